This design comes from an exercise in tuning for small area on the open sky130 flow, not from production work. Only simulation tests tie the RTL to the original design; equivalence was not proved. Order is by start time. A run may have started before the one above it ended, and the first run may already hold edits. The series may have gaps, and a smaller design here may also do less where the tests do not look. Power and IR drop assume default switching activity.

File: design/flow/design.v
module cpu32_core (
    input  wire        clk,
    input  wire        rst,
    output wire        mem_valid,
    output wire        mem_we,
    output wire [9:0]  mem_addr,
    output wire [31:0] mem_wdata,
    input  wire        mem_ready,
    input  wire [31:0] mem_rdata,
    output wire        io_valid,
    output wire [1:0]  io_op,
    output wire [31:0] io_wdata,
    input  wire        io_ready,
    input  wire [1:0]  io_rkind,
    input  wire [31:0] io_rdata,
    output wire        retire,
    output wire [2:0]  status,
    output wire [31:0] reg_a,
    output wire [31:0] reg_b,
    output wire [31:0] reg_c,
    output wire [31:0] reg_d,
    output wire [31:0] ip,
    output wire [6:0]  stk_size
);
    localparam [2:0] ST_OK       = 3'd0;
    localparam [2:0] ST_HALTED   = 3'd1;
    localparam [2:0] ST_ILL_INSN = 3'd2;
    localparam [2:0] ST_ILL_OPND = 3'd3;
    localparam [2:0] ST_BAD_ADDR = 3'd4;
    localparam [2:0] ST_BAD_STK  = 3'd5;
    localparam [2:0] ST_DIV_ZERO = 3'd6;
    localparam [2:0] ST_IO_ERR   = 3'd7;
    localparam [4:0] OP_NOP = 5'd0,  OP_HALT = 5'd1,  OP_ADD  = 5'd2,  OP_SUB  = 5'd3;
    localparam [4:0] OP_MUL = 5'd4,  OP_DIV  = 5'd5,  OP_INC  = 5'd6,  OP_DEC  = 5'd7;
    localparam [4:0] OP_LOOP = 5'd8, OP_MOVR = 5'd9,  OP_LOAD = 5'd10, OP_STORE = 5'd11;
    localparam [4:0] OP_IN  = 5'd12, OP_GET  = 5'd13, OP_OUT  = 5'd14, OP_PUT  = 5'd15;
    localparam [4:0] OP_SWAP = 5'd16, OP_PUSH = 5'd17, OP_POP = 5'd18;
    localparam [4:0] S_RST   = 5'd0;    
    localparam [4:0] S_FETCH = 5'd1;    
    localparam [4:0] S_OPC   = 5'd2;    
    localparam [4:0] S_RD1   = 5'd3;    
    localparam [4:0] S_OP1   = 5'd4;    
    localparam [4:0] S_RD2   = 5'd5;    
    localparam [4:0] S_OP2   = 5'd6;    
    localparam [4:0] S_EXEC  = 5'd7;    
    localparam [4:0] S_MUL   = 5'd8;    
    localparam [4:0] S_DIVN  = 5'd9;    
    localparam [4:0] S_DIV   = 5'd10;   
    localparam [4:0] S_DIVF  = 5'd11;   
    localparam [4:0] S_SW2   = 5'd12;   
    localparam [4:0] S_SW3   = 5'd13;   
    localparam [4:0] S_FRAME = 5'd14;   
    localparam [4:0] S_MEMRD = 5'd15;   
    localparam [4:0] S_MEMDT = 5'd16;   
    localparam [4:0] S_MEMWR = 5'd17;   
    localparam [4:0] S_IO    = 5'd18;   
    localparam [4:0] S_EOI   = 5'd19;   
    localparam [4:0] S_FIN   = 5'd20;   
    localparam [4:0] S_DONE  = 5'd21;   
    localparam [4:0] S_STOP  = 5'd22;   
    localparam [2:0] X_ZERO = 3'd0, X_A = 3'd1, X_T = 3'd2, X_TSH = 3'd3;
    localparam [2:0] X_MEM  = 3'd4, X_IO = 3'd5, X_ONES = 3'd6;
    reg [31:0] ra, rb, rc, rd;
    reg [31:0] t;
    reg [9:0]  ipl;
    reg [2:0]  st;
    reg [6:0]  size;
    reg [4:0]  state;
    reg [4:0]  opc;
    reg [1:0]  r1;
    reg [4:0]  cnt;
    reg        qneg;
    assign status   = st;
    assign reg_a    = ra;
    assign reg_b    = rb;
    assign reg_c    = rc;
    assign reg_d    = rd;
    assign ip       = {t[31:10], ipl};
    assign stk_size = size;
    assign retire   = (state == S_DONE);
    wire op_w1 = (opc == OP_NOP) || (opc == OP_HALT);
    wire op_w3 = (opc == OP_MOVR) || (opc == OP_LOAD) || (opc == OP_STORE) || (opc == OP_SWAP);
    wire [1:0] width = op_w1 ? 2'd1 : op_w3 ? 2'd3 : 2'd2;
    wire op_input = (opc == OP_IN) || (opc == OP_GET);
    reg  [2:0] xsel;
    reg        yen, yinv, cin;
    reg  [1:0] rsel;         
    reg  [1:0] wdst;         
    reg        we;           
    reg        we_all;       
    reg        t_we;         
    reg        a_shift;      
    reg        x0_a;         
    reg        p_sel_t, p_sel_ip;
    reg  [1:0] q_off;
    reg        q_size, m_cin;
    wire [31:0] xreg [0:3];
    assign xreg[0] = ra;
    assign xreg[1] = rb;
    assign xreg[2] = rc;
    assign xreg[3] = rd;
    wire [31:0] v1 = xreg[rsel];
    wire v1_hi_zero = (v1[31:8] == 24'd0);
    wire v1_zero    = v1_hi_zero && (v1[7:0] == 8'd0);
    wire [31:0] io_val = (opc == OP_GET) ? {24'd0, io_rdata[7:0]} : io_rdata;
    reg [31:0] xin;
    always @* begin
        case (xsel)
            X_A:     xin = ra;
            X_T:     xin = t;
            X_TSH:   xin = {t[30:0], x0_a & ra[31]};
            X_MEM:   xin = mem_rdata;
            X_IO:    xin = io_val;
            X_ONES:  xin = 32'hFFFF_FFFF;
            default: xin = 32'd0;
        endcase
    end
    wire [31:0] yin = (v1 & {32{yen}}) ^ {32{yinv}};
    wire [32:0] sum33 = {xin[31], xin} + {yin[31], yin} + {32'd0, cin};
    wire [31:0] s = sum33[31:0];
    wire [9:0]  p_in = p_sel_ip ? ipl : p_sel_t ? {4'd0, t[5:0]} : 10'd0;
    wire [9:0]  q_in = q_size ? {3'b111, ~size} : {8'd0, q_off};
    wire [10:0] madd = {1'b0, p_in} + {1'b0, q_in} + {10'd0, m_cin};
    assign mem_addr  = madd[9:0];
    assign mem_wdata = s;
    assign io_wdata  = s;
    assign io_op     = opc[1:0];
    wire a_bit = ra[~cnt];
    wire opc_ok = (mem_rdata[31:5] == 27'd0) && (mem_rdata[4:0] <= 5'd18);
    wire opnd_ok = (mem_rdata[31:2] == 30'd0);
    wire frame_bad = sum33[32] || (s[31:6] != 26'd0);
    wire ip_bad = (t[31:10] != 22'd0) || (ipl[9:6] == 4'hF);
    reg mv, mwe, iov;
    always @* begin
        xsel = X_ZERO; yen = 1'b0; yinv = 1'b0; cin = 1'b0;
        rsel = r1; wdst = r1; we = 1'b0; we_all = 1'b0; t_we = 1'b0;
        a_shift = 1'b0; x0_a = 1'b0;
        p_sel_t = 1'b0; p_sel_ip = 1'b1; q_off = 2'd0; q_size = 1'b0; m_cin = 1'b0;
        mv = 1'b0; mwe = 1'b0; iov = 1'b0;
        case (state)
            S_RST: begin
                we_all = 1'b1; t_we = 1'b1;
            end
            S_FETCH: begin
                mv = 1'b1;
            end
            S_RD1: begin
                mv = 1'b1; q_off = 2'd1;
            end
            S_RD2: begin
                mv = 1'b1; q_off = 2'd2;
            end
            S_OP1: begin
                rsel = 2'd2; xsel = X_MEM;
                t_we = (opc == OP_LOOP) && !v1_zero;
            end
            S_OP2: begin
                case (opc)
                    OP_MOVR: begin
                        xsel = X_MEM; we = 1'b1;
                    end
                    OP_SWAP: begin
                        yen = 1'b1; t_we = opnd_ok;
                    end
                    default: begin   
                        rsel = 2'd3; xsel = X_MEM; yen = 1'b1;
                        t_we = !frame_bad;
                    end
                endcase
            end
            S_EXEC: begin
                yen = 1'b1;
                case (opc)
                    OP_ADD: begin
                        xsel = X_A; wdst = 2'd0; we = 1'b1;
                    end
                    OP_SUB: begin
                        xsel = X_A; yinv = 1'b1; cin = 1'b1; wdst = 2'd0; we = 1'b1;
                    end
                    OP_INC: begin
                        cin = 1'b1; we = 1'b1;
                    end
                    OP_DEC: begin
                        xsel = X_ONES; we = 1'b1;
                    end
                    OP_MUL: begin
                        yen = 1'b0; t_we = 1'b1;
                    end
                    OP_DIV: begin
                        yen = 1'b0;
                        cin = (r1 == 2'd0);
                        wdst = 2'd0;
                        we = (r1 == 2'd0) && !v1_zero;
                        t_we = 1'b1;
                    end
                    default: ;
                endcase
            end
            S_MUL: begin
                xsel = X_TSH; yen = a_bit; t_we = 1'b1;
                wdst = 2'd0; we = (cnt == 5'd31);
            end
            S_DIVN: begin
                rsel = 2'd0; yen = 1'b1; yinv = ra[31]; cin = ra[31];
                wdst = 2'd0; we = 1'b1;
            end
            S_DIV: begin
                xsel = X_TSH; x0_a = 1'b1; yen = 1'b1;
                yinv = ~t[31] ^ v1[31]; cin = ~t[31] ^ v1[31];
                t_we = 1'b1; a_shift = 1'b1;
            end
            S_DIVF: begin
                rsel = 2'd0; yen = 1'b1; yinv = qneg; cin = qneg;
                wdst = 2'd0; we = 1'b1;
            end
            S_SW2: begin
                rsel = cnt[1:0]; yen = 1'b1; we = 1'b1;
            end
            S_SW3: begin
                xsel = X_T; wdst = cnt[1:0]; we = 1'b1;
            end
            S_FRAME: begin
                p_sel_ip = 1'b0; p_sel_t = 1'b1; q_size = 1'b1; m_cin = 1'b1;
            end
            S_MEMRD: begin
                mv = 1'b1;
                p_sel_ip = 1'b0; p_sel_t = (opc == OP_LOAD); q_size = 1'b1; m_cin = 1'b1;
            end
            S_MEMDT: begin
                xsel = X_MEM; we = 1'b1;
            end
            S_MEMWR: begin
                mv = 1'b1; mwe = 1'b1;
                p_sel_ip = 1'b0; p_sel_t = (opc == OP_STORE); q_size = 1'b1;
                m_cin = (opc != OP_PUSH);
                yen = (opc != OP_POP);
            end
            S_IO: begin
                iov = 1'b1;
                if (op_input) begin
                    if (io_rkind == 2'd1) begin
                        wdst = 2'd2;
                    end else begin
                        xsel = X_IO;
                    end
                    we = io_ready && !((opc == OP_IN) && (io_rkind == 2'd2));
                end else begin
                    yen = 1'b1;
                end
            end
            S_EOI: begin
                yinv = 1'b1; we = 1'b1;
            end
            S_FIN: begin
                q_off = width; t_we = 1'b1;
            end
            default: ;
        endcase
    end
    assign mem_valid = mv;
    assign mem_we    = mwe;
    assign io_valid  = iov;
    always @(posedge clk) begin
        if (we_all || (we && wdst == 2'd0)) ra <= s;
        else if (a_shift) ra <= {ra[30:0], ~s[31]};
        if (we_all || (we && wdst == 2'd1)) rb <= s;
        if (we_all || (we && wdst == 2'd2)) rc <= s;
        if (we_all || (we && wdst == 2'd3)) rd <= s;
        if (t_we) t <= s;
    end
    always @(posedge clk) begin
        if (rst) begin
            state <= S_RST;
        end else begin
            case (state)
                S_RST: begin
                    ipl   <= 10'd0;
                    size  <= 7'd0;
                    st    <= ST_OK;
                    state <= S_FETCH;
                end
                S_FETCH: begin
                    if (ip_bad) begin
                        st    <= ST_BAD_ADDR;
                        state <= S_DONE;
                    end else if (mem_ready) begin
                        state <= S_OPC;
                    end
                end
                S_OPC: begin
                    opc <= mem_rdata[4:0];
                    if (!opc_ok) begin
                        st    <= ST_ILL_INSN;
                        state <= S_DONE;
                    end else if (mem_rdata[4:0] == OP_NOP) begin
                        state <= S_FIN;
                    end else if (mem_rdata[4:0] == OP_HALT) begin
                        st    <= ST_HALTED;
                        state <= S_FIN;
                    end else begin
                        state <= S_RD1;
                    end
                end
                S_RD1: if (mem_ready) state <= S_OP1;
                S_RD2: if (mem_ready) state <= S_OP2;
                S_OP1: begin
                    r1 <= mem_rdata[1:0];
                    if (opc == OP_LOOP) begin
                        if (!v1_zero) begin
                            ipl   <= s[9:0];
                            state <= S_DONE;
                        end else begin
                            state <= S_FIN;
                        end
                    end else if (!opnd_ok) begin
                        st    <= ST_ILL_OPND;
                        state <= S_DONE;
                    end else begin
                        state <= op_w3 ? S_RD2 : S_EXEC;
                    end
                end
                S_OP2: begin
                    cnt[1:0] <= mem_rdata[1:0];
                    case (opc)
                        OP_MOVR: state <= S_FIN;
                        OP_SWAP: begin
                            if (!opnd_ok) begin
                                st    <= ST_ILL_OPND;
                                state <= S_DONE;
                            end else begin
                                state <= S_SW2;
                            end
                        end
                        default: begin
                            if (frame_bad) begin
                                st    <= ST_BAD_STK;
                                state <= S_DONE;
                            end else begin
                                state <= S_FRAME;
                            end
                        end
                    endcase
                end
                S_EXEC: begin
                    cnt  <= 5'd0;
                    qneg <= ra[31] ^ v1[31];
                    case (opc)
                        OP_MUL: state <= S_MUL;
                        OP_DIV: begin
                            if (v1_zero) begin
                                st    <= ST_DIV_ZERO;
                                state <= S_DONE;
                            end else if (r1 == 2'd0) begin
                                state <= S_FIN;
                            end else begin
                                state <= S_DIVN;
                            end
                        end
                        OP_IN, OP_GET, OP_OUT: state <= S_IO;
                        OP_PUT: begin
                            if (!v1_hi_zero) begin
                                st    <= ST_ILL_OPND;
                                state <= S_DONE;
                            end else begin
                                state <= S_IO;
                            end
                        end
                        OP_PUSH: begin
                            if (size[6]) begin
                                st    <= ST_BAD_STK;
                                state <= S_DONE;
                            end else begin
                                state <= S_MEMWR;
                            end
                        end
                        OP_POP: begin
                            if (size == 7'd0) begin
                                st    <= ST_BAD_STK;
                                state <= S_DONE;
                            end else begin
                                state <= S_MEMRD;
                            end
                        end
                        default: state <= S_FIN;    
                    endcase
                end
                S_MUL: begin
                    cnt <= cnt + 5'd1;
                    if (cnt == 5'd31) state <= S_FIN;
                end
                S_DIVN: state <= S_DIV;
                S_DIV: begin
                    cnt <= cnt + 5'd1;
                    if (cnt == 5'd31) state <= S_DIVF;
                end
                S_DIVF: state <= S_FIN;
                S_SW2:  state <= S_SW3;
                S_SW3:  state <= S_FIN;
                S_FRAME: begin
                    if (madd[10]) begin
                        st    <= ST_BAD_STK;
                        state <= S_DONE;
                    end else begin
                        state <= (opc == OP_LOAD) ? S_MEMRD : S_MEMWR;
                    end
                end
                S_MEMRD: if (mem_ready) state <= S_MEMDT;
                S_MEMDT: state <= (opc == OP_POP) ? S_MEMWR : S_FIN;
                S_MEMWR: begin
                    if (mem_ready) begin
                        if (opc == OP_PUSH) size <= size + 7'd1;
                        if (opc == OP_POP)  size <= size - 7'd1;
                        state <= S_FIN;
                    end
                end
                S_IO: begin
                    if (io_ready) begin
                        if ((opc == OP_IN) && (io_rkind == 2'd2)) begin
                            st    <= ST_IO_ERR;
                            state <= S_DONE;
                        end else if (op_input && (io_rkind == 2'd1)) begin
                            state <= S_EOI;
                        end else begin
                            state <= S_FIN;
                        end
                    end
                end
                S_EOI: state <= S_FIN;
                S_FIN: begin
                    ipl   <= madd[9:0];
                    state <= S_DONE;
                end
                S_DONE: state <= (st == ST_OK) ? S_FETCH : S_STOP;
                default: state <= S_STOP;
            endcase
        end
    end
endmodule
File: design/flow/run.sh
#!/bin/bash
# synth_recipe.tcl (not shown) runs the flow's synth.tcl, then flattens the netlist and writes it again
# the make line also repeats each setting of config.mk as NAME=value (left out here)
make -C /OpenROAD-flow-scripts/flow DESIGN_CONFIG=/design/flow/config.mk WORK_HOME=/design/flow/orfs CLKGATE_MAP_FILE= SYNTH_SCRIPT=/design/flow/synth_recipe.tcl finish
File: design/flow/config.mk
export PLATFORM = sky130hd
export DESIGN_NAME = cpu32_core
export DESIGN_NICKNAME = cpu32_core
export VERILOG_FILES = /design/flow/design.v
export SDC_FILE = /design/flow/constraint.sdc
export NUM_CORES = 4
export LEC_CHECK = 0
export CAP_MARGIN = 20
export CORE_MARGIN = 2
export CORE_UTILIZATION = 40
export SLEW_MARGIN = 20
File: design/flow/constraint.sdc
create_clock -name core_clock -period 10.0 [get_ports {clk}]
set_input_delay 2.0000 -clock core_clock [delete_from_list [all_inputs] [get_ports {clk}]]
set_output_delay 2.0000 -clock core_clock [all_outputs]
set_load 0.01 [all_outputs]
==> impl_metrics.env, run 1 <==
export IMPL_synth_edff_count=193
export IMPL_yosysSeqAreaShare_pct=40.6
export IMPL_firstDrtPassIters=7
export IMPL_layout_drive_gt1_share_pct=14.5
export IMPL_grt_max_degree=34
export IMPL_pre_cts_ws_ns=1.15
export IMPL_dpl_cell_count=2236
export IMPL_numCtsBuffers=17
export IMPL_vias=14700
export IMPL_power_mw=8.42
export IMPL_fin_skew_ns=0.0180
export IMPL_crit_family="buffers and inverters"
export IMPL_hold_class="register to register"
export IMPL_fmax_mhz=108
export IMPL_path_max_fanout=33
export IMPL_yosysTopAreaCell="edfxtp_1"
export IMPL_hold_depth=1
export IMPL_yosys_warnings=1
export IMPL_final_nets=1912
export IMPL_row_count=69
export IMPL_total_leakage_power_nw=7.32
export IMPL_crit_path_end_kind="output port"
export IMPL_critPathLaunchType="register"
export IMPL_arrival_ns=7.23
export IMPL_grt_setup_unrepaired="false"
export IMPL_diodes=0
export IMPL_yosysUniqueCellTypes=84
export IMPL_synth_nets=1583
export IMPL_ios=320
export IMPL_wl_per_cell_um=30.3
export IMPL_syn_inst=1465
export IMPL_viasPerCell=6.49
export IMPL_final_core_utilization_pct=54.1
export IMPL_clk_path_buf_depth=2
export IMPL_ir_drop_mv=0.255
export IMPL_tightest_slew_ns=1.08
export IMPL_htreeDepth=4
export IMPL_numPortBuffers=319
export IMPL_ys_top_cells_by_area="edfxtp_1 (40%), ha_1 (3.7%), buf_4 (3.3%)"
export IMPL_die_h_um=195
export IMPL_cts_tree="done"
export IMPL_gp_congestion=1.01
export IMPL_cts_setup_buffers=0
export IMPL_setup_tns_ns=0
export IMPL_fin_crit_sh_pct=92.3
export IMPL_clock_sinks=198
export IMPL_outcome="no timing/DRC/antenna violations"
export IMPL_path_depth=23
export IMPL_finalHoldViolCount=0
export IMPL_grt_pass1_vias=14400
export IMPL_clkLatencyLatePin_ns=0.47
export IMPL_crit_type="register to output port"
export IMPL_fill_cells=3212
export IMPL_fin_crit_ns=9.23
export IMPL_postCtsHoldBufs=0
export IMPL_setup_slack_ns=0.770
export IMPL_syn_to_final_growth_pct=32.7
export IMPL_cts_root_buffer="clkbuf_16"
export IMPL_syn_area_per_cell_um2=9.92
export IMPL_async_reset_ff_share_pct=0
export IMPL_grt_usage_pct=35.7
export IMPL_synth_most_common_cell="edfxtp_1"
export IMPL_crit_top_cell="buf_4"
export IMPL_yosys_area_top_type_share_pct=39.9
export IMPL_syn_area_um2=14500
export IMPL_ys_ff_latch=198
export IMPL_antenna_found_initial=1
export IMPL_synth_common_cells="edfxtp_1 (193), nand2_1 (103), nor2_1 (94)"
export IMPL_cts_resized_gates=0
export IMPL_grt_pass1_wl_mm=99.6
export IMPL_max_cap_violations=0
export IMPL_die_w_um=195
export IMPL_slowest_stage="dfxtp_1"
export IMPL_clk_pin_slew_ns=0.08
export IMPL_drtIter0Drc=2135
export IMPL_start_util_pct=40.7
export IMPL_required_ns=8.00
export IMPL_core_area_um2=35700
export IMPL_critPathMaxStageDelay_ns=0.70
export IMPL_finalNonFillerCells=2266
export IMPL_drc_errors=0
export IMPL_path_buf_inv=6
export IMPL_path_cells="nor3b_1 -> and3_1 -> nor3_2 -> buf_4 -> nor3_2 -> mux2i_1 -> mux2i_1 -> buf_4 -> xnor2_1 -> a31oi_1 -> buf_4 -> o21ai_4 -> buf_4 -> xnor2_1 -> inv_1 -> fa_1 -> nor2b_1 -> o2111ai_1 -> a211oi_1 -> o21ai_0 -> a21oi_1 -> xor2_1 -> clkdlybuf4s50_1"
export IMPL_r2r_cells=30
export IMPL_gr_total_overflow=0
export IMPL_ant_nets=0
export IMPL_power_density_nw_per_um2=437
export IMPL_wl_mm=68.7
export IMPL_ys_flop_type="edfxtp_1"
export IMPL_slew_limit_headroom_pct=27.5
export IMPL_hpwl_mm=53.5
export IMPL_dieArea_um2=37900
export IMPL_setup_violations=0
export IMPL_drv_slew=0
-- layout make-up --
class | instances | area, µm² | share of cell area (%)
repair buffers | 462 | 4290 | 22.3
clock buffers | 17 | 425 | 2.21
flip-flops and latches | 198 | 5900 | 30.6
clock inverters | 13 | 143 | 0.740
multi-input cells | 1084 | 7830 | 40.6
well taps | 461 | 577 | 2.99
inverters | 31 | 116 | 0.604
-- state kept, by name, summed over array words and instances, names as in the netlist --
name / cells
st: 3
cnt: 5
ra: 32
rb: 32
opc: 5
r1: 2
qneg: 1
rc: 32
ipl: 10
rd: 32
size: 7
state: 5
t: 32
-- logic make-up after synthesis --
family | Yosys count | share of synthesized area [%]
buf+inv | 183 | 6.47
mux | 85 | 7.05
compound gates | 408 | 20.0
simple gates | 478 | 17.6
fa+ha+maj | 48 | 4.39
flops | 198 | 40.6
xor+xnor | 65 | 3.92
-- stage by stage --
stage	cell area [µm²]	hold WS, ns
floorplan	14500	0.630
detailed placement	18700	0.662
global route	19300	0.705
finish	19300	0.675
global placement	18700	0.654
CTS	19300	0.674
-- where the power goes --
group | leakage, nW | switching (mW) | internal [mW]
Sequential | 1.92 | 0.475 | 1.69
Combinational | 5.13 | 3.11 | 2.45
Clock | 0.278 | 0.354 | 0.351
Total | 7.32 | 3.93 | 4.49
-- metal layers --
| metal | track usage (%) | vias to the layer above | wire (µm) |
|---|---|---|---|
| li1 | - | 6324 | - |
| met2 | 57.0 | 923 | 31600 |
| met4 | 12.5 | 2 | 2460 |
| met1 | 48.3 | 7324 | 28700 |
| met3 | 7.10 | 141 | 5970 |
| met5 | 0 | - | 16 |
-- path summary, 6_finish.rpt --
kind	endpoint	from	slack (ns)
setup / recovery	io_wdata[22]	state[2]	0.77
hold / removal	size[0]	size[0]	0.67
setup reg to reg	t[26]	state[2]	1.52
hold reg to reg	size[0]	size[0]	0.67
-- placed cells by master, fill, tap and decap left out, types with 21 or more instances in the layout --
cell / n
nor3_1: 25
buf_4: 141
nand2b_1: 23
xnor2_1: 43
a22oi_1: 27
xor2_1: 22
ha_1: 43
mux2_2: 39
a21oi_1: 76
o21ai_0: 53
nand3_1: 49
a21o_1: 21
edfxtp_1: 193
a222oi_1: 29
or3_1: 27
inv_1: 30
clkdlybuf4s50_1: 319
nor4b_1: 33
nor2_1: 94
mux2i_1: 36
a211oi_1: 44
nand2_1: 103
==> run 2: changes to the inputs <==
==> design/flow/design.v (replaced) <==
module cpu32_core (
    input  wire        clk,
    input  wire        rst,
    output wire        mem_valid,
    output wire        mem_we,
    output wire [9:0]  mem_addr,
    output wire [31:0] mem_wdata,
    input  wire        mem_ready,
    input  wire [31:0] mem_rdata,
    output wire        io_valid,
    output wire [1:0]  io_op,
    output wire [31:0] io_wdata,
    input  wire        io_ready,
    input  wire [1:0]  io_rkind,
    input  wire [31:0] io_rdata,
    output wire        retire,
    output wire [2:0]  status,
    output wire [31:0] reg_a,
    output wire [31:0] reg_b,
    output wire [31:0] reg_c,
    output wire [31:0] reg_d,
    output wire [31:0] ip,
    output wire [6:0]  stk_size
);
    localparam [2:0] ST_OK       = 3'd0;
    localparam [2:0] ST_HALTED   = 3'd1;
    localparam [2:0] ST_ILL_INSN = 3'd2;
    localparam [2:0] ST_ILL_OPND = 3'd3;
    localparam [2:0] ST_BAD_ADDR = 3'd4;
    localparam [2:0] ST_BAD_STK  = 3'd5;
    localparam [2:0] ST_DIV_ZERO = 3'd6;
    localparam [2:0] ST_IO_ERR   = 3'd7;
    localparam [4:0] OP_NOP = 5'd0,  OP_HALT = 5'd1,  OP_ADD  = 5'd2,  OP_SUB  = 5'd3;
    localparam [4:0] OP_MUL = 5'd4,  OP_DIV  = 5'd5,  OP_INC  = 5'd6,  OP_DEC  = 5'd7;
    localparam [4:0] OP_LOOP = 5'd8, OP_MOVR = 5'd9,  OP_LOAD = 5'd10, OP_STORE = 5'd11;
    localparam [4:0] OP_IN  = 5'd12, OP_GET  = 5'd13, OP_OUT  = 5'd14, OP_PUT  = 5'd15;
    localparam [4:0] OP_SWAP = 5'd16, OP_PUSH = 5'd17, OP_POP = 5'd18;
    localparam [4:0] S_RST   = 5'd0;    
    localparam [4:0] S_FETCH = 5'd1;    
    localparam [4:0] S_OPC   = 5'd2;    
    localparam [4:0] S_RD1   = 5'd3;    
    localparam [4:0] S_OP1   = 5'd4;    
    localparam [4:0] S_RD2   = 5'd5;    
    localparam [4:0] S_OP2   = 5'd6;    
    localparam [4:0] S_EXEC  = 5'd7;    
    localparam [4:0] S_MUL   = 5'd8;    
    localparam [4:0] S_DIVN  = 5'd9;    
    localparam [4:0] S_DIV   = 5'd10;   
    localparam [4:0] S_DIVF  = 5'd11;   
    localparam [4:0] S_SW2   = 5'd12;   
    localparam [4:0] S_SW3   = 5'd13;   
    localparam [4:0] S_FRAME = 5'd14;   
    localparam [4:0] S_MEMRD = 5'd15;   
    localparam [4:0] S_MEMDT = 5'd16;   
    localparam [4:0] S_MEMWR = 5'd17;   
    localparam [4:0] S_IO    = 5'd18;   
    localparam [4:0] S_EOI   = 5'd19;   
    localparam [4:0] S_FIN   = 5'd20;   
    localparam [4:0] S_DONE  = 5'd21;   
    localparam [4:0] S_STOP  = 5'd22;   
    localparam [4:0] S_DIVT  = 5'd23;   
    localparam [4:0] S_DIVQ  = 5'd24;   
    reg [31:0] ra, rb, rc, rd;
    reg [31:0] t;
    reg [9:0]  ipl;
    reg [2:0]  st;
    reg [6:0]  size;
    reg [4:0]  state;
    reg [4:0]  opc;
    reg [1:0]  r1;
    reg [4:0]  cnt;
    reg        flag;          
    assign status   = st;
    assign reg_a    = ra;
    assign reg_b    = rb;
    assign reg_c    = rc;
    assign reg_d    = rd;
    assign ip       = {t[31:10], ipl};
    assign stk_size = size;
    assign retire   = (state == S_DONE);
    wire op_w1 = (opc == OP_NOP) || (opc == OP_HALT);
    wire op_w3 = (opc == OP_MOVR) || (opc == OP_LOAD) || (opc == OP_STORE) || (opc == OP_SWAP);
    wire [1:0] width = op_w1 ? 2'd1 : op_w3 ? 2'd3 : 2'd2;
    wire op_input = (opc == OP_IN) || (opc == OP_GET);
    reg        ren;          
    reg  [1:0] rsel;         
    reg        xs_a, xs_t, xs_tsh, xs_mem, xs_io, xs_ones;
    reg        yinv, cin;
    reg  [1:0] wdst;         
    reg        we;           
    reg        we_all;       
    reg        t_we;         
    reg        x0_a;         
    reg        p_sel_t, p_sel_ip;
    reg  [1:0] q_off;
    reg        q_size, m_cin;
    reg mv, mwe, iov;
    wire [3:0] rhot = {4{ren}} & {rsel == 2'd3, rsel == 2'd2, rsel == 2'd1, rsel == 2'd0};
    wire [31:0] v1 = (ra & {32{rhot[0]}}) | (rb & {32{rhot[1]}}) |
                     (rc & {32{rhot[2]}}) | (rd & {32{rhot[3]}});
    wire v1_hi_zero = (v1[31:8] == 24'd0);
    wire v1_zero    = v1_hi_zero && (v1[7:0] == 8'd0);
    wire xs_io_hi = xs_io && (opc != OP_GET);
    wire [31:0] xin = (ra & {32{xs_a}}) | (t & {32{xs_t}}) |
                      ({t[30:0], x0_a & ra[31]} & {32{xs_tsh}}) |
                      (mem_rdata & {32{xs_mem}}) |
                      ({io_rdata[31:8] & {24{xs_io_hi}}, io_rdata[7:0] & {8{xs_io}}}) |
                      {32{xs_ones}};
    wire [31:0] yin = v1 ^ {32{yinv}};
    wire [32:0] sum33 = {xin[31], xin} + {yin[31], yin} + {32'd0, cin};
    wire [31:0] s = sum33[31:0];
    wire [9:0]  p_in = p_sel_ip ? ipl : p_sel_t ? {4'd0, t[5:0]} : 10'd0;
    wire [9:0]  q_in = q_size ? {3'b111, ~size} : {8'd0, q_off};
    wire [10:0] madd = {1'b0, p_in} + {1'b0, q_in} + {10'd0, m_cin};
    assign mem_addr  = madd[9:0];
    assign mem_wdata = v1;
    assign io_wdata  = v1;
    assign io_op     = opc[1:0];
    assign mem_valid = mv;
    assign mem_we    = mwe;
    assign io_valid  = iov;
    wire a_bit = ra[~cnt];
    wire opc_ok = (mem_rdata[31:5] == 27'd0) && (mem_rdata[4:0] <= 5'd18);
    wire opnd_ok = (mem_rdata[31:2] == 30'd0);
    wire ip_bad = (t[31:10] != 22'd0) || (ipl[9:6] == 4'hF);
    always @* begin
        ren = 1'b1; rsel = r1;
        xs_a = 1'b0; xs_t = 1'b0; xs_tsh = 1'b0; xs_mem = 1'b0; xs_io = 1'b0; xs_ones = 1'b0;
        yinv = 1'b0; cin = 1'b0;
        wdst = r1; we = 1'b0; we_all = 1'b0; t_we = 1'b0;
        x0_a = 1'b0;
        p_sel_t = 1'b0; p_sel_ip = 1'b1; q_off = 2'd0; q_size = 1'b0; m_cin = 1'b0;
        mv = 1'b0; mwe = 1'b0; iov = 1'b0;
        case (state)
            S_RST: begin
                ren = 1'b0; we_all = 1'b1; t_we = 1'b1;
            end
            S_FETCH: begin
                mv = 1'b1;
            end
            S_RD1: begin
                mv = 1'b1; q_off = 2'd1; rsel = 2'd2;
            end
            S_RD2: begin
                mv = 1'b1; q_off = 2'd2;
            end
            S_OP1: begin
                ren = 1'b0; xs_mem = 1'b1;
                t_we = (opc == OP_LOOP) && flag;
            end
            S_OP2: begin
                case (opc)
                    OP_MOVR: begin
                        ren = 1'b0; xs_mem = 1'b1; we = 1'b1;
                    end
                    OP_SWAP: begin
                        t_we = 1'b1;
                    end
                    default: begin   
                        rsel = 2'd3; xs_mem = 1'b1; t_we = 1'b1;
                    end
                endcase
            end
            S_EXEC: begin
                case (opc)
                    OP_ADD: begin
                        xs_a = 1'b1; wdst = 2'd0; we = 1'b1;
                    end
                    OP_SUB: begin
                        xs_a = 1'b1; yinv = 1'b1; cin = 1'b1; wdst = 2'd0; we = 1'b1;
                    end
                    OP_INC: begin
                        cin = 1'b1; we = 1'b1;
                    end
                    OP_DEC: begin
                        xs_ones = 1'b1; we = 1'b1;
                    end
                    OP_MUL: begin   
                        ren = 1'b0; t_we = 1'b1;
                    end
                    default: ;
                endcase
            end
            S_MUL: begin
                ren = a_bit; xs_tsh = 1'b1; t_we = 1'b1;
                wdst = 2'd0; we = (cnt == 5'd31);
            end
            S_DIVT: begin
                ren = 1'b0; cin = (r1 == 2'd0);
                wdst = 2'd0; we = (r1 == 2'd0); t_we = 1'b1;
            end
            S_DIVN: begin
                rsel = 2'd0; yinv = ra[31]; cin = ra[31];
                wdst = 2'd0; we = 1'b1;
            end
            S_DIV: begin
                xs_tsh = 1'b1; x0_a = 1'b1;
                yinv = ~t[31] ^ v1[31]; cin = ~t[31] ^ v1[31];
                t_we = 1'b1;
            end
            S_DIVQ: begin
                xs_a = 1'b1; rsel = 2'd0; cin = ~t[31];
                wdst = 2'd0; we = 1'b1;
            end
            S_DIVF: begin
                rsel = 2'd0; yinv = flag; cin = flag;
                wdst = 2'd0; we = 1'b1;
            end
            S_SW2: begin
                rsel = cnt[1:0]; we = 1'b1;
            end
            S_SW3: begin
                ren = 1'b0; xs_t = 1'b1; wdst = cnt[1:0]; we = 1'b1;
            end
            S_FRAME: begin
                p_sel_ip = 1'b0; p_sel_t = 1'b1; q_size = 1'b1; m_cin = 1'b1;
            end
            S_MEMRD: begin
                mv = 1'b1;
                p_sel_ip = 1'b0; p_sel_t = (opc == OP_LOAD); q_size = 1'b1; m_cin = 1'b1;
            end
            S_MEMDT: begin
                ren = 1'b0; xs_mem = 1'b1; we = 1'b1;
            end
            S_MEMWR: begin
                mv = 1'b1; mwe = 1'b1;
                p_sel_ip = 1'b0; p_sel_t = (opc == OP_STORE); q_size = 1'b1;
                m_cin = (opc != OP_PUSH);
                ren = (opc != OP_POP);
            end
            S_IO: begin
                iov = 1'b1;
                if (op_input) begin
                    ren = 1'b0;
                    if (io_rkind == 2'd1) begin
                        wdst = 2'd2;
                    end else begin
                        xs_io = 1'b1;
                    end
                    we = io_ready && !((opc == OP_IN) && (io_rkind == 2'd2));
                end
            end
            S_EOI: begin
                ren = 1'b0; yinv = 1'b1; we = 1'b1;
            end
            S_FIN: begin
                ren = 1'b0; q_off = width; t_we = 1'b1;
            end
            default: ;
        endcase
    end
    always @(posedge clk) begin
        if (we_all || (we && wdst == 2'd0)) ra <= s;
        if (we_all || (we && wdst == 2'd1)) rb <= s;
        if (we_all || (we && wdst == 2'd2)) rc <= s;
        if (we_all || (we && wdst == 2'd3)) rd <= s;
        if (t_we) t <= s;
    end
    always @(posedge clk) begin
        if (rst) begin
            state <= S_RST;
        end else begin
            case (state)
                S_RST: begin
                    ipl   <= 10'd0;
                    size  <= 7'd0;
                    st    <= ST_OK;
                    state <= S_FETCH;
                end
                S_FETCH: begin
                    if (ip_bad) begin
                        st    <= ST_BAD_ADDR;
                        state <= S_DONE;
                    end else if (mem_ready) begin
                        state <= S_OPC;
                    end
                end
                S_OPC: begin
                    opc <= mem_rdata[4:0];
                    if (!opc_ok) begin
                        st    <= ST_ILL_INSN;
                        state <= S_FIN;
                    end else if (mem_rdata[4:0] == OP_NOP) begin
                        state <= S_FIN;
                    end else if (mem_rdata[4:0] == OP_HALT) begin
                        st    <= ST_HALTED;
                        state <= S_FIN;
                    end else begin
                        state <= S_RD1;
                    end
                end
                S_RD1: begin
                    flag <= !v1_zero;
                    if (mem_ready) state <= S_OP1;
                end
                S_RD2: if (mem_ready) state <= S_OP2;
                S_OP1: begin
                    r1 <= mem_rdata[1:0];
                    if (opc == OP_LOOP) begin
                        if (flag) begin
                            ipl   <= s[9:0];
                            state <= S_DONE;
                        end else begin
                            state <= S_FIN;
                        end
                    end else if (!opnd_ok) begin
                        st    <= ST_ILL_OPND;
                        state <= S_FIN;
                    end else begin
                        state <= op_w3 ? S_RD2 : S_EXEC;
                    end
                end
                S_OP2: begin
                    cnt[1:0] <= mem_rdata[1:0];
                    flag     <= sum33[32];
                    case (opc)
                        OP_MOVR: state <= S_FIN;
                        OP_SWAP: begin
                            if (!opnd_ok) begin
                                st    <= ST_ILL_OPND;
                                state <= S_FIN;
                            end else begin
                                state <= S_SW2;
                            end
                        end
                        default: state <= S_FRAME;
                    endcase
                end
                S_EXEC: begin
                    cnt  <= 5'd0;
                    flag <= ra[31] ^ v1[31];
                    case (opc)
                        OP_MUL: state <= S_MUL;
                        OP_DIV: begin
                            if (v1_zero) begin
                                st    <= ST_DIV_ZERO;
                                state <= S_FIN;
                            end else begin
                                state <= S_DIVT;
                            end
                        end
                        OP_IN, OP_GET, OP_OUT: state <= S_IO;
                        OP_PUT: begin
                            if (!v1_hi_zero) begin
                                st    <= ST_ILL_OPND;
                                state <= S_FIN;
                            end else begin
                                state <= S_IO;
                            end
                        end
                        OP_PUSH: begin
                            if (size[6]) begin
                                st    <= ST_BAD_STK;
                                state <= S_FIN;
                            end else begin
                                state <= S_MEMWR;
                            end
                        end
                        OP_POP: begin
                            if (size == 7'd0) begin
                                st    <= ST_BAD_STK;
                                state <= S_FIN;
                            end else begin
                                state <= S_MEMRD;
                            end
                        end
                        default: state <= S_FIN;    
                    endcase
                end
                S_MUL: begin
                    cnt <= cnt + 5'd1;
                    if (cnt == 5'd31) state <= S_FIN;
                end
                S_DIVT: state <= (r1 == 2'd0) ? S_FIN : S_DIVN;
                S_DIVN: state <= S_DIV;
                S_DIV: state <= S_DIVQ;
                S_DIVQ: begin
                    cnt <= cnt + 5'd1;
                    state <= (cnt == 5'd31) ? S_DIVF : S_DIV;
                end
                S_DIVF: state <= S_FIN;
                S_SW2:  state <= S_SW3;
                S_SW3:  state <= S_FIN;
                S_FRAME: begin
                    if (flag || (t[31:6] != 26'd0) || madd[10]) begin
                        st    <= ST_BAD_STK;
                        state <= S_FIN;
                    end else begin
                        state <= (opc == OP_LOAD) ? S_MEMRD : S_MEMWR;
                    end
                end
                S_MEMRD: if (mem_ready) state <= S_MEMDT;
                S_MEMDT: state <= (opc == OP_POP) ? S_MEMWR : S_FIN;
                S_MEMWR: begin
                    if (mem_ready) begin
                        if (opc == OP_PUSH) size <= size + 7'd1;
                        if (opc == OP_POP)  size <= size - 7'd1;
                        state <= S_FIN;
                    end
                end
                S_IO: begin
                    if (io_ready) begin
                        if ((opc == OP_IN) && (io_rkind == 2'd2)) begin
                            st    <= ST_IO_ERR;
                            state <= S_FIN;
                        end else if (op_input && (io_rkind == 2'd1)) begin
                            state <= S_EOI;
                        end else begin
                            state <= S_FIN;
                        end
                    end
                end
                S_EOI: state <= S_FIN;
                S_FIN: begin
                    if (st[2:1] == 2'b00) ipl <= madd[9:0];
                    state <= S_DONE;
                end
                S_DONE: state <= (st == ST_OK) ? S_FETCH : S_STOP;
                default: state <= S_STOP;
            endcase
        end
    end
endmodule
==> design/flow/flow/run.sh (new file) <==
#!/bin/bash
# The standard layout (standard.sh, unchanged synthesis and steps), with
# - the port buffers made of the smallest buffer (buf_1) instead of clkdlybuf4s50_1
# - clock tree synthesis without dummy loads, from clkbuf_8 cells
set -o pipefail
export BUFFER_PORTS_ARGS="-buffer_cell sky130_fd_sc_hd__buf_1"
export CTS_ARGS="-sink_clustering_enable -repair_clock_nets -dont_use_dummy_load -buf_list sky130_fd_sc_hd__clkbuf_8"
bash standard.sh > standard.log 2>&1
==> design/flow/standard.sh (new file) <==
#!/bin/bash
# synth_recipe.tcl (not shown) runs the flow's synth.tcl, then flattens the netlist and writes it again
# the make line also repeats each setting of config.mk as NAME=value (left out here)
make -C /OpenROAD-flow-scripts/flow DESIGN_CONFIG=/design/flow/config.mk WORK_HOME=/design/flow/orfs CLKGATE_MAP_FILE= SYNTH_SCRIPT=/design/flow/synth_recipe.tcl "${@:-finish}"
removed: design/flow/run.sh
==> run 2 against run 1 <==
Worst hold slack better by 0.023 ns; die area fell by 7.4%; still clean; critical path type is now register to register; setup slack better by 0.84 ns; design area down 22%; synthesized cell count fell by 9.1%; largest power group unchanged; maximum frequency up 10%; first-iteration DRC count down 31%; clock power decreased by about 40%; non-clock buffer count decreased by 112; power down 36%.
==> impl_metrics.env, run 2 <==
export IMPL_gp_congestion=0.984
export IMPL_finalHoldViolCount=0
export IMPL_vias=12700
export IMPL_pwr_share_comb_pct=54.2
export IMPL_yosys_area_top_type_share_pct=43.1
export IMPL_drc_errors=0
export IMPL_synth_nets=1449
export IMPL_p_seq_share_pct=38.0
export IMPL_async_reset_ff_share_pct=0
export IMPL_setup_slack_ns=1.61
export IMPL_htreeDepth=4
export IMPL_slowest_stage="edfxtp_1"
export IMPL_fin_skew_ns=0.0317
export IMPL_diodes=0
export IMPL_hold_class="register to register"
export IMPL_numCtsBuffers=17
export IMPL_clkLatencyLatePin_ns=0.52
export IMPL_p_sw_mw=2.70
export IMPL_yosys_warnings=1
export IMPL_fin_crit_sh_pct=83.9
export IMPL_cts_tree="done"
export IMPL_path_max_fanout=35
export IMPL_yosysTopAreaCell="edfxtp_1"
export IMPL_layout_drive_gt1_share_pct=6.53
export IMPL_final_common_cell="buf_1"
export IMPL_clk_path_buf_depth=2
export IMPL_wl_per_cell_um=27.6
export IMPL_syn_inst=1331
export IMPL_firstDrtPassIters=6
export IMPL_final_core_utilization_pct=44.9
export IMPL_cts_resized_gates=0
export IMPL_grt_setup_unrepaired="false"
export IMPL_numPortBuffers=319
export IMPL_crit_top_cell="a21oi_1"
export IMPL_core_area_um2=33300
export IMPL_grt_max_degree=48
export IMPL_viasPerCell=6.30
export IMPL_cts_root_buffer="clkbuf_8"
export IMPL_crit_path_end_kind="register"
export IMPL_die_w_um=187
export IMPL_gr_total_overflow=0
export IMPL_grt_pass1_vias=12200
export IMPL_dpl_cell_count=1993
export IMPL_drv_slew=0
export IMPL_cts_setup_buffers=0
export IMPL_syn_area_per_cell_um2=10.1
export IMPL_tightest_slew_ns=1.12
export IMPL_ys_top_cells_by_area="edfxtp_1 (43%), nand2_1 (4.4%), xnor2_1 (4.0%)"
export IMPL_hpwl_mm=41.9
export IMPL_postCtsHoldBufs=0
export IMPL_ys_flop_type="edfxtp_1"
export IMPL_outcome="no timing/DRC/antenna violations"
export IMPL_drtIter0Drc=1472
export IMPL_power_frac_clock_pct=7.8
export IMPL_setup_violations=0
export IMPL_critPathLaunchType="register"
export IMPL_fmax_mhz=119
export IMPL_max_cap_violations=0
export IMPL_setup_tns_ns=0
export IMPL_crit_type="register to register"
export IMPL_antenna_found_initial=2
export IMPL_final_nets=1682
export IMPL_clock_sinks=198
export IMPL_yosysUniqueCellTypes=80
export IMPL_fin_hold_ws_ns=0.698
export IMPL_row_count=67
export IMPL_fin_area_um2=14900
export IMPL_slew_limit_headroom_pct=25.1
export IMPL_mostFrequentLayoutCells="buf_1 (319), edfxtp_1 (193), nand2_1 (158), nor2_1 (107), a21oi_1 (83)"
export IMPL_crit_family="compound AO/OA/AOI/OAI gates"
export IMPL_die_h_um=187
export IMPL_synth_most_common_cell="edfxtp_1"
export IMPL_path_buf_inv=2
export IMPL_total_leakage_power_nw=5.45
export IMPL_pre_cts_ws_ns=1.65
export IMPL_rrSetupSlack_ns=1.61
export IMPL_ant_nets=0
export IMPL_ys_ff_latch=198
export IMPL_swShare_pct=50.1
export IMPL_wl_mm=55.5
export IMPL_p_int_mw=2.69
export IMPL_synth_edff_count=193
export IMPL_yosysSeqAreaShare_pct=43.9
export IMPL_critPathMaxStageDelay_ns=0.99
export IMPL_power_density_nw_per_um2=361
export IMPL_grt_pass1_wl_mm=80.6
export IMPL_syn_area_um2=13400
export IMPL_dpl_cell_area_um2=14700
export IMPL_syn_to_final_growth_pct=11.2
export IMPL_arrival_ns=8.67
export IMPL_synth_common_cells="edfxtp_1 (193), nand2_1 (158), nor2_1 (108)"
export IMPL_start_util_pct=40.4
export IMPL_ir_drop_mv=0.181
export IMPL_power_mw=5.40
export IMPL_required_ns=10.28
export IMPL_ios=320
export IMPL_fin_crit_ns=8.39
export IMPL_grt_usage_pct=30.9
export IMPL_finalNonFillerCells=2010
export IMPL_dieArea_um2=35100
export IMPL_clk_pin_slew_ns=0.10
run 2: changes by cell type in the layout (fill, tap and decap cells not counted), moves of 27 or more:
cell,before,now
buf_1,0,319
clkdlybuf4s50_1,319,0
buf_4,141,31
nand2_1,103,158
a211oi_1,44,10
nor4b_1,33,1
a221o_1,2,29
run 2: final cells by class:
cell class                 count  area (µm²)
clock buffer                  17         234
fill                        3340       18300
inverter                      20        75.1
multi-input combinational    977        6750
sequential                   198        5900
tap                          448         561
timing repair buffer         350        1430
run 2: worst paths after layout:
kind | start | end | depth (start not counted)
setup reg to reg | cnt[0] | rc[30] | 25
hold reg to reg | size[0] | size[0] | 1
setup / recovery | cnt[0] | rc[30] | 25
hold / removal | size[0] | size[0] | 1
run 2: power by group through the flow:
stage	sequential [mW]	clock (mW)	combinational [mW]
6_report	2.05	0.420	2.93
5_1_grt	2.09	0.452	3.10
4_1_cts	2.04	0.427	2.89
3_5_place_dp	2.06	0	2.88
3_3_place_gp	2.05	0	2.87
2_1_floorplan	2.07	0	1.74
run 2: cells by family (layout without fill, tap and decap cells):
kind of cell | Yosys count | after routing | synth area share (%)
AND/OR/NAND/NOR | 446 | 446 | 15.7
AO/OA/AOI/OAI | 353 | 353 | 19.1
flip-flops | 198 | 198 | 43.9
buffers and inverters | 156 | 387 | 6.46
XOR/XNOR | 78 | 78 | 5.09
multiplexers | 52 | 52 | 4.97
adder cells (fa/ha/maj) | 48 | 48 | 4.75
run 2: layer usage:
layer	track usage (%)	up-vias	routed length, µm
met5	0	-	13
met4	11.9	2	1840
met3	6.59	113	5230
met2	51.4	836	26500
met1	39.6	6237	21900
li1	-	5474	-
==> run 3: changes to the inputs <==
--- a/design/flow/design.v
+++ b/design/flow/design.v
@@ -58,7 +58,6 @@
     localparam [4:0] S_FIN   = 5'd20;   
     localparam [4:0] S_DONE  = 5'd21;   
     localparam [4:0] S_STOP  = 5'd22;   
-    localparam [4:0] S_DIVT  = 5'd23;   
     localparam [4:0] S_DIVQ  = 5'd24;   
     reg [31:0] ra, rb, rc, rd;
     reg [31:0] t;
@@ -145,8 +144,8 @@
                 mv = 1'b1; q_off = 2'd2;
             end
             S_OP1: begin
-                ren = 1'b0; xs_mem = 1'b1;
-                t_we = (opc == OP_LOOP) && flag;
+                ren = 1'b0; xs_mem = (opc == OP_LOOP);
+                t_we = (opc != OP_LOOP) || flag;
             end
             S_OP2: begin
                 case (opc)
@@ -175,9 +174,6 @@
                     OP_DEC: begin
                         xs_ones = 1'b1; we = 1'b1;
                     end
-                    OP_MUL: begin   
-                        ren = 1'b0; t_we = 1'b1;
-                    end
                     default: ;
                 endcase
             end
@@ -185,12 +181,9 @@
                 ren = a_bit; xs_tsh = 1'b1; t_we = 1'b1;
                 wdst = 2'd0; we = (cnt == 5'd31);
             end
-            S_DIVT: begin
-                ren = 1'b0; cin = (r1 == 2'd0);
-                wdst = 2'd0; we = (r1 == 2'd0); t_we = 1'b1;
-            end
             S_DIVN: begin
-                rsel = 2'd0; yinv = ra[31]; cin = ra[31];
+                rsel = 2'd0; ren = (r1 != 2'd0);
+                yinv = ra[31] && (r1 != 2'd0); cin = ra[31] || (r1 == 2'd0);
                 wdst = 2'd0; we = 1'b1;
             end
             S_DIV: begin
@@ -336,7 +329,7 @@
                                 st    <= ST_DIV_ZERO;
                                 state <= S_FIN;
                             end else begin
-                                state <= S_DIVT;
+                                state <= S_DIVN;
                             end
                         end
                         OP_IN, OP_GET, OP_OUT: state <= S_IO;
@@ -371,8 +364,7 @@
                     cnt <= cnt + 5'd1;
                     if (cnt == 5'd31) state <= S_FIN;
                 end
-                S_DIVT: state <= (r1 == 2'd0) ? S_FIN : S_DIVN;
-                S_DIVN: state <= S_DIV;
+                S_DIVN: state <= (r1 == 2'd0) ? S_FIN : S_DIV;
                 S_DIV: state <= S_DIVQ;
                 S_DIVQ: begin
                     cnt <= cnt + 5'd1;
==> run 3 against run 2 <==
Design area grew 1.4%; clock power down 1%; largest cell class unchanged; highest routed layer is now met4; area after synthesis is 1.3% higher; combinational power shrank 9.6%; largest power group unchanged; maximum frequency rose by 10%; non-clock buffer count down 6.
==> impl_metrics.env, run 3 <==
export IMPL_final_core_utilization_pct=45.2
export IMPL_final_nets=1732
export IMPL_tightest_slew_ns=1.16
export IMPL_syn_to_final_growth_pct=11.4
export IMPL_start_util_pct=40.6
export IMPL_htreeDepth=4
export IMPL_numPortBuffers=319
export IMPL_grt_util_met3_pct=6.87
export IMPL_wl_mm=54.4
export IMPL_firstDrtPassIters=6
export IMPL_fin_skew_ns=0.0385
export IMPL_multiInputGateArea_um2=6940
export IMPL_arrival_ns=7.89
export IMPL_fin_hold_ws_ns=0.689
export IMPL_cts_root_buffer="clkbuf_8"
export IMPL_antenna_found_initial=0
export IMPL_fill_cells=3377
export IMPL_ys_top_cells_by_area="edfxtp_1 (43%), mux2i_1 (4.8%), nand2_1 (4.8%)"
export IMPL_total_leakage_power_nw=5.74
export IMPL_pre_cts_ws_ns=2.56
export IMPL_ys_ff_latch=198
export IMPL_synth_common_cells="edfxtp_1 (193), nand2_1 (173), nor2_1 (90)"
export IMPL_postCtsHoldBufs=0
export IMPL_row_count=67
export IMPL_yosys_area_top_type_share_pct=42.6
export IMPL_syn_area_um2=13600
export IMPL_diodes=0
export IMPL_hold_class="register to register"
export IMPL_met2_usage_pct=48.7
export IMPL_grt_usage_pct=30.0
export IMPL_gp_congestion=0.973
export IMPL_max_cap_violations=0
export IMPL_required_ns=10.27
export IMPL_dieArea_um2=35500
export IMPL_cts_tree="done"
export IMPL_clock_sinks=198
export IMPL_numCtsBuffers=17
export IMPL_fin_crit_ns=7.61
export IMPL_busiest_layer="met2"
export IMPL_setup_tns_ns=0
export IMPL_ios=320
export IMPL_reg2reg_from="state[0]"
export IMPL_synth_nets=1496
export IMPL_drv_slew=0
export IMPL_register_area_um2=5900
export IMPL_fin_crit_sh_pct=76.1
export IMPL_yosysTopAreaCell="edfxtp_1"
export IMPL_final_common_cell="buf_1"
export IMPL_grt_setup_unrepaired="false"
export IMPL_hpwl_mm=41.0
export IMPL_drc_errors=0
export IMPL_clkLatencyLatePin_ns=0.50
export IMPL_ant_nets=0
export IMPL_outcome="no timing/DRC/antenna violations"
export IMPL_wl_per_cell_um=26.4
export IMPL_finalHoldViolCount=0
export IMPL_vias=12700
export IMPL_use_met1_pct=39.4
export IMPL_viasPerCell=6.15
export IMPL_critPathLaunchType="register"
export IMPL_setup_slack_ns=2.39
export IMPL_cts_setup_buffers=0
export IMPL_crit_start="state[0]"
export IMPL_layout_drive_gt1_share_pct=4.96
export IMPL_clk_path_buf_depth=2
export IMPL_die_w_um=188
export IMPL_async_reset_ff_share_pct=0
export IMPL_yosysSeqAreaShare_pct=43.3
export IMPL_path_max_fanout=37
export IMPL_cts_resized_gates=0
export IMPL_synth_most_common_cell="edfxtp_1"
export IMPL_ys_flop_type="edfxtp_1"
export IMPL_yosysUniqueCellTypes=73
export IMPL_synth_edff_count=193
export IMPL_crit_path_end_kind="register"
export IMPL_die_h_um=188
export IMPL_setup_violations=0
export IMPL_yosys_warnings=1
export IMPL_crit_type="register to register"
export IMPL_grt_max_degree=62
export IMPL_syn_inst=1378
export IMPL_drtIter0Drc=1574
export IMPL_min_from="size[0]"
export IMPL_gr_total_overflow=0
export IMPL_power_density_nw_per_um2=342
export IMPL_ir_drop_mv=0.203
export IMPL_mostFrequentLayoutCells="buf_1 (319), edfxtp_1 (193), nand2_1 (171), nor2_1 (88), a21oi_1 (67)"
export IMPL_grt_pass1_wl_mm=79.2
export IMPL_grt_pass1_vias=12100
export IMPL_syn_area_per_cell_um2=9.88
export IMPL_core_area_um2=33500
export IMPL_clk_pin_slew_ns=0.09
export IMPL_slew_limit_headroom_pct=21.5
export IMPL_fmax_mhz=131
==> run 3: worst paths after layout <==
check,endpoint,slack (ns),cells after the start
setup reg to reg,rc[30],2.39,22
hold / removal,size[0],0.69,1
hold reg to reg,size[0],0.69,1
setup / recovery,rc[30],2.39,22
==> run 3: routing by layer <==
metal / wire length (µm) / vias up
li1: - / 5624
met1: 22300 / 6224
met2: 25400 / 701
met3: 4890 / 112
met4: 1930 / 0
met5: 0 / -
==> run 3: power by group <==
group	total (mW)	internal [mW]	switching, mW
combinational	2.65	0.810	1.84
clock	0.416	0.151	0.265
sequential	2.11	1.62	0.482
total	5.18	2.59	2.59
==> run 3: area by class of cell <==
cell class | count | area share [%]
Inverter | 34 | 0.842
Tap cell | 448 | 3.70
Multi-Input combinational cell | 1019 | 45.8
Sequential cell | 198 | 38.9
Clock buffer | 17 | 1.54
Timing Repair Buffer | 344 | 9.22
==> run 3: cells by family after synthesis <==
family | after synthesis | synth area share (%)
AO/OA/AOI/OAI | 323 | 16.7
adder cells (fa/ha/maj) | 48 | 4.69
multiplexers | 79 | 6.68
XOR/XNOR | 79 | 5.08
flip-flops | 198 | 43.3
buffers and inverters | 161 | 6.35
AND/OR/NAND/NOR | 490 | 17.1
==> run 3: worst max-delay path, cell delays in order (launching register included) <==
cell      delay (ns)
dfxtp_1         0.96
inv_1           0.27
nor2_1          0.45
nand2_1         0.35
o22ai_1         0.31
nor4_1          0.13
o31ai_4         0.09
buf_4           0.42
nand2b_1        0.16
xor2_1          0.21
a21oi_4         0.20
buf_4           0.51
xnor2_1         0.19
fa_1            0.46
nor2b_1         0.12
o21ai_0         0.10
a21boi_0        0.33
o21ai_0         0.26
a31oi_1         0.51
a221o_1         0.36
a41oi_1         0.17
o21ai_0         0.48
xor2_1          0.36
==> run 3: stage by stage <==
stage          power, mW  cell area, µm²  instances
2_1_floorplan       3.63           13600       1378
3_3_place_gp        4.69           14900       2042
3_5_place_dp        4.72           14900       2043
4_1_cts             5.13           15100       2060
5_1_grt             5.42           15200       2060
6_report            5.18           15200       2060
==> run 4: changes to the inputs <==
--- a/design/flow/design.v
+++ b/design/flow/design.v
@@ -48,7 +48,7 @@
     localparam [4:0] S_DIV   = 5'd10;   
     localparam [4:0] S_DIVF  = 5'd11;   
     localparam [4:0] S_SW2   = 5'd12;   
-    localparam [4:0] S_SW3   = 5'd13;   
+    localparam [4:0] S_SWR   = 5'd13;   
     localparam [4:0] S_FRAME = 5'd14;   
     localparam [4:0] S_MEMRD = 5'd15;   
     localparam [4:0] S_MEMDT = 5'd16;   
@@ -59,6 +59,7 @@
     localparam [4:0] S_DONE  = 5'd21;   
     localparam [4:0] S_STOP  = 5'd22;   
     localparam [4:0] S_DIVQ  = 5'd24;   
+    localparam [4:0] S_DEC2  = 5'd23;   
     reg [31:0] ra, rb, rc, rd;
     reg [31:0] t;
     reg [9:0]  ipl;
@@ -83,13 +84,14 @@
     wire op_input = (opc == OP_IN) || (opc == OP_GET);
     reg        ren;          
     reg  [1:0] rsel;         
-    reg        xs_a, xs_t, xs_tsh, xs_mem, xs_io, xs_ones;
+    reg        xs_a, xs_tsh, xs_mem, xs_io;
     reg        yinv, cin;
     reg  [1:0] wdst;         
     reg        we;           
     reg        we_all;       
     reg        t_we;         
     reg        x0_a;         
+    reg        x0_t;         
     reg        p_sel_t, p_sel_ip;
     reg  [1:0] q_off;
     reg        q_size, m_cin;
@@ -100,11 +102,10 @@
     wire v1_hi_zero = (v1[31:8] == 24'd0);
     wire v1_zero    = v1_hi_zero && (v1[7:0] == 8'd0);
     wire xs_io_hi = xs_io && (opc != OP_GET);
-    wire [31:0] xin = (ra & {32{xs_a}}) | (t & {32{xs_t}}) |
-                      ({t[30:0], x0_a & ra[31]} & {32{xs_tsh}}) |
+    wire [31:0] xin = (ra & {32{xs_a}}) |
+                      ({t[30:0], (x0_a & ra[31]) | (x0_t & t[31])} & {32{xs_tsh}}) |
                       (mem_rdata & {32{xs_mem}}) |
-                      ({io_rdata[31:8] & {24{xs_io_hi}}, io_rdata[7:0] & {8{xs_io}}}) |
-                      {32{xs_ones}};
+                      ({io_rdata[31:8] & {24{xs_io_hi}}, io_rdata[7:0] & {8{xs_io}}});
     wire [31:0] yin = v1 ^ {32{yinv}};
     wire [32:0] sum33 = {xin[31], xin} + {yin[31], yin} + {32'd0, cin};
     wire [31:0] s = sum33[31:0];
@@ -118,16 +119,17 @@
     assign mem_valid = mv;
     assign mem_we    = mwe;
     assign io_valid  = iov;
+    wire [4:0] cnt_inc = cnt + 5'd1;
     wire a_bit = ra[~cnt];
     wire opc_ok = (mem_rdata[31:5] == 27'd0) && (mem_rdata[4:0] <= 5'd18);
     wire opnd_ok = (mem_rdata[31:2] == 30'd0);
     wire ip_bad = (t[31:10] != 22'd0) || (ipl[9:6] == 4'hF);
     always @* begin
         ren = 1'b1; rsel = r1;
-        xs_a = 1'b0; xs_t = 1'b0; xs_tsh = 1'b0; xs_mem = 1'b0; xs_io = 1'b0; xs_ones = 1'b0;
+        xs_a = 1'b0; xs_tsh = 1'b0; xs_mem = 1'b0; xs_io = 1'b0;
         yinv = 1'b0; cin = 1'b0;
         wdst = r1; we = 1'b0; we_all = 1'b0; t_we = 1'b0;
-        x0_a = 1'b0;
+        x0_a = 1'b0; x0_t = 1'b0;
         p_sel_t = 1'b0; p_sel_ip = 1'b1; q_off = 2'd0; q_size = 1'b0; m_cin = 1'b0;
         mv = 1'b0; mwe = 1'b0; iov = 1'b0;
         case (state)
@@ -171,12 +173,15 @@
                     OP_INC: begin
                         cin = 1'b1; we = 1'b1;
                     end
-                    OP_DEC: begin
-                        xs_ones = 1'b1; we = 1'b1;
+                    OP_DEC: begin    
+                        yinv = 1'b1; cin = 1'b1; we = 1'b1;
                     end
                     default: ;
                 endcase
             end
+            S_DEC2: begin
+                yinv = 1'b1; we = 1'b1;
+            end
             S_MUL: begin
                 ren = a_bit; xs_tsh = 1'b1; t_we = 1'b1;
                 wdst = 2'd0; we = (cnt == 5'd31);
@@ -202,8 +207,9 @@
             S_SW2: begin
                 rsel = cnt[1:0]; we = 1'b1;
             end
-            S_SW3: begin
-                ren = 1'b0; xs_t = 1'b1; wdst = cnt[1:0]; we = 1'b1;
+            S_SWR: begin
+                ren = 1'b0; xs_tsh = 1'b1; x0_t = 1'b1; t_we = 1'b1;
+                we = (cnt == 5'd31);
             end
             S_FRAME: begin
                 p_sel_ip = 1'b0; p_sel_t = 1'b1; q_size = 1'b1; m_cin = 1'b1;
@@ -357,22 +363,31 @@
                                 state <= S_MEMRD;
                             end
                         end
+                        OP_DEC:  state <= S_DEC2;
                         default: state <= S_FIN;    
                     endcase
                 end
+                S_DEC2: state <= S_FIN;
                 S_MUL: begin
-                    cnt <= cnt + 5'd1;
+                    cnt  <= cnt_inc;
                     if (cnt == 5'd31) state <= S_FIN;
                 end
                 S_DIVN: state <= (r1 == 2'd0) ? S_FIN : S_DIV;
                 S_DIV: state <= S_DIVQ;
                 S_DIVQ: begin
-                    cnt <= cnt + 5'd1;
+                    cnt <= cnt_inc;
                     state <= (cnt == 5'd31) ? S_DIVF : S_DIV;
                 end
                 S_DIVF: state <= S_FIN;
-                S_SW2:  state <= S_SW3;
-                S_SW3:  state <= S_FIN;
+                S_SW2: begin
+                    r1    <= cnt[1:0];
+                    cnt   <= 5'd0;
+                    state <= S_SWR;
+                end
+                S_SWR: begin
+                    cnt <= cnt_inc;
+                    if (cnt == 5'd31) state <= S_FIN;
+                end
                 S_FRAME: begin
                     if (flag || (t[31:6] != 26'd0) || madd[10]) begin
                         st    <= ST_BAD_STK;
==> run 4 against run 3 <==
Flip-flop and latch count stayed put; sequential share of layout area rose by 0.38 points; combinational power shrank 4%; non-clock buffer count up 3; via count grew 0.36%; critical path depth grew 1; power decreased by 4.1%; design area down 0.97%; area after synthesis down 0.81%; maximum frequency down 6.7%; clock power about the same.
==> impl_metrics.env, run 4 <==
export IMPL_outcome="no timing/DRC/antenna violations"
export IMPL_grt_setup_unrepaired="false"
export IMPL_synth_xor_xnor_area_share_pct=4.93
export IMPL_grt_usage_pct=29.8
export IMPL_vias=12700
export IMPL_yosys_area_top_type_share_pct=42.9
export IMPL_setup_violations=0
export IMPL_mostFrequentLayoutCells="buf_1 (319), edfxtp_1 (193), nand2_1 (130), nor2_1 (86), a21oi_1 (80)"
export IMPL_clkLatencyLatePin_ns=0.51
export IMPL_crit_type="register to register"
export IMPL_finalHoldViolCount=0
export IMPL_synth_most_common_cell="edfxtp_1"
export IMPL_postCtsHoldBufs=0
export IMPL_drc_errors=0
export IMPL_gp_congestion=1.01
export IMPL_grt_pass1_vias=11700
export IMPL_final_nets=1708
export IMPL_dpl_cell_count=2019
export IMPL_dpl_cell_area_um2=14800
export IMPL_total_leakage_power_nw=5.80
export IMPL_ys_ff_latch=198
export IMPL_clock_sinks=198
export IMPL_antenna_found_initial=1
export IMPL_synth_compound_area_share_pct=20.5
export IMPL_ys_flop_type="edfxtp_1"
export IMPL_yosysSeqAreaShare_pct=43.7
export IMPL_grt_max_degree=46
export IMPL_cts_root_buffer="clkbuf_8"
export IMPL_syn_area_um2=13500
export IMPL_synthAdderAreaFrac_pct=4.73
export IMPL_fmax_mhz=123
export IMPL_grt_pass1_wl_mm=77.6
export IMPL_core_area_um2=33400
export IMPL_final_common_cell="buf_1"
export IMPL_syn_inst=1359
export IMPL_critPathLaunchType="register"
export IMPL_r2r_cells=23
export IMPL_whs_endpoint="cnt[4]"
export IMPL_r2r_end="rc[30]"
export IMPL_min_from="cnt[4]"
export IMPL_wl_per_cell_um=26.7
export IMPL_yosys_warnings=1
export IMPL_hold_depth=2
export IMPL_clk_path_buf_depth=2
export IMPL_die_h_um=188
export IMPL_die_w_um=188
export IMPL_rrSetupSlack_ns=1.84
export IMPL_fin_crit_sh_pct=81.6
export IMPL_power_density_nw_per_um2=331
export IMPL_viasPerCell=6.24
export IMPL_layout_drive_gt1_share_pct=6.11
export IMPL_synth_area_mux_share_pct=1.80
export IMPL_start_util_pct=40.5
export IMPL_yosysUniqueCellTypes=87
export IMPL_path_max_fanout=32
export IMPL_async_reset_ff_share_pct=0
export IMPL_ant_nets=0
export IMPL_gr_total_overflow=0
export IMPL_ios=320
export IMPL_fin_crit_ns=8.16
export IMPL_synth_nets=1477
export IMPL_numPortBuffers=319
export IMPL_firstDrtPassIters=7
export IMPL_tightest_slew_ns=1.13
export IMPL_numCtsBuffers=17
export IMPL_reg2reg_from="state[0]"
export IMPL_crit_path_end_kind="register"
export IMPL_syn_area_per_cell_um2=9.93
export IMPL_syn_to_final_growth_pct=11.2
export IMPL_ys_top_cells_by_area="edfxtp_1 (43%), ha_1 (4.0%), nand2_1 (3.6%)"
export IMPL_hold_class="register to register"
export IMPL_clk_pin_slew_ns=0.08
export IMPL_ir_drop_mv=0.183
export IMPL_synth_edff_count=193
export IMPL_htreeDepth=4
export IMPL_synth_comb_area_leader="compound AO/OA/AOI/OAI gates"
export IMPL_drtIter0Drc=1488
export IMPL_cts_setup_buffers=0
export IMPL_cts_resized_gates=0
export IMPL_wl_mm=54.3
export IMPL_required_ns=10.24
export IMPL_slew_limit_headroom_pct=24.0
export IMPL_synth_common_cells="edfxtp_1 (193), nand2_1 (130), nor2_1 (88)"
export IMPL_dieArea_um2=35200
export IMPL_cts_tree="done"
export IMPL_arrival_ns=8.39
export IMPL_yosysTopAreaCell="edfxtp_1"
export IMPL_drv_slew=0
export IMPL_hpwl_mm=41.8
export IMPL_synth_simple_area_share_pct=17.9
export IMPL_finalNonFillerCells=2037
export IMPL_max_cap_violations=0
export IMPL_setup_tns_ns=0
export IMPL_row_count=67
export IMPL_fin_area_um2=15000
export IMPL_fin_skew_ns=0.0335
[run 4: changes by cell type after synthesis, moves of 13 or more]
cell      delta
nor4_1      -13
a22oi_1     -22
a21oi_1     +13
a211oi_1    +49
nand3_1     -17
xor2_1      +31
o22ai_1     +13
xnor2_1     -34
mux2i_1     -61
a221oi_1    -31
nor3_1      +26
and3_1      +16
nand2_1     -43
a222oi_1    +30
[run 4: worst max path at each step]
stage	to	from	slack, ns	cells after the start
finish	rc[30]	state[0]	1.84	23
global route	t[30]	state[2]	1.35	23
CTS	t[30]	state[0]	2.03	23
detailed placement	rb[30]	state[0]	2.04	23
global placement	rc[30]	state[0]	2.23	23
floorplan	ra[30]	io_rkind[0]	3.41	18
[run 4: where the power goes]
group          leakage (nW)  switching [mW]  internal [mW]
clock network         0.122           0.267          0.151
registers              1.98           0.406           1.60
logic                  3.70            1.79          0.754
[run 4: area by class of cell]
class	instances	area, µm²
multi-input cells	1003	6820
inverters	23	86.3
fillers	3337	18400
well taps	448	561
flip-flops and latches	198	5900
clock buffers	17	234
repair buffers	347	1410
diodes	1	2.50
[run 4: critical path: stages, from the launching register on]
cell and delay, ns:
dfxtp_1 0.32, buf_4 0.24, nor2b_1 0.83, o311ai_4 0.34, a2bb2oi_4 0.32, and3_1 0.30
a211oi_1 0.33, or3_1 0.28, xnor2_1 0.15, o21ai_4 0.57, buf_4 0.43, xor2_1 0.12
ha_1 0.39, a21o_1 0.20, nor3_1 0.06, a211oi_1 0.57, a41oi_1 0.26, or4b_2 0.74
o211a_1 0.25, nor3_1 0.31, a31o_2 0.26, a21o_1 0.13, a21oi_1 0.07, xnor2_1 0.39
[run 4: through the flow]
step | total power [mW] | setup WS, ns | utilization (%) | hold WS [ns]
6_report | 4.97 | 1.84 | 45.0 | 0.735
5_1_grt | 5.20 | 1.35 | 45.0 | 0.769
4_1_cts | 4.94 | 2.03 | 44.9 | 0.737
3_5_place_dp | 4.52 | 2.04 | 44.2 | 0.711
3_3_place_gp | 4.51 | 2.23 | 44.2 | 0.711
2_1_floorplan | 3.47 | 3.41 | - | 0.640
[run 4: cells by family after synthesis]
| group | Yosys count |
|---|---|
| AOI/OAI and AO/OA | 388 |
| xor gates and xnor gates | 76 |
| DFF | 198 |
| and+or+nand+nor | 475 |
| muxes | 16 |
| buffers and inverters | 158 |
| adders and majority gates | 48 |
[run 4: layer usage]
metal	global-route usage, %	part of all wire, %	vias up
met3	5.67	9.2	89
met2	47.2	46	778
met5	0	0	-
met1	41.1	42	6189
li1	-	-	5650
met4	10.3	2.9	0
==> run 5: changes to the inputs <==
--- a/design/flow/config.mk
+++ b/design/flow/config.mk
@@ -5,6 +5,7 @@
 export SDC_FILE = /design/flow/constraint.sdc
 export NUM_CORES = 4
 export LEC_CHECK = 0
+export ABC_AREA = 1
 export CAP_MARGIN = 20
 export CORE_MARGIN = 2
 export CORE_UTILIZATION = 40
==> run 5 against run 4 <==
Largest power group unchanged; synthesized cell count is 16% higher; die area is 1.2% lower; clock skew is 0.0063 ns higher; largest cell class unchanged.
==> impl_metrics.env, run 5 <==
export IMPL_slew_limit_headroom_pct=29.9
export IMPL_r2r_cells=30
export IMPL_syn_to_final_growth_pct=11.4
export IMPL_fin_crit_sh_pct=77.1
export IMPL_crit_type="register to register"
export IMPL_fmax_mhz=130
export IMPL_drc_errors=0
export IMPL_synth_most_common_cell="nand2_1"
export IMPL_synth_common_cells="nand2_1 (319), edfxtp_1 (193), inv_1 (178)"
export IMPL_critPathLaunchType="register"
export IMPL_fin_hold_ws_ns=0.620
export IMPL_yosysSeqAreaShare_pct=44.2
export IMPL_htreeDepth=4
export IMPL_hpwl_mm=41.8
export IMPL_firstDrtPassIters=8
export IMPL_antenna_found_initial=0
export IMPL_yosysUniqueCellTypes=56
export IMPL_cts_setup_buffers=0
export IMPL_vias=13000
export IMPL_final_core_utilization_pct=45.4
export IMPL_gp_congestion=0.954
export IMPL_fin_skew_ns=0.0398
export IMPL_ir_drop_mv=0.207
export IMPL_cts_resized_gates=0
export IMPL_syn_inst=1574
export IMPL_hold_class="register to register"
export IMPL_start_util_pct=40.8
export IMPL_drv_slew=0
export IMPL_syn_area_per_cell_um2=8.47
export IMPL_outcome="no timing/DRC/antenna violations"
export IMPL_layout_drive_gt1_share_pct=5.41
export IMPL_required_ns=10.22
export IMPL_power_mw=6.30
export IMPL_path_max_fanout=47
export IMPL_diodes=0
export IMPL_viasPerCell=5.71
export IMPL_drtIter0Drc=1411
export IMPL_final_nets=1949
export IMPL_setup_tns_ns=0
export IMPL_gr_total_overflow=0
export IMPL_ant_nets=0
export IMPL_yosys_area_top_type_share_pct=43.5
export IMPL_clock_sinks=198
export IMPL_ys_top_cells_by_area="edfxtp_1 (43%), nand2_1 (9.0%), nand3_1 (6.3%)"
export IMPL_grt_usage_pct=30.0
export IMPL_wl_mm=53.5
export IMPL_cts_tree="done"
export IMPL_synth_nets=1692
export IMPL_cts_root_buffer="clkbuf_8"
export IMPL_die_h_um=187
export IMPL_arrival_ns=7.93
export IMPL_grt_max_degree=67
export IMPL_yosysTopAreaCell="edfxtp_1"
export IMPL_ys_ff_latch=198
export IMPL_async_reset_ff_share_pct=0
export IMPL_tightest_slew_ns=1.04
export IMPL_dieArea_um2=34800
export IMPL_core_area_um2=32700
export IMPL_row_count=66
export IMPL_fin_crit_ns=7.71
export IMPL_mostFrequentLayoutCells="nand2_1 (319), buf_1 (319), edfxtp_1 (193), inv_1 (178), nand3_1 (166)"
export IMPL_clk_path_buf_depth=2
export IMPL_ios=320
export IMPL_synth_edff_count=193
export IMPL_wl_per_cell_um=23.6
export IMPL_yosys_warnings=1
export IMPL_slowest_stage="edfxtp_1"
export IMPL_setup_slack_ns=2.29
export IMPL_finalHoldViolCount=0
export IMPL_setup_violations=0
export IMPL_pre_cts_ws_ns=2.41
export IMPL_syn_area_um2=13300
export IMPL_grt_pass1_vias=12500
export IMPL_numPortBuffers=319
export IMPL_crit_path_end_kind="register"
export IMPL_critPathMaxStageDelay_ns=0.88
export IMPL_hold_depth=2
export IMPL_postCtsHoldBufs=0
export IMPL_crit_top_cell="nand2_1"
export IMPL_grt_setup_unrepaired="false"
export IMPL_numCtsBuffers=17
export IMPL_power_density_nw_per_um2=424
export IMPL_ys_flop_type="edfxtp_1"
export IMPL_die_w_um=187
export IMPL_total_leakage_power_nw=6.34
export IMPL_max_cap_violations=0
export IMPL_grt_pass1_wl_mm=78.6
export IMPL_clk_pin_slew_ns=0.08
export IMPL_clkLatencyLatePin_ns=0.51
## run 5: cell types whose count changed in the layout (fill, tap and decap cells not counted), sizes merged, moves of 14 or more
| cell | previous run | this run |
|---|---|---|
| a211oi | 56 | 4 |
| a21o | 27 | 2 |
| a222oi | 31 | 0 |
| and3 | 50 | 0 |
| inv | 23 | 190 |
| nand2 | 131 | 330 |
| nand2b | 14 | 0 |
| nand3 | 39 | 170 |
| nand4 | 9 | 31 |
| nor2 | 90 | 156 |
| nor2b | 18 | 0 |
| nor3 | 55 | 28 |
| xnor2 | 31 | 14 |
## run 5: critical path: cells and delay by family, from the launching register on
family	cells	cell delay [ns]
flops	1	0.88
buf+inv	2	0.74
compound gates	10	2.56
fa+ha+maj	1	0.36
simple gates	15	2.22
xor+xnor	2	0.65
## run 5: metrics by stage
| step | instance area, µm² | cells |
|---|---|---|
| 2_1_floorplan | 13300 | 1574 |
| 6_report | 14900 | 2271 |
| 4_1_cts | 14900 | 2270 |
| 5_1_grt | 14900 | 2271 |
| 3_5_place_dp | 14600 | 2253 |
| 3_3_place_gp | 14600 | 2251 |
## run 5: area by class of cell
class                   count  area [µm²]
inverters                 191         722
flip-flops and latches    198        5900
clock buffers              17         234
fillers                  3392       17800
repair buffers            340        1400
well taps                 442         553
multi-input cells        1083        6060
## run 5: per-layer routing
layer,track usage (%),vias to the layer above,routed length (µm)
met5,0,-,0
li1,-,5843,-
met4,10.6,0,1700
met3,5.62,102,4730
met1,38.8,6266,21400
met2,50.6,750,25700
## run 5: worst paths after layout
kind / startpoint / to / slack [ns]
min reg2reg: state[0] / state[0] / 0.62
max reg2reg: cnt[0] / ra[29] / 2.29
min: state[0] / state[0] / 0.62
max: cnt[0] / ra[29] / 2.29
## run 5: kinds of logic after synthesis
| family | Yosys count | share of synthesized area, % |
|---|---|---|
| compound gates | 225 | 10.6 |
| xor+xnor | 71 | 4.66 |
| fa+ha+maj | 48 | 4.78 |
| buf+inv | 293 | 10.8 |
| flops | 198 | 44.2 |
| simple gates | 739 | 25.0 |
## run 5: power breakdown
part           internal [mW]  leakage [nW]  switching, mW
Clock                  0.151         0.122          0.258
Combinational          0.977          4.29           2.76
Sequential              1.77          1.92          0.380
==> run 6: changes to the inputs <==
--- a/design/flow/design.v
+++ b/design/flow/design.v
@@ -261,7 +261,7 @@
         end else begin
             case (state)
                 S_RST: begin
-                    ipl   <= 10'd0;
+                    ipl   <= s[9:0];    
                     size  <= 7'd0;
                     st    <= ST_OK;
                     state <= S_FETCH;
@@ -400,8 +400,7 @@
                 S_MEMDT: state <= (opc == OP_POP) ? S_MEMWR : S_FIN;
                 S_MEMWR: begin
                     if (mem_ready) begin
-                        if (opc == OP_PUSH) size <= size + 7'd1;
-                        if (opc == OP_POP)  size <= size - 7'd1;
+                        if (opc != OP_STORE) size <= size + {{6{opc[1]}}, 1'b1};
                         state <= S_FIN;
                     end
                 end
==> run 6 against run 5 <==
Non-clock buffer count decreased by 8; largest power group unchanged; wire length decreased by 3.8%; clock-buffer cell count unchanged; setup slack got worse by 0.16 ns; power is 2.9% higher; highest routed layer is now met5; synthesized cell count up 1.5%; still clean; design area rose by 0.13%; sequential power grew 2%; die area grew 0.70%; global-route usage is 1.3 points lower.
==> impl_metrics.env, run 6 <==
export IMPL_yosys_area_top_type_share_pct=43.1
export IMPL_setup_violations=0
export IMPL_drtIter0Drc=1453
export IMPL_async_reset_ff_share_pct=0
export IMPL_cts_root_buffer="clkbuf_8"
export IMPL_viasPerCell=5.60
export IMPL_synth_most_common_cell="nand2_1"
export IMPL_ios=320
export IMPL_syn_to_final_growth_pct=10.8
export IMPL_gr_total_overflow=0
export IMPL_ys_flop_type="edfxtp_1"
export IMPL_postCtsHoldBufs=0
export IMPL_outcome="no timing/DRC/antenna violations"
export IMPL_hold_class="register to register"
export IMPL_final_common_cell="nand2_1"
export IMPL_arrival_ns=8.18
export IMPL_core_area_um2=33300
export IMPL_layout_drive_gt1_share_pct=5.58
export IMPL_cts_setup_buffers=0
export IMPL_yosysSeqAreaShare_pct=43.9
export IMPL_cts_resized_gates=0
export IMPL_yosys_warnings=1
export IMPL_syn_inst=1598
export IMPL_setup_tns_ns=0
export IMPL_synth_nets=1716
export IMPL_start_util_pct=40.4
export IMPL_power_density_nw_per_um2=436
export IMPL_ys_ff_latch=198
export IMPL_gp_congestion=0.976
export IMPL_synth_edff_count=193
export IMPL_wl_mm=51.5
export IMPL_fin_skew_ns=0.0377
export IMPL_total_leakage_power_nw=6.28
export IMPL_numPortBuffers=319
export IMPL_dieArea_um2=35100
export IMPL_synth_common_cells="nand2_1 (361), edfxtp_1 (193), inv_1 (168)"
export IMPL_mostFrequentLayoutCells="nand2_1 (361), buf_1 (319), edfxtp_1 (193), inv_1 (168), nand3_1 (155)"
export IMPL_grt_pass1_wl_mm=75.7
export IMPL_slew_limit_headroom_pct=32.8
export IMPL_firstDrtPassIters=6
export IMPL_grt_pass1_vias=12100
export IMPL_tightest_slew_ns=1.01
export IMPL_drv_slew=0
export IMPL_wl_per_cell_um=22.4
export IMPL_dpl_cell_count=2278
export IMPL_die_h_um=187
export IMPL_drc_errors=0
export IMPL_grt_max_degree=83
export IMPL_required_ns=10.32
export IMPL_hpwl_mm=40.0
export IMPL_grt_setup_unrepaired="false"
export IMPL_clk_path_buf_depth=2
export IMPL_ir_drop_mv=0.317
export IMPL_ys_top_cells_by_area="edfxtp_1 (43%), nand2_1 (10%), nand3_1 (5.8%)"
export IMPL_syn_area_per_cell_um2=8.41
export IMPL_numCtsBuffers=17
export IMPL_clock_sinks=198
export IMPL_die_w_um=187
export IMPL_path_max_fanout=32
export IMPL_row_count=67
export IMPL_clk_pin_slew_ns=0.11
export IMPL_clkLatencyLatePin_ns=0.53
export IMPL_cts_tree="done"
export IMPL_critPathLaunchType="register"
export IMPL_max_cap_violations=0
export IMPL_diodes=0
export IMPL_antenna_found_initial=1
export IMPL_grt_usage_pct=28.8
export IMPL_yosysTopAreaCell="edfxtp_1"
export IMPL_ant_nets=0
export IMPL_final_nets=1967
export IMPL_yosysUniqueCellTypes=55
export IMPL_crit_type="register to register"
export IMPL_crit_path_end_kind="register"
export IMPL_finalHoldViolCount=0
export IMPL_fmax_mhz=127
export IMPL_syn_area_um2=13400
export IMPL_fin_crit_sh_pct=78.7
export IMPL_finalNonFillerCells=2295
export IMPL_fin_crit_ns=7.87
export IMPL_htreeDepth=4
export IMPL_vias=12900
## run 6: worst max-delay path, cell delays in order (launching register included)
cell	delay [ns]
edfxtp_1	0.86
inv_1	0.42
nor2_1	0.24
inv_1	0.07
nand2_1	0.11
nor2_4	0.06
nor2_4	0.78
nand3_1	0.19
nand4_2	0.26
or2_1	0.13
nand3_1	0.12
o211ai_4	0.26
buf_4	0.44
xor2_1	0.15
fa_1	0.45
fa_1	0.42
nand3_1	0.09
nand2_1	0.08
a21boi_0	0.29
o21ai_0	0.20
a21boi_0	0.30
o21ai_0	0.22
a21oi_1	0.24
o21ai_0	0.18
a21boi_0	0.39
o21bai_1	0.16
a21oi_1	0.18
xor2_1	0.32
## run 6: cell type report
| type | instances | area (µm²) |
|---|---|---|
| fill | 3458 | 18400 |
| multi-input combinational | 1114 | 6180 |
| sequential | 198 | 5900 |
| timing repair buffer | 332 | 1320 |
| inverter | 186 | 698 |
| tap | 448 | 561 |
| clock buffer | 17 | 234 |
## run 6: path summary, 6_finish.rpt
path	from	endpoint	slack, ns	cells past startpoint
min reg2reg	state[0]	state[0]	0.62	2
min	state[0]	state[0]	0.62	2
max	cnt[0]	rd[30]	2.13	27
max reg2reg	cnt[0]	rd[30]	2.13	27
## run 6: metal layers
layer | wire, µm | track usage, % | vias to the layer above
met5 | 13 | 0 | -
li1 | - | - | 5890
met2 | 24900 | 48.7 | 708
met4 | 1350 | 9.13 | 2
met3 | 4030 | 5.20 | 78
met1 | 21200 | 37.4 | 6175
## run 6: cells by family (layout without fill, tap and decap cells)
logic type	after synthesis	in the layout	share of synthesized area (%)
xor+xnor	72	72	4.69
buf+inv	286	535	10.6
fa+ha+maj	48	48	4.75
simple gates	781	781	26.4
compound gates	213	213	9.62
flops	198	198	43.9
## run 6: report_power, final
part	switching, mW	internal, mW	total, mW
clock network	0.272	0.151	0.423
registers	0.368	1.83	2.19
logic	2.84	1.03	3.87
total	3.48	3.01	6.48
## run 6: through the flow
step	power [mW]	setup slack [ns]	cell area [µm²]	hold WS (ns)	utilization, %
after floorplan	4.76	4.18	13400	0.552	-
after global placement	5.97	2.47	14600	0.579	43.9
after detailed placement	6.00	2.15	14600	0.599	44.0
after CTS	6.44	2.14	14900	0.616	44.7
after global routing	6.86	1.36	14900	0.641	44.7
final	6.48	2.13	14900	0.620	44.7
==> run 7: changes to the inputs <==
--- a/design/flow/design.v
+++ b/design/flow/design.v
@@ -261,7 +261,7 @@
         end else begin
             case (state)
                 S_RST: begin
-                    ipl   <= s[9:0];    
+                    ipl   <= 10'd0;
                     size  <= 7'd0;
                     st    <= ST_OK;
                     state <= S_FETCH;
@@ -400,7 +400,8 @@
                 S_MEMDT: state <= (opc == OP_POP) ? S_MEMWR : S_FIN;
                 S_MEMWR: begin
                     if (mem_ready) begin
-                        if (opc != OP_STORE) size <= size + {{6{opc[1]}}, 1'b1};
+                        if (opc == OP_PUSH) size <= size + 7'd1;
+                        if (opc == OP_POP)  size <= size - 7'd1;
                         state <= S_FIN;
                     end
                 end
--- a/design/flow/config.mk
+++ b/design/flow/config.mk
@@ -6,7 +6,7 @@
 export NUM_CORES = 4
 export LEC_CHECK = 0
 export ABC_AREA = 1
-export CAP_MARGIN = 20
+export CAP_MARGIN = 5
 export CORE_MARGIN = 2
 export CORE_UTILIZATION = 40
-export SLEW_MARGIN = 20
+export SLEW_MARGIN = 5
==> run 7 against run 6 <==
Power fell by 3.6%; synthesized cell count decreased by 1.5%; via count increased by 0.64%; flip-flop and latch count is the same; worst hold slack lost 0.019 ns; final cell count shrank 1.2%; design area fell by 0.55%; non-clock buffer count grew 5; register-to-register slack better by 0.20 ns; global-route usage increased by 1.2 points; largest cell class unchanged.
==> impl_metrics.env, run 7 <==
export IMPL_outcome="no timing/DRC/antenna violations"
export IMPL_fin_area_um2=14800
export IMPL_fin_skew_ns=0.0444
export IMPL_core_area_um2=32700
export IMPL_yosys_warnings=1
export IMPL_clkLatencyLatePin_ns=0.50
export IMPL_yosysSeqAreaShare_pct=44.2
export IMPL_rrSetupSlack_ns=2.34
export IMPL_yosysUniqueCellTypes=56
export IMPL_firstDrtPassIters=5
export IMPL_crit_top_cell="nand2_1"
export IMPL_required_ns=10.24
export IMPL_hold_class="register to register"
export IMPL_synth_most_common_cell="nand2_1"
export IMPL_path_max_fanout=66
export IMPL_syn_to_final_growth_pct=11.0
export IMPL_fmax_mhz=131
export IMPL_synth_xor_xnor_area_share_pct=4.66
export IMPL_power_density_nw_per_um2=422
export IMPL_gr_total_overflow=0
export IMPL_cts_tree="done"
export IMPL_arrival_ns=7.90
export IMPL_wl_mm=53.4
export IMPL_layout_drive_gt1_share_pct=5.26
export IMPL_drv_slew=0
export IMPL_gp_congestion=0.954
export IMPL_numPortBuffers=319
export IMPL_critPathMaxStageDelay_ns=0.87
export IMPL_row_count=66
export IMPL_synth_simple_area_share_pct=25.0
export IMPL_synthAdderAreaFrac_pct=4.78
export IMPL_viasPerCell=5.70
export IMPL_synth_nets=1692
export IMPL_finalNonFillerCells=2268
export IMPL_diodes=0
export IMPL_ys_top_cells_by_area="edfxtp_1 (43%), nand2_1 (9.0%), nand3_1 (6.3%)"
export IMPL_grt_usage_pct=30.0
export IMPL_finalHoldViolCount=0
export IMPL_die_w_um=187
export IMPL_synth_edff_count=193
export IMPL_fin_crit_sh_pct=76.6
export IMPL_fin_crit_ns=7.66
export IMPL_mostFrequentLayoutCells="nand2_1 (319), buf_1 (319), edfxtp_1 (193), inv_1 (178), nand3_1 (166)"
export IMPL_setup_tns_ns=0
export IMPL_ys_flop_type="edfxtp_1"
export IMPL_synth_common_cells="nand2_1 (319), edfxtp_1 (193), inv_1 (178)"
export IMPL_grt_setup_unrepaired="false"
export IMPL_setup_violations=0
export IMPL_critPathLaunchType="register"
export IMPL_clk_pin_slew_ns=0.10
export IMPL_max_cap_violations=0
export IMPL_dieArea_um2=34800
export IMPL_wl_per_cell_um=23.5
export IMPL_syn_inst=1574
export IMPL_synth_compound_area_share_pct=10.6
export IMPL_hpwl_mm=41.6
export IMPL_power_mw=6.25
export IMPL_slowest_stage="edfxtp_1"
export IMPL_yosys_area_top_type_share_pct=43.5
export IMPL_cts_root_buffer="clkbuf_8"
export IMPL_drtIter0Drc=1187
export IMPL_syn_area_um2=13300
export IMPL_antenna_found_initial=0
export IMPL_numCtsBuffers=17
export IMPL_tightest_slew_ns=1.23
export IMPL_synth_comb_area_leader="simple AND/OR/NAND/NOR gates"
export IMPL_grt_pass1_wl_mm=78.4
export IMPL_clock_sinks=198
export IMPL_drc_errors=0
export IMPL_die_h_um=187
export IMPL_slew_limit_headroom_pct=17.8
export IMPL_vias=12900
export IMPL_ios=320
export IMPL_postCtsHoldBufs=0
export IMPL_syn_area_per_cell_um2=8.47
export IMPL_clk_path_buf_depth=2
export IMPL_grt_max_degree=67
export IMPL_async_reset_ff_share_pct=0
export IMPL_final_nets=1946
export IMPL_cts_resized_gates=0
export IMPL_htreeDepth=4
export IMPL_synth_area_mux_share_pct=0
export IMPL_ys_ff_latch=198
export IMPL_grt_pass1_vias=12500
export IMPL_dpl_cell_area_um2=14600
export IMPL_setup_slack_ns=2.34
export IMPL_start_util_pct=40.8
export IMPL_ir_drop_mv=0.204
export IMPL_crit_type="register to register"
export IMPL_ant_nets=0
export IMPL_crit_path_end_kind="register"
export IMPL_pre_cts_ws_ns=2.44
export IMPL_total_leakage_power_nw=6.31
export IMPL_yosysTopAreaCell="edfxtp_1"
export IMPL_dpl_cell_count=2251
export IMPL_cts_setup_buffers=0
run 7: cell count changes in the layout (fill, tap and decap cells not counted), sizes merged, moves of 7 or more:
| cell | delta |
|---|---|
| nand2 | -42 |
| nand3 | +8 |
| o21ai | -11 |
| a22o | +13 |
| inv | +7 |
run 7: kinds of logic (layout without fill, tap and decap cells):
kind of cell | Yosys count | after routing
adder cells (fa/ha/maj) | 48 | 48
buffers and inverters | 293 | 545
XOR/XNOR | 71 | 71
flip-flops | 198 | 198
AO/OA/AOI/OAI | 225 | 225
AND/OR/NAND/NOR | 739 | 739
run 7: per-layer routing:
metal,up-vias,wire [µm],track usage [%]
met1,6292,21900,38.5
met3,104,4020,5.38
met2,695,25800,50.9
li1,5844,-,-
met4,0,1730,10.1
met5,-,0,0
run 7: worst max-delay path: cells and delay by family (launching register included):
family / cells / cell delay (ns)
AO/OA/AOI/OAI: 8 / 2.27
AND/OR/NAND/NOR: 15 / 1.56
adder cells (fa/ha/maj): 2 / 0.58
XOR/XNOR: 2 / 0.60
buffers and inverters: 5 / 1.47
flip-flops: 1 / 0.87
run 7: where the power goes:
group	internal, mW	total (mW)	switching [mW]
Sequential	1.78	2.15	0.375
Clock	0.151	0.412	0.261
Combinational	0.932	3.68	2.75
Total	2.86	6.25	3.39
run 7: area by class of cell:
| class | count | area [µm²] |
|---|---|---|
| Tap cell | 442 | 553 |
| Sequential cell | 198 | 5900 |
| Timing Repair Buffer | 337 | 1330 |
| Inverter | 191 | 722 |
| Clock buffer | 17 | 234 |
| Multi-Input combinational cell | 1083 | 6060 |
| Fill cell | 3375 | 17900 |
run 7: path summary, 6_finish.rpt:
path	start	to	cells past startpoint
max	cnt[0]	ra[26]	32
min	state[0]	state[0]	2
max reg2reg	cnt[0]	ra[26]	32
min reg2reg	state[0]	state[0]	2
run 7: metrics by stage:
step	hold slack (ns)	utilization, %
after floorplan	0.553	-
after global placement	0.588	44.5
after detailed placement	0.594	44.5
after CTS	0.600	45.3
after global routing	0.642	45.3
final	0.601	45.3
==> run 8: changes to the inputs <==
--- a/design/flow/config.mk
+++ b/design/flow/config.mk
@@ -6,7 +6,7 @@
 export NUM_CORES = 4
 export LEC_CHECK = 0
 export ABC_AREA = 1
-export CAP_MARGIN = 5
+export CAP_MARGIN = 0
 export CORE_MARGIN = 2
 export CORE_UTILIZATION = 40
-export SLEW_MARGIN = 5
+export SLEW_MARGIN = 0
==> run 8 against run 7 <==
Power stayed put; largest power group unchanged; flip-flop and latch count stayed put; wire length stayed put; critical path type unchanged; critical path depth stayed put; largest cell class unchanged; clock power hardly changed; synthesized cell count stayed put; combinational power hardly changed; first-iteration DRC count stayed put.
==> impl_metrics.env, run 8 <==
export IMPL_ir_drop_mv=0.204
export IMPL_grt_max_degree=67
export IMPL_drv_slew=0
export IMPL_mostFrequentLayoutCells="nand2_1 (319), buf_1 (319), edfxtp_1 (193), inv_1 (178), nand3_1 (166)"
export IMPL_drtIter0Drc=1187
export IMPL_finalHoldViolCount=0
export IMPL_slowest_stage="edfxtp_1"
export IMPL_setup_violations=0
export IMPL_crit_family="compound AO/OA/AOI/OAI gates"
export IMPL_met2_length_mm=25.8
export IMPL_dpl_cell_area_um2=14600
export IMPL_top_layer_used="met4"
export IMPL_synth_common_cells="nand2_1 (319), edfxtp_1 (193), inv_1 (178)"
export IMPL_hold_depth=2
export IMPL_core_area_um2=32700
export IMPL_tightest_slew_ns=1.23
export IMPL_ant_nets=0
export IMPL_clkLatencyLatePin_ns=0.50
export IMPL_outcome="no timing/DRC/antenna violations"
export IMPL_fin_crit_ns=7.66
export IMPL_fin_crit_sh_pct=76.6
export IMPL_row_count=66
export IMPL_die_h_um=187
export IMPL_dieArea_um2=34800
export IMPL_syn_to_final_growth_pct=11.0
export IMPL_crit_type="register to register"
export IMPL_critPathMaxStageDelay_ns=0.87
export IMPL_vias=12900
export IMPL_grt_pass1_wl_mm=78.4
export IMPL_synth_edff_count=193
export IMPL_start_util_pct=40.8
export IMPL_wl_per_cell_um=23.5
export IMPL_cts_root_buffer="clkbuf_8"
export IMPL_setup_tns_ns=0
export IMPL_firstDrtPassIters=5
export IMPL_fin_skew_ns=0.0444
export IMPL_syn_area_um2=13300
export IMPL_ys_top_cells_by_area="edfxtp_1 (43%), nand2_1 (9.0%), nand3_1 (6.3%)"
export IMPL_synth_nets=1692
export IMPL_slew_limit_headroom_pct=17.8
export IMPL_m1WireLength_mm=21.9
export IMPL_yosysSeqAreaShare_pct=44.2
export IMPL_viasPerCell=5.70
export IMPL_cts_setup_buffers=0
export IMPL_yosys_area_top_type_share_pct=43.5
export IMPL_grt_usage_pct=30.0
export IMPL_path_depth=32
export IMPL_ios=320
export IMPL_numCtsBuffers=17
export IMPL_diodes=0
export IMPL_clk_pin_slew_ns=0.10
export IMPL_synth_most_common_cell="nand2_1"
export IMPL_postCtsHoldBufs=0
export IMPL_yosysUniqueCellTypes=56
export IMPL_r2r_end="ra[26]"
export IMPL_fmax_mhz=131
export IMPL_gp_congestion=0.954
export IMPL_antenna_found_initial=0
export IMPL_route_met3_wl_mm=4.02
export IMPL_drc_errors=0
export IMPL_hold_class="register to register"
export IMPL_htreeDepth=4
export IMPL_power_density_nw_per_um2=422
export IMPL_final_nets=1946
export IMPL_crit_path_end_kind="register"
export IMPL_gr_total_overflow=0
export IMPL_fin_area_um2=14800
export IMPL_numPortBuffers=319
export IMPL_cts_resized_gates=0
export IMPL_reg2reg_from="cnt[0]"
export IMPL_total_leakage_power_nw=6.31
export IMPL_syn_inst=1574
export IMPL_critPathLaunchType="register"
export IMPL_yosysTopAreaCell="edfxtp_1"
export IMPL_crit_end="ra[26]"
export IMPL_grt_setup_unrepaired="false"
export IMPL_crit_start="cnt[0]"
export IMPL_die_w_um=187
export IMPL_grt_pass1_vias=12500
export IMPL_required_ns=10.24
export IMPL_async_reset_ff_share_pct=0
export IMPL_path_max_fanout=66
export IMPL_crit_top_cell="nand2_1"
export IMPL_arrival_ns=7.90
export IMPL_ys_flop_type="edfxtp_1"
export IMPL_cts_tree="done"
export IMPL_rrSetupSlack_ns=2.34
export IMPL_ys_ff_latch=198
export IMPL_hpwl_mm=41.6
export IMPL_wl_mm=53.4
export IMPL_syn_area_per_cell_um2=8.47
export IMPL_path_buf_inv=5
export IMPL_clk_path_buf_depth=2
export IMPL_yosys_warnings=1
export IMPL_r2r_cells=32
export IMPL_layout_drive_gt1_share_pct=5.26
export IMPL_clock_sinks=198
export IMPL_max_cap_violations=0
export IMPL_min_from="state[0]"
## run 8: cell counts after synthesis
No cell type changed its count.
## run 8: area by class of cell
| type | count | area, µm² |
|---|---|---|
| Clock buffer | 17 | 234 |
| Fill cell | 3375 | 17900 |
| Inverter | 191 | 722 |
| Multi-Input combinational cell | 1083 | 6060 |
| Sequential cell | 198 | 5900 |
| Tap cell | 442 | 553 |
| Timing Repair Buffer | 337 | 1330 |
## run 8: logic make-up after synthesis
kind of cell	after synthesis	share of synthesized area, %
flops	198	44.2
fa+ha+maj	48	4.78
compound gates	225	10.6
simple gates	739	25.0
xor+xnor	71	4.66
buf+inv	293	10.8
## run 8: per-layer routing
layer | GRT usage [%] | vias to the layer above
li1 | - | 5844
met1 | 38.5 | 6292
met2 | 50.9 | 695
met3 | 5.38 | 104
met4 | 10.1 | 0
met5 | 0 | -
## run 8: worst min path at each step
stage,to
2_1_floorplan,state[0]
3_3_place_gp,state[0]
3_5_place_dp,state[0]
4_1_cts,state[0]
5_1_grt,state[0]
6_report,state[0]
## run 8: worst register-to-register path: cells and delay by family (launching register included)
family | cells | cell delay (ns)
AO/OA/AOI/OAI | 8 | 2.27
XOR/XNOR | 2 | 0.61
adder cells (fa/ha/maj) | 2 | 0.59
buffers and inverters | 5 | 1.47
flip-flops | 1 | 0.87
AND/OR/NAND/NOR | 15 | 1.60
## run 8: power by group
group	switching, mW	internal [mW]
registers	0.375	1.78
clock network	0.261	0.151
logic	2.75	0.932
## run 8: through the flow
stage          utilization [%]  setup WS [ns]  power (mW)  std cells  hold WS (ns)
3_3_place_gp              44.5           2.66        5.78       2251         0.588
3_5_place_dp              44.5           2.44        5.78       2251         0.594
6_report                  45.3           2.34        6.25       2268         0.601
4_1_cts                   45.3           2.40        6.20       2268         0.600
5_1_grt                   45.3           1.54        6.59       2268         0.642
2_1_floorplan                -           4.17        4.49       1574         0.553

[re-timing with driven ports]
No port has a modelled driver above. Below, the same layouts with a new extraction and two added sets of constraints.
Step 1 sets driving cells, clkbuf_16 on the clock port and buf_2 on the other inputs (assumed; they add their load-dependent delay and slew).
Step 2, shift: input delay + t, output delay - t, t = (earliest + latest rising clock arrival at the registers) / 2. This alone moves slack from input paths to output paths.
Three values: ideal ports, drivers, drivers and shift; two values: the first two.
run	t (ns)	slack for setup (ns)	worst setup path at the end	worst data-port slew with drivers (ns)	pins driven straight from the clock port
run 1	0.515	0.770 / 0.713 / 0.988	input to output	0.08	1
run 2	0.556	1.610 / 1.610 / 1.610	register to register	0.07	1
run 3	0.531	2.387 / 2.387 / 2.387	register to register	0.05	1
run 4	0.542	1.844 / 1.844 / 1.844	register to register	0.08	1
run 5	0.542	2.294 / 2.294 / 2.294	register to register	0.06	1
run 6	0.559	2.135 / 2.135 / 2.135	register to register	0.06	1
run 7	0.533	2.339 / 2.339 / 2.339	register to register	0.07	1
run 8	0.533	2.339 / 2.339 / 2.339	register to register	0.07	1
After both steps every run listed still meets setup and hold.
